From an optimization exercise on the open Yosys and OpenROAD flow, aimed at small area and a short achievable clock period; shortcuts taken in it are not production practice.
Only simulation tests tie the RTL to the original design; equivalence was not proved.
Order is by start time. A run may have started before the one above it ended, and the first run may already hold edits.
The series may have gaps, and a smaller design here may also do less where the tests do not look.
Power figures rest on the tool's default switching activity, not on a simulated workload.

**design/flow/run.sh**
```bash
#!/bin/bash
# synth_recipe.tcl (not shown) runs the flow's synth.tcl, then flattens the netlist and writes it again
# the make line also repeats each setting of config.mk as NAME=value (left out here)
make -C /OpenROAD-flow-scripts/flow DESIGN_CONFIG=/design/flow/config.mk WORK_HOME=/design/flow/orfs CLKGATE_MAP_FILE= SYNTH_SCRIPT=/design/flow/synth_recipe.tcl finish
```
**design/flow/constraint.sdc**
```tcl
create_clock -name core_clock -period 20.0 [get_ports {clk}]
set_input_delay 4.0000 -clock core_clock [delete_from_list [all_inputs] [get_ports {clk}]]
set_output_delay 4.0000 -clock core_clock [all_outputs]
set_load 0.01 [all_outputs]
```
**design/flow/config.mk**
```make
export PLATFORM = sky130hd
export DESIGN_NAME = bpu_perceptron
export DESIGN_NICKNAME = bpu_perceptron
export VERILOG_FILES = /design/flow/design.v
export SDC_FILE = /design/flow/constraint.sdc
export NUM_CORES = 4
export LEC_CHECK = 0
export CAP_MARGIN = 20
export CORE_MARGIN = 2
export CORE_UTILIZATION = 40
export PLACE_DENSITY = 0.6
export SLEW_MARGIN = 20
```
**design/flow/design.v**
```verilog
module bpu_perceptron (
    input  wire        clk,
    input  wire        rst,           
    input  wire        cmd_valid,
    input  wire [39:0] cmd_word,
    output reg         resp_valid,
    output reg  [2:0]  resp,
    output reg  [1:0]  out_class,
    output wire [15:0] misp_count
);
    localparam PC_BITS       = 32;
    localparam NUM_ROWS      = 16;
    localparam H             = 16;
    localparam W_BITS        = 8;
    localparam MISP_BITS     = 16;
    localparam STALL_PENALTY = 2;
    localparam ROW_BITS = $clog2(NUM_ROWS);
    localparam ROW_W    = H * W_BITS;
    localparam DOT_BITS = W_BITS + $clog2(H + 1);
    localparam [2:0] R_FALSE   = 3'b000;
    localparam [2:0] R_TRUE    = 3'b001;
    localparam [2:0] R_STALLED = 3'b010;
    localparam [2:0] R_ACK     = 3'b011;
    localparam [2:0] R_ERR     = 3'b111;
    localparam [1:0] C_NONE   = 2'b00;
    localparam [1:0] C_STALL  = 2'b01;
    localparam [1:0] C_BRANCH = 2'b10;
    localparam [1:0] C_PASS   = 2'b11;
    reg [NUM_ROWS*ROW_W-1:0] w_q;       
    reg [H-1:0]              ph_q;      
    reg [1:0]                stall_q;
    reg [MISP_BITS-1:0]      misp_q;
    assign misp_count = misp_q;
    wire [7:0]         lo    = cmd_word[7:0];
    wire [PC_BITS-1:0] pc    = cmd_word[39:8];
    wire               taken = lo[4];
    wire is_predict = (lo == 8'h00);
    wire is_update  = ((lo & 8'hEF) == 8'h01);
    wire is_cycle   = ((lo & 8'hE3) == 8'h02);
    wire is_branch  = is_cycle && (lo[3:2] == 2'b00);
    wire is_legal   = is_predict || is_update || is_cycle;
    wire [ROW_BITS-1:0] row = pc[ROW_BITS-1:0];
    wire [ROW_W-1:0]    w_row = w_q[row*ROW_W +: ROW_W];
    reg signed [DOT_BITS-1:0] dot;
    integer j;
    always @* begin
        dot = 0;
        for (j = 0; j < H; j = j + 1) begin
            if (ph_q[j])
                dot = dot + {{(DOT_BITS-W_BITS){w_row[j*W_BITS+W_BITS-1]}}, w_row[j*W_BITS +: W_BITS]};
            else
                dot = dot - {{(DOT_BITS-W_BITS){w_row[j*W_BITS+W_BITS-1]}}, w_row[j*W_BITS +: W_BITS]};
        end
    end
    wire pred = (dot >= 0);
    reg [ROW_W-1:0] w_row_trained;
    integer k;
    always @* begin
        for (k = 0; k < H; k = k + 1) begin
            if (ph_q[k] == taken)
                w_row_trained[k*W_BITS +: W_BITS] = w_row[k*W_BITS +: W_BITS] + 1'b1;
            else
                w_row_trained[k*W_BITS +: W_BITS] = w_row[k*W_BITS +: W_BITS] - 1'b1;
        end
    end
    wire stalled   = is_cycle && (stall_q != 2'd0);
    wire do_update = is_update || (is_branch && !stalled);
    wire wrong     = (pred != taken);
    wire do_train  = do_update && wrong;
    wire misp      = is_branch && !stalled && wrong;
    reg [2:0] resp_d;
    reg [1:0] class_d;
    always @* begin
        resp_d  = R_ERR;
        class_d = C_NONE;
        if (is_predict) begin
            resp_d = pred ? R_TRUE : R_FALSE;
        end else if (is_update) begin
            resp_d = R_ACK;
        end else if (is_cycle) begin
            if (stalled) begin
                resp_d  = R_STALLED;
                class_d = C_STALL;
            end else if (is_branch) begin
                resp_d  = misp ? R_TRUE : R_FALSE;
                class_d = C_BRANCH;
            end else begin
                resp_d  = R_FALSE;
                class_d = C_PASS;
            end
        end
    end
    always @(posedge clk) begin
        if (rst) begin
            w_q        <= {NUM_ROWS*ROW_W{1'b0}};
            ph_q       <= {H{1'b0}};
            stall_q    <= 2'd0;
            misp_q     <= {MISP_BITS{1'b0}};
            resp_valid <= 1'b0;
            resp       <= 3'b000;
            out_class  <= C_NONE;
        end else begin
            resp_valid <= cmd_valid;
            resp       <= cmd_valid ? resp_d  : 3'b000;
            out_class  <= cmd_valid ? class_d : C_NONE;
            if (cmd_valid && is_legal) begin
                if (do_train)
                    w_q[row*ROW_W +: ROW_W] <= w_row_trained;
                if (do_update)
                    ph_q <= {taken, ph_q[H-1:1]};
                if (stalled)
                    stall_q <= stall_q - 2'd1;
                else if (misp)
                    stall_q <= STALL_PENALTY;
                if (misp)
                    misp_q <= misp_q + 1'b1;
            end
        end
    end
endmodule
```
==> results of run 1 <==
-- cell families (layout without fill, tap and decap cells) --
family	count (synthesis)	count (layout)	share of synthesized area [%]
compound gates	2907	2907	21.2
xor+xnor	423	423	3.73
fa+ha+maj	329	329	4.30
buf+inv	1222	945	5.16
flops	2088	2088	41.3
mux	671	671	13.7
other cells	0	1	0
simple gates	2265	2265	10.5
-- path summary, 6_finish.rpt --
| kind | to | cells after the start | slack [ns] |
|---|---|---|---|
| setup reg to reg | w_q[1983] | 64 | 3.97 |
| hold / removal | w_q[1285] | 2 | 0.45 |
| setup / recovery | w_q[1983] | 65 | 0.74 |
| hold reg to reg | w_q[1285] | 2 | 0.45 |
-- what timing repair did --
item | CTS | global route
setup buffers | 0 | 6
resized for setup | 0 | 4
setup endpoints to repair | 0 | 821
-- tightest hold or removal path: stages (launching register included) --
cell and delay (ns):
dfxtp_1 0.30, nand2_1 0.05, o21ai_0 0.06
-- through the flow --
step	hold slack [ns]	setup slack [ns]	std cells	cell area, sq um	util (%)
5_1_grt	0.467	0.0393	13000	113000	45.0
4_1_cts	0.456	0.863	13000	113000	45.0
6_report	0.454	0.737	13000	113000	45.0
3_5_place_dp	0.445	0.0621	12600	106000	42.0
2_1_floorplan	0.427	0.0154	9905	101000	-
3_3_place_gp	0.440	0.115	12600	106000	42.0
-- final cells by class --
cell class	count	share of cell area, %
Clock inverter	84	1.11
Sequential cell	2088	36.9
Multi-Input combinational cell	6595	48.2
Tap cell	3348	3.70
Timing Repair Buffer	316	3.72
Antenna cell	1	0.00221
Clock buffer	312	5.59
Inverter	233	0.786
-- flip-flops by register name (all words and copies together), names as in the netlist --
signal,count
resp_valid,1
ph_q,16
resp,3
w_q,2048
out_class,2
stall_q,2
misp_q,16
-- cells in the final DEF, fill, tap and decap left out, types with 22 or more instances in the layout --
cell | Yosys | routed
mux2_2 | 23 | 23
a21oi_1 | 458 | 457
xnor2_1 | 286 | 286
a211oi_1 | 52 | 52
mux4_2 | 572 | 572
fa_1 | 31 | 31
nand4_1 | 380 | 380
xor2_1 | 132 | 132
a31o_2 | 295 | 295
nand2b_1 | 24 | 22
ha_1 | 298 | 298
buf_4 | 57 | 141
nor3_1 | 350 | 348
clkinv_2 | 0 | 36
nor2b_1 | 26 | 26
nand3_1 | 163 | 159
clkbuf_8 | 0 | 55
o22ai_1 | 47 | 47
o21bai_1 | 113 | 113
a31oi_1 | 37 | 31
o2bb2ai_1 | 41 | 41
clkbuf_16 | 0 | 217
buf_12 | 0 | 136
nand2_1 | 611 | 604
clkbuf_1 | 565 | 41
a22o_1 | 744 | 744
dfxtp_1 | 2088 | 2088
or3_1 | 45 | 44
bufinv_16 | 0 | 23
o21ai_0 | 580 | 580
inv_1 | 228 | 227
a21o_1 | 55 | 55
clkdlybuf4s50_1 | 0 | 30
mux2i_1 | 76 | 76
a32o_1 | 380 | 380
nor2_1 | 574 | 570
-- routing by layer --
| metal | vias up | track usage [%] | routed length, um |
|---|---|---|---|
| met1 | 43400 | 37.2 | 149000 |
| met2 | 5460 | 45.8 | 173000 |
| li1 | 36700 | - | - |
| met3 | 1152 | 6.43 | 41700 |
| met5 | - | 0 | 11 |
| met4 | 2 | 13.0 | 18800 |
==> out/qor.txt, run 1 <==
=================================================================================================
Die H                                                                                      507 um
Outcome                                                                              finished clean
Number of detailed-routing iterations run before antenna repair                                 7
Depth of the CTS H-tree                                                                         4
Sequential cell area                                                                  41800 sq um
Area of the die                                                                      257000 sq um
Unrepaired setup endpoints after global routing                                             false
Hold buffer count at CTS                                                                        0
Register area share after synthesis                                                         41.3%
Grt ovf                                                                                         0
Starting Density                                                                            40.2%
Total wire length after detailed routing                                                383000 um
Crit path launch                                                                      cmd_word[8]
Synthesis-to-layout area growth                                                             11.9%
Slew Viols, Final                                                                               0
Number of buffers on the longest clock path                                                     3
Highest fanout seen on the critical path                                                       23
Synth warnings                                                                                  1
Number of global-route vias before repair                                                   84300
Count of buffers from port buffering                                                           36
Slowest stage cell, crit path                                                              xor3_4
Maxcap violations                                                                               0
Final-report hold violation count                                                               0
DR DRC count                                                                                    0
Share of synthesized flip-flops with an asynchronous set or reset                              0%
Yosys reg bits                                                                               2088
Overall Global Routing Usage                                                                28.8%
Number of buffers created by CTS                                                              215
Type of element capturing the critical path                                                  flop
Fraction of the cycle the final worst path needs                                            96.3%
Leading cell type by number of instances after synthesis                                  dfxtp_1
Flip-flop cell with the highest count after synthesis                                     dfxtp_1
CTS tree                                                                                     done
Total number of vias                                                                        86800
Critical path required time                                                              20.82 ns
Placeable Area                                                                       251000 sq um
FF-to-FF Start                                                                           w_q[769]
Critical path class                                                                     in -> reg
Routed length per instance                                                                29.5 um
Worst Clk Skew                                                                          0.0770 ns
Top area cells in the synthesized netlist                                            dfxtp_1 (41%), mux4_2 (13%), a22o_1 (6.4%), a32o_1 (3.8%), ha_1 (3.7%)
Upper clock frequency limit                                                            0.0519 GHz
Clk Tree Root Cell                                                                      clkbuf_16
Most frequent cells after synthesis                                                  dfxtp_1 (2088), a22o_1 (744), nand2_1 (611)
Post-synthesis instance area                                                         101000 sq um
Largest area contributor in the synthesized netlist                                       dfxtp_1
Total of endpoints with negative setup slack in the final report                                0
Share of cells above drive strength 1                                                       16.6%
Proportion of netlist area held by the largest area contributor                             41.3%
Post-synthesis average cell area                                                       10.2 sq um
Final HPWL from detailed placement                                                      222000 um
Avg Vias per Cell                                                                            6.69
Peak per-stage delay on the critical path                                                 0.66 ns
Clock latency (worst-skew pair)                                                           0.92 ns
Dominant delay contributor by cell family on the critical path                        adder cells
Count of antenna-violating nets left after detailed routing                                     0
Critical path buffer and inverter count                                                         6
Layout Nets                                                                                  9821
Cell mode on critical path                                                                   ha_1
I/O pin total                                                                                  65
Wire length of the first global-routing pass                                            564000 um
Gate count of the mapped netlist                                                             9905
Total area of multi-input combinational cells                                         54500 sq um
Arr. time, crit path                                                                     20.08 ns
EDFF count, synth                                                                               0
Count of standard-cell rows                                                                   184
Routability-driven placement congestion ratio                                               0.905
Number of distinct library cell variants in the gate-level netlist after synthesis             79
Fillcell total                                                                              23100
Clock sink count                                                                             2088
Beginning of the worst hold path                                                        w_q[1285]
Die width                                                                                  507 um
Type of the most critical hold path                                                    reg -> reg
Setup TNS Final                                                                              0 ns
Number of nets in the synthesized netlist                                                   10300
Critical path launch point type                                                      primary input
Number of antenna violations at the first check in global routing                               3
Slew at the pin closest to its max-slew limit                                             1.21 ns
DRC marker count from the first detailed-route iteration                                    10900
Maximum number of pins on one net before global-route repair                                  194
Clock slew at the register clock pins of the worst setup and hold paths                   0.06 ns
Worst relative slew slack                                                                   19.7%
Min cycle time layout                                                                    19.26 ns
=================================================================================================
Power of run 1 is not shown: default switching activity piles up to over one toggle a cycle in this logic, so the estimate is an artifact.
==> inputs of run 2 (changes only) <==
==> design/flow/design.v (replaced) <==
module bpu_perceptron (
    input  wire        clk,
    input  wire        rst,           
    input  wire        cmd_valid,
    input  wire [39:0] cmd_word,
    output reg         resp_valid,
    output reg  [2:0]  resp,
    output reg  [1:0]  out_class,
    output wire [15:0] misp_count
);
    localparam [2:0] R_FALSE   = 3'b000;
    localparam [2:0] R_TRUE    = 3'b001;
    localparam [2:0] R_STALLED = 3'b010;
    localparam [2:0] R_ACK     = 3'b011;
    localparam [2:0] R_ERR     = 3'b111;
    localparam [1:0] C_NONE   = 2'b00;
    localparam [1:0] C_STALL  = 2'b01;
    localparam [1:0] C_BRANCH = 2'b10;
    localparam [1:0] C_PASS   = 2'b11;
    reg [111:0] wu_q [0:15];    
    reg [15:0]  par_q;          
    reg [15:0]  ph_q;           
    reg [1:0]   stall_q;
    reg [15:0]  misp_q;
    assign misp_count = misp_q;
    wire [7:0] lo    = cmd_word[7:0];
    wire [3:0] row   = cmd_word[11:8];
    wire       taken = lo[4];
    wire is_predict = (lo == 8'h00);
    wire is_update  = ((lo & 8'hEF) == 8'h01);
    wire is_cycle   = ((lo & 8'hE3) == 8'h02);
    wire is_branch  = is_cycle && (lo[3:2] == 2'b00);
    wire is_legal   = is_predict || is_update || is_cycle;
    wire [111:0] u_row = wu_q[row];
    wire         p_row = par_q[row];
    reg [4:0] nneg;
    integer i;
    always @* begin
        nneg = 5'd0;
        for (i = 0; i < 16; i = i + 1)
            nneg = nneg + {4'd0, ~ph_q[i]};
    end
    wire [4:0] kconst = p_row ? 5'd8 : nneg;
    reg [11:0] usum;
    integer j;
    always @* begin
        usum = {7'd0, kconst};
        for (j = 0; j < 16; j = j + 1)
            usum = usum + {5'd0, u_row[j*7+6] ^ ph_q[j], u_row[j*7 +: 6] ^ {6{~ph_q[j]}}};
    end
    wire pred = usum[11] | usum[10];
    reg [111:0] u_trained;
    integer k;
    always @* begin
        for (k = 0; k < 16; k = k + 1) begin
            if (ph_q[k] == taken)
                u_trained[k*7 +: 7] = u_row[k*7 +: 7] + {6'd0, p_row};
            else
                u_trained[k*7 +: 7] = u_row[k*7 +: 7] - {6'd0, ~p_row};
        end
    end
    wire stalled   = is_cycle && (stall_q != 2'd0);
    wire do_update = is_update || (is_branch && !stalled);
    wire wrong     = (pred != taken);
    wire do_train  = cmd_valid && do_update && wrong;
    wire misp      = is_branch && !stalled && wrong;
    reg [2:0] resp_d;
    reg [1:0] class_d;
    always @* begin
        resp_d  = R_ERR;
        class_d = C_NONE;
        if (is_predict) begin
            resp_d = pred ? R_TRUE : R_FALSE;
        end else if (is_update) begin
            resp_d = R_ACK;
        end else if (is_cycle) begin
            if (stalled) begin
                resp_d  = R_STALLED;
                class_d = C_STALL;
            end else if (is_branch) begin
                resp_d  = misp ? R_TRUE : R_FALSE;
                class_d = C_BRANCH;
            end else begin
                resp_d  = R_FALSE;
                class_d = C_PASS;
            end
        end
    end
    wire [111:0] u_wdata = rst ? 112'd0 : u_trained;
    wire         p_wdata = ~rst & ~p_row;
    integer r;
    always @(posedge clk) begin
        for (r = 0; r < 16; r = r + 1) begin
            if (rst || (do_train && row == r)) begin
                wu_q[r]  <= u_wdata;
                par_q[r] <= p_wdata;
            end
        end
    end
    always @(posedge clk) begin
        if (rst) begin
            ph_q       <= 16'd0;
            stall_q    <= 2'd0;
            misp_q     <= 16'd0;
            resp_valid <= 1'b0;
            resp       <= 3'b000;
            out_class  <= C_NONE;
        end else begin
            resp_valid <= cmd_valid;
            resp       <= cmd_valid ? resp_d  : 3'b000;
            out_class  <= cmd_valid ? class_d : C_NONE;
            if (cmd_valid && is_legal) begin
                if (do_update)
                    ph_q <= {taken, ph_q[15:1]};
                if (stalled)
                    stall_q <= stall_q - 2'd1;
                else if (misp)
                    stall_q <= 2'd2;
                if (misp)
                    misp_q <= misp_q + 1'b1;
            end
        end
    end
endmodule
==> run 2 against run 1 <==
Still clean. Critical path depth is 39 lower. Clock skew shrank 0.020 ns. Final area is 20% lower. Sequential share of layout area up 24 points. Non-clock buffer count is 85 lower. Count of clock-buffer cells in the layout fell by 76. Routed wire length down 17%. Worst hold slack improved by 0.052 ns. Maximum frequency is 27% higher. Area after synthesis decreased by 21%. Global-route usage up 1.9 points. Highest routed layer unchanged.
==> out/qor.txt, run 2 <==
=================================================================================================
Outcome                                                                              finished clean
Clock latency (worst-skew pair)                                                           0.88 ns
Die width                                                                                  451 um
Number of distinct library cell variants in the gate-level netlist after synthesis             89
Dominant delay contributor by cell family on the critical path                        adder cells
Worst relative slew slack                                                                   17.4%
Count of antenna-violating nets left after detailed routing                                     0
Number of global-route vias before repair                                                   49800
Min cycle time layout                                                                    15.22 ns
Depth of the CTS H-tree                                                                         4
Post-CTS Setup Repair Bufs                                                                      0
Critical path depth                                                                            26
Number of cells upsized or downsized after cts                                                  0
Fillcell total                                                                              17300
Overall Global Routing Usage                                                                30.7%
Critical path required time                                                              20.46 ns
Final Cell Area                                                                       90100 sq um
Crit path launch                                                                     cmd_word[11]
Most frequent cells after synthesis                                                  edfxtp_1 (1808), a22oi_1 (287), nor2_1 (263)
Critical path launch point type                                                      primary input
Type of element capturing the critical path                                                  flop
Cell count of the worst reg-to-reg path                                                        30
Most common cell after layout, fill and taps aside                                       edfxtp_1
DR DRC count                                                                                    0
Layout Nets                                                                                  5638
Slack of the worst reg-to-reg path                                                        8.02 ns
EDFF count, synth                                                                            1808
Clock sink count                                                                             1848
Register area share after synthesis                                                         69.1%
Number of antenna violations at the first check in global routing                              23
Most flop-heavy register                                                                     wu_q
Synth warnings                                                                                  2
Leading cell type by number of instances after synthesis                                 edfxtp_1
Gate count of the mapped netlist                                                             5226
Clk Tree Root Cell                                                                      clkbuf_16
Top area cells in the synthesized netlist                                            edfxtp_1 (68%), fa_1 (3.1%), a22oi_1 (2.7%), mux2i_1 (2.4%), ha_1 (2.2%)
Clock slew at the register clock pins of the worst setup and hold paths                   0.06 ns
Total number of vias                                                                        53200
Routability-driven placement congestion ratio                                               0.994
FF-to-FF Start                                                                           ph_q[11]
Yosys reg bits                                                                               1848
Wire length of the first global-routing pass                                            427000 um
Share of cells above drive strength 1                                                       12.6%
Number of nets in the synthesized netlist                                                    5531
Type of the most critical hold path                                                    reg -> reg
Top library cells by usage in the layout, fill and taps aside                        edfxtp_1 (1808), a22oi_1 (287), a21oi_1 (259), inv_1 (242), nor2_1 (241)
Critical path class                                                                     in -> reg
Leakage Power                                                                             31.7 nW
Area of the die                                                                      203000 sq um
Slowest stage cell, crit path                                                              a21o_4
Peak per-stage delay on the critical path                                                 1.00 ns
Maximum number of pins on one net before global-route repair                                  100
Capture instance of the worst register-to-register path                               wu_q[11][5]
Count of standard-cell rows                                                                   163
Final-report hold violation count                                                               0
Highest fanout seen on the critical path                                                       66
CTS tree                                                                                     done
Critical path buffer and inverter count                                                         8
Flip-flop cell with the highest count after synthesis                                    edfxtp_1
Placeable Area                                                                       198000 sq um
Upper clock frequency limit                                                            0.0657 GHz
Number of detailed-routing iterations run before antenna repair                                 9
Slew at the pin closest to its max-slew limit                                             1.23 ns
Capturing element of the worst setup path                                             wu_q[11][5]
Placement-stage cell area                                                             83900 sq um
Synthesis-to-layout area growth                                                             13.0%
I/O pin total                                                                                  65
Number of buffers on the longest clock path                                                     3
Power Density                                                                         150 nW/um^2
Hold depth                                                                                      2
Maxcap violations                                                                               0
Share of synthesized flip-flops with an asynchronous set or reset                              0%
Grt ovf                                                                                         0
Arr. time, crit path                                                                     15.68 ns
Post-synthesis instance area                                                          79700 sq um
Final HPWL from detailed placement                                                      186000 um
Avg Vias per Cell                                                                            6.53
Cell mode on critical path                                                                   fa_1
Slew Viols, Final                                                                               0
Worst Clk Skew                                                                          0.0575 ns
Die H                                                                                      451 um
Count of buffers from port buffering                                                           36
Starting Density                                                                            40.3%
Total of endpoints with negative setup slack in the final report                                0
Number of buffers created by CTS                                                              192
Largest area contributor in the synthesized netlist                                      edfxtp_1
Post-synthesis average cell area                                                       15.3 sq um
Hold buffer count at CTS                                                                        0
Total wire length after detailed routing                                                318000 um
Proportion of netlist area held by the largest area contributor                             68.1%
Largest register FFs                                                                         1792
Unrepaired setup endpoints after global routing                                             false
Routed length per instance                                                                39.0 um
Fraction of the cycle the final worst path needs                                            76.1%
Peak supply drop                                                                         0.344 mV
Setup TNS Final                                                                              0 ns
DRC marker count from the first detailed-route iteration                                    10100
=================================================================================================
==> run 2: cell count changes after synthesis, sizes merged, moves of 365 or more <==
| cell | before | now |
|---|---|---|
| nand4 | 380 | 15 |
| dfxtp | 2088 | 40 |
| clkbuf | 565 | 138 |
| o21ai | 587 | 160 |
| nand2 | 611 | 144 |
| mux4 | 572 | 17 |
| edfxtp | 0 | 1808 |
| a32o | 380 | 5 |
| a22o | 744 | 73 |
==> run 2: metrics by stage <==
step | setup slack, ns | total power [mW] | hold WS [ns] | instances | utilization, %
finish | 4.78 | 13.6 | 0.507 | 8145 | 45.5
global route | 4.79 | 14.2 | 0.520 | 8133 | 45.5
CTS | 5.09 | 13.4 | 0.501 | 8127 | 45.5
detailed placement | 4.20 | 9.98 | 0.488 | 7776 | 42.4
global placement | 4.22 | 9.92 | 0.462 | 7775 | 42.4
floorplan | 6.58 | 8.23 | 0.453 | 5226 | -
==> run 2: final cells by class <==
class                           instances  area (sq um)  share of cell area (%)
Tap cell                             2640          3300                    3.67
Timing Repair Buffer                  231          2000                    2.22
Clock buffer                          236          4970                    5.52
Clock inverter                        115          1100                    1.22
Inverter                              250           941                    1.04
Multi-Input combinational cell       2810         22700                    25.1
Sequential cell                      1848         55100                    61.1
Antenna cell                           15          37.5                  0.0417
==> run 2: cell families (layout without fill, tap and decap cells) <==
group	count (synthesis)	count (layout)	synth area share (%)
AOI/OAI and AO/OA	1346	1346	11.8
xor gates and xnor gates	180	180	1.99
adders and majority gates	262	262	5.28
buffers and inverters	568	832	3.18
DFF	1848	1848	69.1
muxes	289	289	4.02
other	0	15	0
and+or+nand+nor	733	733	4.60
==> run 2: tightest hold or removal path: cells and delay by family, from the launching register on <==
family,cells,cell delay (ns)
AOI/OAI and AO/OA,2,0.13
DFF,1,0.33
==> run 2: how the worst min path moves through the flow <==
| stage | endpoint | slack [ns] | startpoint |
|---|---|---|---|
| 3_5_place_dp | stall_q[1] | 0.49 | stall_q[1] |
| 2_1_floorplan | stall_q[1] | 0.45 | stall_q[1] |
| 3_3_place_gp | stall_q[1] | 0.46 | stall_q[1] |
| 5_1_grt | stall_q[1] | 0.52 | stall_q[1] |
| 4_1_cts | stall_q[1] | 0.50 | stall_q[1] |
| 6_report | misp_q[1] | 0.51 | misp_q[1] |
==> run 2: power breakdown <==
part	switching [mW]	total (mW)	internal, mW
Combinational	3.11	4.62	1.51
Sequential	0.174	5.43	5.26
Clock	1.58	3.50	1.92
Total	4.86	13.6	8.69
==> run 2: per-layer routing <==
| metal | wire, um | share of wire [%] | track usage, % | vias to the layer above |
|---|---|---|---|---|
| met5 | 97 | 0.031 | 0 | - |
| met4 | 20600 | 6.5 | 17.2 | 14 |
| met2 | 138000 | 43 | 45.5 | 4492 |
| met1 | 116000 | 36 | 40.6 | 27100 |
| li1 | - | - | - | 20700 |
| met3 | 43900 | 14 | 8.48 | 889 |
==> inputs of run 3 (changes only) <==
==> design/flow/design.v (replaced) <==
module bpu_perceptron (
    input  wire        clk,
    input  wire        rst,           
    input  wire        cmd_valid,
    input  wire [39:0] cmd_word,
    output reg         resp_valid,
    output reg  [2:0]  resp,
    output reg  [1:0]  out_class,
    output wire [15:0] misp_count
);
    localparam [2:0] R_FALSE   = 3'b000;
    localparam [2:0] R_TRUE    = 3'b001;
    localparam [2:0] R_STALLED = 3'b010;
    localparam [2:0] R_ACK     = 3'b011;
    localparam [2:0] R_ERR     = 3'b111;
    localparam [1:0] C_NONE   = 2'b00;
    localparam [1:0] C_STALL  = 2'b01;
    localparam [1:0] C_BRANCH = 2'b10;
    localparam [1:0] C_PASS   = 2'b11;
    reg [111:0] wu_q [0:15];    
    reg [15:0]  par_q;          
    reg [15:0]  ph_q;           
    reg [1:0]   stall_q;
    reg [15:0]  misp_q;
    reg [15:0]  misp_p1_q;      
    reg         rst_q;          
    reg         b_predict, b_update, b_cycle, b_branch, b_taken;
    reg [3:0]   b_row;
    reg [111:0] b_u;            
    reg         b_p;            
    reg [37-1:0] vq;           
    wire [37-1:0] vd;
    wire [11:0] sx, sy;
    wire s1;
    wire c2;
    wire s3;
    wire c4;
    wire s5;
    wire c6;
    wire s7;
    wire c8;
    wire s9;
    wire c10;
    wire s11;
    wire c12;
    wire s13;
    wire c14;
    wire s15;
    wire c16;
    wire s17;
    wire c18;
    wire s19;
    wire c20;
    wire s21;
    wire c22;
    wire s23;
    wire c24;
    wire s25;
    wire c26;
    wire s27;
    wire c28;
    wire s29;
    wire c30;
    wire s31;
    wire c32;
    wire s33;
    wire c34;
    wire s35;
    wire c36;
    wire s37;
    wire c38;
    wire s39;
    wire c40;
    wire s41;
    wire c42;
    wire s43;
    wire c44;
    wire s45;
    wire c46;
    wire s47;
    wire c48;
    wire s49;
    wire c50;
    wire s51;
    wire c52;
    wire s53;
    wire c54;
    wire s55;
    wire c56;
    wire s57;
    wire c58;
    wire s59;
    wire c60;
    wire s61;
    wire c62;
    wire s63;
    wire c64;
    wire s65;
    wire c66;
    wire s67;
    wire c68;
    wire s69;
    wire c70;
    wire s71;
    wire c72;
    wire s73;
    wire c74;
    wire s75;
    wire c76;
    wire s77;
    wire c78;
    wire s79;
    wire c80;
    wire s81;
    wire c82;
    wire s83;
    wire c84;
    wire s85;
    wire c86;
    wire s87;
    wire c88;
    wire s89;
    wire c90;
    wire s91;
    wire c92;
    wire s93;
    wire c94;
    wire s95;
    wire c96;
    wire s97;
    wire c98;
    wire s99;
    wire c100;
    wire s101;
    wire c102;
    wire s103;
    wire c104;
    wire s105;
    wire c106;
    wire s107;
    wire c108;
    wire s109;
    wire c110;
    wire s111;
    wire c112;
    wire s113;
    wire c114;
    wire s115;
    wire c116;
    wire s117;
    wire c118;
    wire s119;
    wire c120;
    wire s121;
    wire c122;
    wire s123;
    wire c124;
    wire s125;
    wire c126;
    wire s127;
    wire c128;
    wire s129;
    wire c130;
    wire s131;
    wire c132;
    wire s133;
    wire c134;
    wire s135;
    wire c136;
    wire s137;
    wire c138;
    wire s139;
    wire c140;
    wire s141;
    wire c142;
    wire s143;
    wire c144;
    wire s145;
    wire c146;
    wire s147;
    wire c148;
    wire s149;
    wire c150;
    wire s151;
    wire c152;
    wire s153;
    wire c154;
    wire s155;
    wire c156;
    wire s157;
    wire c158;
    wire s159;
    wire c160;
    wire s161;
    wire c162;
    wire s163;
    wire c164;
    wire s165;
    wire c166;
    wire s167;
    wire c168;
    wire s169;
    wire c170;
    wire s171;
    wire c172;
    wire s173;
    wire c174;
    wire s175;
    wire c176;
    wire s177;
    wire c178;
    wire s179;
    wire c180;
    wire s181;
    wire c182;
    wire s183;
    wire c184;
    wire s185;
    wire c186;
    wire s187;
    wire c188;
    wire s189;
    wire c190;
    wire s191;
    wire c192;
    wire s193;
    wire c194;
    wire s195;
    wire c196;
    wire s197;
    wire c198;
    wire s199;
    wire c200;
    wire s201;
    wire c202;
    wire s203;
    wire c204;
    wire s205;
    wire c206;
    wire s207;
    wire c208;
    wire s209;
    wire c210;
    wire s211;
    wire c212;
    wire s213;
    wire c214;
    wire s215;
    wire c216;
    assign s179 = vq[0] ^ vq[1];
    assign c180 = vq[0] & vq[1];
    assign s181 = vq[4] ^ vq[5] ^ vq[6];
    assign c182 = (vq[4] & vq[5]) | (vq[4] & vq[6]) | (vq[5] & vq[6]);
    assign s183 = vq[8] ^ vq[9] ^ vq[10];
    assign c184 = (vq[8] & vq[9]) | (vq[8] & vq[10]) | (vq[9] & vq[10]);
    assign s185 = vq[12] ^ vq[13] ^ vq[14];
    assign c186 = (vq[12] & vq[13]) | (vq[12] & vq[14]) | (vq[13] & vq[14]);
    assign s187 = vq[16] ^ vq[17] ^ vq[18];
    assign c188 = (vq[16] & vq[17]) | (vq[16] & vq[18]) | (vq[17] & vq[18]);
    assign s189 = vq[20] ^ vq[21] ^ vq[22];
    assign c190 = (vq[20] & vq[21]) | (vq[20] & vq[22]) | (vq[21] & vq[22]);
    assign s191 = vq[24] ^ vq[25] ^ vq[26];
    assign c192 = (vq[24] & vq[25]) | (vq[24] & vq[26]) | (vq[25] & vq[26]);
    assign s193 = vq[28] ^ vq[29] ^ vq[30];
    assign c194 = (vq[28] & vq[29]) | (vq[28] & vq[30]) | (vq[29] & vq[30]);
    assign s195 = vq[32] ^ vq[33] ^ vq[34];
    assign c196 = (vq[32] & vq[33]) | (vq[32] & vq[34]) | (vq[33] & vq[34]);
    assign s197 = vq[2] ^ vq[3];
    assign c198 = vq[2] & vq[3];
    assign s199 = vq[7] ^ c180 ^ s181;
    assign c200 = (vq[7] & c180) | (vq[7] & s181) | (c180 & s181);
    assign s201 = vq[11] ^ c182 ^ s183;
    assign c202 = (vq[11] & c182) | (vq[11] & s183) | (c182 & s183);
    assign s203 = vq[15] ^ c184 ^ s185;
    assign c204 = (vq[15] & c184) | (vq[15] & s185) | (c184 & s185);
    assign s205 = vq[19] ^ c186 ^ s187;
    assign c206 = (vq[19] & c186) | (vq[19] & s187) | (c186 & s187);
    assign s207 = vq[23] ^ c188 ^ s189;
    assign c208 = (vq[23] & c188) | (vq[23] & s189) | (c188 & s189);
    assign s209 = vq[27] ^ c190 ^ s191;
    assign c210 = (vq[27] & c190) | (vq[27] & s191) | (c190 & s191);
    assign s211 = vq[31] ^ c192 ^ s193;
    assign c212 = (vq[31] & c192) | (vq[31] & s193) | (c192 & s193);
    assign s213 = vq[35] ^ c194 ^ s195;
    assign c214 = (vq[35] & c194) | (vq[35] & s195) | (c194 & s195);
    assign s215 = vq[36] ^ c196;
    assign c216 = vq[36] & c196;
    assign sx = {1'b0, c216, c214, c212, c210, c208, c206, c204, c202, c200, c198, s179};
    assign sy = {1'b0, 1'b0, s215, s213, s211, s209, s207, s205, s203, s201, s199, s197};
    wire [11:0] usum = sx + sy;
    wire pred = usum[11] | usum[10];
    wire stalled   = b_cycle & (stall_q != 2'd0);
    wire do_update = b_update | (b_branch & ~stalled);
    wire wrong     = pred ^ b_taken;
    wire train     = do_update & wrong;
    wire misp      = b_branch & ~stalled & wrong;
    always @* begin
        resp      = R_ERR;
        out_class = C_NONE;
        if (b_predict) begin
            resp = pred ? R_TRUE : R_FALSE;
        end else if (b_update) begin
            resp = R_ACK;
        end else if (b_cycle) begin
            if (stalled) begin
                resp      = R_STALLED;
                out_class = C_STALL;
            end else if (b_branch) begin
                resp      = misp ? R_TRUE : R_FALSE;
                out_class = C_BRANCH;
            end else begin
                resp      = R_FALSE;
                out_class = C_PASS;
            end
        end
    end
    assign misp_count = misp ? misp_p1_q : misp_q;
    reg [111:0] b_trained;
    integer k;
    always @* begin
        for (k = 0; k < 16; k = k + 1) begin
            if (ph_q[k] == b_taken)
                b_trained[k*7 +: 7] = b_u[k*7 +: 7] + {6'd0, b_p};
            else
                b_trained[k*7 +: 7] = b_u[k*7 +: 7] - {6'd0, ~b_p};
        end
    end
    wire [15:0] ph_next = do_update ? {b_taken, ph_q[15:1]} : ph_q;
    wire [7:0] lo    = cmd_word[7:0];
    wire [3:0] row   = cmd_word[11:8];
    wire       taken = lo[4];
    wire is_predict = (lo == 8'h00);
    wire is_update  = ((lo & 8'hEF) == 8'h01);
    wire is_cycle   = ((lo & 8'hE3) == 8'h02);
    wire is_branch  = is_cycle && (lo[3:2] == 2'b00);
    reg [111:0] a_u;
    reg         a_p;
    integer r;
    always @* begin
        a_u = 112'd0;
        a_p = 1'b0;
        for (r = 0; r < 16; r = r + 1) begin
            if (row == r && !(train && b_row == r) && !rst_q) begin
                a_u = a_u | wu_q[r];
                a_p = a_p | par_q[r];
            end
        end
        if (train && row == b_row) begin
            a_u = a_u | b_trained;
            a_p = a_p | ~b_p;
        end
    end
    reg [4:0] nneg;
    integer i;
    always @* begin
        nneg = 5'd0;
        for (i = 0; i < 16; i = i + 1)
            nneg = nneg + {4'd0, ~ph_next[i]};
    end
    wire [4:0] kc = a_p ? 5'd8 : nneg;
    wire [6:0] t0,  t1,  t2,  t3,  t4,  t5,  t6,  t7;
    wire [6:0] t8,  t9,  t10, t11, t12, t13, t14, t15;
    wire [111:0] tt;
    genvar g;
    generate
        for (g = 0; g < 16; g = g + 1) begin : g_term
            assign tt[g*7 +: 7] = {a_u[g*7+6] ^ ph_next[g], a_u[g*7 +: 6] ^ {6{~ph_next[g]}}};
        end
    endgenerate
    assign {t15, t14, t13, t12, t11, t10, t9, t8, t7, t6, t5, t4, t3, t2, t1, t0} = tt;
    assign s1 = t0[0] ^ t1[0] ^ t2[0];
    assign c2 = (t0[0] & t1[0]) | (t0[0] & t2[0]) | (t1[0] & t2[0]);
    assign s3 = t3[0] ^ t4[0] ^ t5[0];
    assign c4 = (t3[0] & t4[0]) | (t3[0] & t5[0]) | (t4[0] & t5[0]);
    assign s5 = t0[1] ^ t1[1] ^ t2[1];
    assign c6 = (t0[1] & t1[1]) | (t0[1] & t2[1]) | (t1[1] & t2[1]);
    assign s7 = t3[1] ^ t4[1] ^ t5[1];
    assign c8 = (t3[1] & t4[1]) | (t3[1] & t5[1]) | (t4[1] & t5[1]);
    assign s9 = t6[1] ^ t7[1] ^ t8[1];
    assign c10 = (t6[1] & t7[1]) | (t6[1] & t8[1]) | (t7[1] & t8[1]);
    assign s11 = t0[2] ^ t1[2] ^ t2[2];
    assign c12 = (t0[2] & t1[2]) | (t0[2] & t2[2]) | (t1[2] & t2[2]);
    assign s13 = t3[2] ^ t4[2] ^ t5[2];
    assign c14 = (t3[2] & t4[2]) | (t3[2] & t5[2]) | (t4[2] & t5[2]);
    assign s15 = t6[2] ^ t7[2] ^ t8[2];
    assign c16 = (t6[2] & t7[2]) | (t6[2] & t8[2]) | (t7[2] & t8[2]);
    assign s17 = t9[2] ^ t10[2];
    assign c18 = t9[2] & t10[2];
    assign s19 = t0[3] ^ t1[3] ^ t2[3];
    assign c20 = (t0[3] & t1[3]) | (t0[3] & t2[3]) | (t1[3] & t2[3]);
    assign s21 = t3[3] ^ t4[3] ^ t5[3];
    assign c22 = (t3[3] & t4[3]) | (t3[3] & t5[3]) | (t4[3] & t5[3]);
    assign s23 = t6[3] ^ t7[3] ^ t8[3];
    assign c24 = (t6[3] & t7[3]) | (t6[3] & t8[3]) | (t7[3] & t8[3]);
    assign s25 = t9[3] ^ t10[3] ^ t11[3];
    assign c26 = (t9[3] & t10[3]) | (t9[3] & t11[3]) | (t10[3] & t11[3]);
    assign s27 = t0[4] ^ t1[4] ^ t2[4];
    assign c28 = (t0[4] & t1[4]) | (t0[4] & t2[4]) | (t1[4] & t2[4]);
    assign s29 = t3[4] ^ t4[4] ^ t5[4];
    assign c30 = (t3[4] & t4[4]) | (t3[4] & t5[4]) | (t4[4] & t5[4]);
    assign s31 = t6[4] ^ t7[4] ^ t8[4];
    assign c32 = (t6[4] & t7[4]) | (t6[4] & t8[4]) | (t7[4] & t8[4]);
    assign s33 = t9[4] ^ t10[4] ^ t11[4];
    assign c34 = (t9[4] & t10[4]) | (t9[4] & t11[4]) | (t10[4] & t11[4]);
    assign s35 = t0[5] ^ t1[5] ^ t2[5];
    assign c36 = (t0[5] & t1[5]) | (t0[5] & t2[5]) | (t1[5] & t2[5]);
    assign s37 = t3[5] ^ t4[5] ^ t5[5];
    assign c38 = (t3[5] & t4[5]) | (t3[5] & t5[5]) | (t4[5] & t5[5]);
    assign s39 = t6[5] ^ t7[5] ^ t8[5];
    assign c40 = (t6[5] & t7[5]) | (t6[5] & t8[5]) | (t7[5] & t8[5]);
    assign s41 = t9[5] ^ t10[5];
    assign c42 = t9[5] & t10[5];
    assign s43 = t0[6] ^ t1[6] ^ t2[6];
    assign c44 = (t0[6] & t1[6]) | (t0[6] & t2[6]) | (t1[6] & t2[6]);
    assign s45 = t3[6] ^ t4[6] ^ t5[6];
    assign c46 = (t3[6] & t4[6]) | (t3[6] & t5[6]) | (t4[6] & t5[6]);
    assign s47 = t6[6] ^ t7[6] ^ t8[6];
    assign c48 = (t6[6] & t7[6]) | (t6[6] & t8[6]) | (t7[6] & t8[6]);
    assign s49 = t9[6] ^ t10[6];
    assign c50 = t9[6] & t10[6];
    assign s51 = t6[0] ^ t7[0] ^ t8[0];
    assign c52 = (t6[0] & t7[0]) | (t6[0] & t8[0]) | (t7[0] & t8[0]);
    assign s53 = t9[0] ^ t10[0] ^ t11[0];
    assign c54 = (t9[0] & t10[0]) | (t9[0] & t11[0]) | (t10[0] & t11[0]);
    assign s55 = t9[1] ^ t10[1] ^ t11[1];
    assign c56 = (t9[1] & t10[1]) | (t9[1] & t11[1]) | (t10[1] & t11[1]);
    assign s57 = t12[1] ^ t13[1] ^ t14[1];
    assign c58 = (t12[1] & t13[1]) | (t12[1] & t14[1]) | (t13[1] & t14[1]);
    assign s59 = t15[1] ^ kc[1] ^ c2;
    assign c60 = (t15[1] & kc[1]) | (t15[1] & c2) | (kc[1] & c2);
    assign s61 = t11[2] ^ t12[2] ^ t13[2];
    assign c62 = (t11[2] & t12[2]) | (t11[2] & t13[2]) | (t12[2] & t13[2]);
    assign s63 = t14[2] ^ t15[2] ^ kc[2];
    assign c64 = (t14[2] & t15[2]) | (t14[2] & kc[2]) | (t15[2] & kc[2]);
    assign s65 = c6 ^ c8 ^ c10;
    assign c66 = (c6 & c8) | (c6 & c10) | (c8 & c10);
    assign s67 = s11 ^ s13;
    assign c68 = s11 & s13;
    assign s69 = t12[3] ^ t13[3] ^ t14[3];
    assign c70 = (t12[3] & t13[3]) | (t12[3] & t14[3]) | (t13[3] & t14[3]);
    assign s71 = t15[3] ^ kc[3] ^ c12;
    assign c72 = (t15[3] & kc[3]) | (t15[3] & c12) | (kc[3] & c12);
    assign s73 = c14 ^ c16 ^ c18;
    assign c74 = (c14 & c16) | (c14 & c18) | (c16 & c18);
    assign s75 = s19 ^ s21 ^ s23;
    assign c76 = (s19 & s21) | (s19 & s23) | (s21 & s23);
    assign s77 = t12[4] ^ t13[4] ^ t14[4];
    assign c78 = (t12[4] & t13[4]) | (t12[4] & t14[4]) | (t13[4] & t14[4]);
    assign s79 = t15[4] ^ kc[4] ^ c20;
    assign c80 = (t15[4] & kc[4]) | (t15[4] & c20) | (kc[4] & c20);
    assign s81 = c22 ^ c24 ^ c26;
    assign c82 = (c22 & c24) | (c22 & c26) | (c24 & c26);
    assign s83 = s27 ^ s29 ^ s31;
    assign c84 = (s27 & s29) | (s27 & s31) | (s29 & s31);
    assign s85 = t11[5] ^ t12[5] ^ t13[5];
    assign c86 = (t11[5] & t12[5]) | (t11[5] & t13[5]) | (t12[5] & t13[5]);
    assign s87 = t14[5] ^ t15[5] ^ c28;
    assign c88 = (t14[5] & t15[5]) | (t14[5] & c28) | (t15[5] & c28);
    assign s89 = c30 ^ c32 ^ c34;
    assign c90 = (c30 & c32) | (c30 & c34) | (c32 & c34);
    assign s91 = s35 ^ s37 ^ s39;
    assign c92 = (s35 & s37) | (s35 & s39) | (s37 & s39);
    assign s93 = t11[6] ^ t12[6] ^ t13[6];
    assign c94 = (t11[6] & t12[6]) | (t11[6] & t13[6]) | (t12[6] & t13[6]);
    assign s95 = t14[6] ^ t15[6] ^ c36;
    assign c96 = (t14[6] & t15[6]) | (t14[6] & c36) | (t15[6] & c36);
    assign s97 = c38 ^ c40 ^ c42;
    assign c98 = (c38 & c40) | (c38 & c42) | (c40 & c42);
    assign s99 = s43 ^ s45 ^ s47;
    assign c100 = (s43 & s45) | (s43 & s47) | (s45 & s47);
    assign s101 = t12[0] ^ t13[0] ^ t14[0];
    assign c102 = (t12[0] & t13[0]) | (t12[0] & t14[0]) | (t13[0] & t14[0]);
    assign s103 = t15[0] ^ kc[0];
    assign c104 = t15[0] & kc[0];
    assign s105 = c4 ^ s5 ^ s7;
    assign c106 = (c4 & s5) | (c4 & s7) | (s5 & s7);
    assign s107 = s9 ^ c52 ^ c54;
    assign c108 = (s9 & c52) | (s9 & c54) | (c52 & c54);
    assign s109 = s55 ^ s57;
    assign c110 = s55 & s57;
    assign s111 = s15 ^ s17 ^ c56;
    assign c112 = (s15 & s17) | (s15 & c56) | (s17 & c56);
    assign s113 = c58 ^ c60 ^ s61;
    assign c114 = (c58 & c60) | (c58 & s61) | (c60 & s61);
    assign s115 = s63 ^ s65 ^ s67;
    assign c116 = (s63 & s65) | (s63 & s67) | (s65 & s67);
    assign s117 = s25 ^ c62 ^ c64;
    assign c118 = (s25 & c62) | (s25 & c64) | (c62 & c64);
    assign s119 = c66 ^ c68 ^ s69;
    assign c120 = (c66 & c68) | (c66 & s69) | (c68 & s69);
    assign s121 = s71 ^ s73 ^ s75;
    assign c122 = (s71 & s73) | (s71 & s75) | (s73 & s75);
    assign s123 = s33 ^ c70 ^ c72;
    assign c124 = (s33 & c70) | (s33 & c72) | (c70 & c72);
    assign s125 = c74 ^ c76 ^ s77;
    assign c126 = (c74 & c76) | (c74 & s77) | (c76 & s77);
    assign s127 = s79 ^ s81 ^ s83;
    assign c128 = (s79 & s81) | (s79 & s83) | (s81 & s83);
    assign s129 = s41 ^ c78 ^ c80;
    assign c130 = (s41 & c78) | (s41 & c80) | (c78 & c80);
    assign s131 = c82 ^ c84 ^ s85;
    assign c132 = (c82 & c84) | (c82 & s85) | (c84 & s85);
    assign s133 = s87 ^ s89 ^ s91;
    assign c134 = (s87 & s89) | (s87 & s91) | (s89 & s91);
    assign s135 = s49 ^ c86 ^ c88;
    assign c136 = (s49 & c86) | (s49 & c88) | (c86 & c88);
    assign s137 = c90 ^ c92 ^ s93;
    assign c138 = (c90 & c92) | (c90 & s93) | (c92 & s93);
    assign s139 = s95 ^ s97 ^ s99;
    assign c140 = (s95 & s97) | (s95 & s99) | (s97 & s99);
    assign s141 = c44 ^ c46 ^ c48;
    assign c142 = (c44 & c46) | (c44 & c48) | (c46 & c48);
    assign s143 = c50 ^ c94 ^ c96;
    assign c144 = (c50 & c94) | (c50 & c96) | (c94 & c96);
    assign s145 = c98 ^ c100;
    assign c146 = c98 & c100;
    assign s147 = s1 ^ s3 ^ s51;
    assign c148 = (s1 & s3) | (s1 & s51) | (s3 & s51);
    assign s149 = s59 ^ c102 ^ c104;
    assign c150 = (s59 & c102) | (s59 & c104) | (c102 & c104);
    assign s151 = s105 ^ s107;
    assign c152 = s105 & s107;
    assign s153 = c106 ^ c108 ^ c110;
    assign c154 = (c106 & c108) | (c106 & c110) | (c108 & c110);
    assign s155 = s111 ^ s113 ^ s115;
    assign c156 = (s111 & s113) | (s111 & s115) | (s113 & s115);
    assign s157 = c112 ^ c114 ^ c116;
    assign c158 = (c112 & c114) | (c112 & c116) | (c114 & c116);
    assign s159 = s117 ^ s119 ^ s121;
    assign c160 = (s117 & s119) | (s117 & s121) | (s119 & s121);
    assign s161 = c118 ^ c120 ^ c122;
    assign c162 = (c118 & c120) | (c118 & c122) | (c120 & c122);
    assign s163 = s123 ^ s125 ^ s127;
    assign c164 = (s123 & s125) | (s123 & s127) | (s125 & s127);
    assign s165 = c124 ^ c126 ^ c128;
    assign c166 = (c124 & c126) | (c124 & c128) | (c126 & c128);
    assign s167 = s129 ^ s131 ^ s133;
    assign c168 = (s129 & s131) | (s129 & s133) | (s131 & s133);
    assign s169 = c130 ^ c132 ^ c134;
    assign c170 = (c130 & c132) | (c130 & c134) | (c132 & c134);
    assign s171 = s135 ^ s137 ^ s139;
    assign c172 = (s135 & s137) | (s135 & s139) | (s137 & s139);
    assign s173 = c136 ^ c138 ^ c140;
    assign c174 = (c136 & c138) | (c136 & c140) | (c138 & c140);
    assign s175 = s141 ^ s143 ^ s145;
    assign c176 = (s141 & s143) | (s141 & s145) | (s143 & s145);
    assign s177 = c142 ^ c144;
    assign c178 = c142 & c144;
    assign vd = {c178, s177, c176, c174, c146, s175, s173, c172, c170, s171, s169, c168, c166, s167, s165, c164, c162, s163, s161, c160, c158, s159, s157, c156, c154, s155, s153, c152, c150, s151, s149, c148, s109, s147, s103, s101, s53};
    wire [111:0] w_data = rst_q ? 112'd0 : b_trained;
    wire         p_data = ~rst_q & ~b_p;
    integer q;
    always @(posedge clk) begin
        for (q = 0; q < 16; q = q + 1) begin
            if (rst_q || (train && b_row == q)) begin
                wu_q[q]  <= w_data;
                par_q[q] <= p_data;
            end
        end
    end
    always @(posedge clk) begin
        b_u   <= a_u;
        b_p   <= a_p;
        vq    <= vd;
        b_row <= row;
        b_taken <= taken;
        rst_q <= rst;
        if (rst) begin
            ph_q       <= 16'd0;
            stall_q    <= 2'd0;
            misp_q     <= 16'd0;
            misp_p1_q  <= 16'd1;
            resp_valid <= 1'b0;
            b_predict  <= 1'b0;
            b_update   <= 1'b0;
            b_cycle    <= 1'b0;
            b_branch   <= 1'b0;
        end else begin
            ph_q    <= ph_next;
            if (misp) begin
                misp_q    <= misp_p1_q;
                misp_p1_q <= misp_p1_q + 16'd1;
            end
            if (stalled)
                stall_q <= stall_q - 2'd1;
            else if (misp)
                stall_q <= 2'd2;
            resp_valid <= cmd_valid;
            b_predict  <= cmd_valid & is_predict;
            b_update   <= cmd_valid & is_update;
            b_cycle    <= cmd_valid & is_cycle;
            b_branch   <= cmd_valid & is_branch;
        end
    end
endmodule
==> run 3 against run 2 <==
Still clean on timing, DRC and antenna. Power down 19%. Critical path depth fell by 8. Largest cell class unchanged. Combinational power decreased by 65%. Critical endpoint is now vq[27]. Sequential cell count grew 171. Critical path type unchanged. Highest routed layer is now met4. Non-clock buffer count shrank 85.
==> out/qor.txt, run 3 <==
=================================================================================================
Outcome                                                                              finished clean
Number of global-route vias before repair                                                   45000
Number of buffers on the longest clock path                                                     3
Peak supply drop                                                                         0.147 mV
Top area cells in the synthesized netlist                                            edfxtp_1 (68%), a22oi_1 (6.9%), dfxtp_1 (5.3%), fa_1 (3.1%), ha_1 (2.2%)
Met2 Track Usage GR                                                                         36.8%
Gate count of the mapped netlist                                                             4865
Busiest layer in global routing                                                              met2
Worst Clk Skew                                                                          0.0367 ns
Grt ovf                                                                                         0
Die width                                                                                  450 um
Total wire length after detailed routing                                                234000 um
Routability-driven placement congestion ratio                                               0.861
Most common cell after layout, fill and taps aside                                       edfxtp_1
Number of distinct library cell variants in the gate-level netlist after synthesis             58
Total of endpoints with negative setup slack in the final report                                0
Worst relative slew slack                                                                   21.8%
Highest fanout seen on the critical path                                                       37
Post-synthesis average cell area                                                       16.3 sq um
Count of standard-cell rows                                                                   163
Count of antenna-violating nets left after detailed routing                                     0
Unrepaired setup endpoints after global routing                                             false
Number of antenna violations at the first check in global routing                               4
Total number of vias                                                                        45800
Min cycle time layout                                                                    10.04 ns
Slew Viols, Final                                                                               0
Number of detailed-routing iterations run before antenna repair                                 6
Final-report hold violation count                                                               0
Critical path class                                                                     in -> reg
Starting Density                                                                            40.3%
Flip-flop cell with the highest count after synthesis                                    edfxtp_1
Clk Tree Root Cell                                                                      clkbuf_16
I/O pin total                                                                                  65
Most frequent cells after synthesis                                                  edfxtp_1 (1808), a22oi_1 (735), dfxtp_1 (211)
Met1 layer usage reported by global route                                                   31.9%
Largest area contributor in the synthesized netlist                                      edfxtp_1
Clock slew at the register clock pins of the worst setup and hold paths                   0.06 ns
Overall Global Routing Usage                                                                22.7%
Yosys reg bits                                                                               2019
Regs by FF count                                                                     wu_q: 1792 flops, b_u: 112 flops, vq: 37 flops
Maximum number of pins on one net before global-route repair                                  105
Number of cells upsized or downsized after cts                                                  0
Largest register FFs                                                                         1792
Wire length of the first global-routing pass                                            333000 um
EDFF count, synth                                                                            1808
Synthesis-to-layout area growth                                                             12.8%
Proportion of netlist area held by the largest area contributor                             68.3%
Power Density                                                                         122 nW/um^2
Upper clock frequency limit                                                            0.0996 GHz
Critical path required time                                                              20.72 ns
Final HPWL from detailed placement                                                      119000 um
Routed length per instance                                                                30.1 um
Area of the die                                                                      202000 sq um
DR DRC count                                                                                    0
Number of buffers created by CTS                                                              201
Share of cells above drive strength 1                                                       9.23%
Hold buffer count at CTS                                                                        0
Layout Nets                                                                                  5275
Placeable Area                                                                       197000 sq um
DRC marker count from the first detailed-route iteration                                     6474
Number of nets in the synthesized netlist                                                    5170
Fraction of met3 tracks used by global routing                                              3.51%
Synth warnings                                                                                  2
Type of the most critical hold path                                                    reg -> reg
Register area share after synthesis                                                         73.6%
Avg Vias per Cell                                                                            5.89
Leading cell type by number of instances after synthesis                                 edfxtp_1
Type of element capturing the critical path                                                  flop
Depth of the CTS H-tree                                                                         4
Clock sink count                                                                             2019
CTS tree                                                                                     done
Final core occ                                                                              45.4%
Leakage Power                                                                             32.4 nW
Maxcap violations                                                                               0
Count of buffers from port buffering                                                           36
Setup TNS Final                                                                              0 ns
Slew at the pin closest to its max-slew limit                                             1.17 ns
Fraction of the cycle the final worst path needs                                            50.2%
Clock latency (worst-skew pair)                                                           0.86 ns
Post-CTS Setup Repair Bufs                                                                      0
Share of synthesized flip-flops with an asynchronous set or reset                              0%
Post-synthesis instance area                                                          79500 sq um
Most flop-heavy register                                                                     wu_q
Die H                                                                                      450 um
Critical path launch point type                                                      primary input
Top library cells by usage in the layout, fill and taps aside                        edfxtp_1 (1808), a22oi_1 (735), dfxtp_1 (209), clkbuf_16 (201), xnor2_1 (197)
Arr. time, crit path                                                                     10.76 ns
=================================================================================================
## run 3: final cells by class
class | count | area [sq um]
well taps | 2640 | 3300
repair buffers | 146 | 1260
inverters | 193 | 724
diodes | 1 | 2.50
clock buffers | 267 | 5430
flip-flops and latches | 2019 | 58500
fillers | 17200 | 108000
multi-input cells | 2409 | 19400
clock inverters | 110 | 1070
## run 3: final timing paths
| path | start | endpoint | slack [ns] | depth (start not counted) |
|---|---|---|---|---|
| max | cmd_word[10] | vq[27] | 9.96 | 18 |
| min | misp_p1_q[12] | misp_p1_q[12] | 0.52 | 2 |
| max reg2reg | vq[32] | vq[27] | 10.97 | 23 |
| min reg2reg | misp_p1_q[12] | misp_p1_q[12] | 0.52 | 2 |
## run 3: where the power goes
group	switching, mW	internal, mW	total (mW)
Sequential	0.164	5.45	5.61
Combinational	1.13	0.482	1.61
Clock	1.61	2.12	3.73
Total	2.90	8.05	10.9
## run 3: per-stage QoR
stage	worst slack (ns)	std cells	total power [mW]	cell area (sq um)	hold WS, ns
detailed placement	9.23	7407	7.28	83200	0.510
global route	9.92	7784	11.4	89700	0.572
CTS	9.97	7784	11.0	89700	0.521
floorplan	12.03	4865	6.73	79500	0.468
finish	9.96	7785	10.9	89700	0.521
global placement	9.28	7407	7.23	83200	0.500
## run 3: cells by family after synthesis
| logic type | after synthesis | share of synthesized area, % |
|---|---|---|
| flip-flops | 2019 | 73.6 |
| AO/OA/AOI/OAI | 1052 | 10.1 |
| AND/OR/NAND/NOR | 819 | 5.64 |
| buffers and inverters | 437 | 2.25 |
| adder cells (fa/ha/maj) | 262 | 5.28 |
| XOR/XNOR | 244 | 2.69 |
| multiplexers | 32 | 0.428 |
## run 3: critical path: stages
cell	delay (ns)
clkdlybuf4s50_1	0.59
and2_1	0.16
buf_4	0.52
nand2_1	0.19
nor3_4	0.16
buf_4	0.57
buf_4	0.72
buf_4	0.75
a22oi_1	0.19
and3_1	0.23
nand4_1	0.24
xnor2_1	0.19
fa_1	0.52
inv_1	0.05
fa_1	0.50
fa_1	0.56
inv_1	0.06
fa_1	0.46
## run 3: per-layer routing
metal	share of wire, %	vias to the layer above	wire [um]
met5	0	-	0
met4	2.4	0	5540
met3	8.9	346	20800
met2	48	2372	112000
met1	41	23700	96100
li1	-	19400	-
==> inputs of run 4 (changes only) <==
--- a/design/flow/design.v
+++ b/design/flow/design.v
@@ -29,6 +29,6 @@
     reg [111:0] b_u;            
     reg         b_p;            
-    reg [37-1:0] vq;           
-    wire [37-1:0] vd;
+    reg [29-1:0] vq;           
+    wire [29-1:0] vd;
     wire [11:0] sx, sy;
     wire s1;
@@ -248,43 +248,25 @@
     wire s215;
     wire c216;
-    assign s179 = vq[0] ^ vq[1];
-    assign c180 = vq[0] & vq[1];
-    assign s181 = vq[4] ^ vq[5] ^ vq[6];
-    assign c182 = (vq[4] & vq[5]) | (vq[4] & vq[6]) | (vq[5] & vq[6]);
-    assign s183 = vq[8] ^ vq[9] ^ vq[10];
-    assign c184 = (vq[8] & vq[9]) | (vq[8] & vq[10]) | (vq[9] & vq[10]);
-    assign s185 = vq[12] ^ vq[13] ^ vq[14];
-    assign c186 = (vq[12] & vq[13]) | (vq[12] & vq[14]) | (vq[13] & vq[14]);
-    assign s187 = vq[16] ^ vq[17] ^ vq[18];
-    assign c188 = (vq[16] & vq[17]) | (vq[16] & vq[18]) | (vq[17] & vq[18]);
-    assign s189 = vq[20] ^ vq[21] ^ vq[22];
-    assign c190 = (vq[20] & vq[21]) | (vq[20] & vq[22]) | (vq[21] & vq[22]);
-    assign s191 = vq[24] ^ vq[25] ^ vq[26];
-    assign c192 = (vq[24] & vq[25]) | (vq[24] & vq[26]) | (vq[25] & vq[26]);
-    assign s193 = vq[28] ^ vq[29] ^ vq[30];
-    assign c194 = (vq[28] & vq[29]) | (vq[28] & vq[30]) | (vq[29] & vq[30]);
-    assign s195 = vq[32] ^ vq[33] ^ vq[34];
-    assign c196 = (vq[32] & vq[33]) | (vq[32] & vq[34]) | (vq[33] & vq[34]);
-    assign s197 = vq[2] ^ vq[3];
-    assign c198 = vq[2] & vq[3];
-    assign s199 = vq[7] ^ c180 ^ s181;
-    assign c200 = (vq[7] & c180) | (vq[7] & s181) | (c180 & s181);
-    assign s201 = vq[11] ^ c182 ^ s183;
-    assign c202 = (vq[11] & c182) | (vq[11] & s183) | (c182 & s183);
-    assign s203 = vq[15] ^ c184 ^ s185;
-    assign c204 = (vq[15] & c184) | (vq[15] & s185) | (c184 & s185);
-    assign s205 = vq[19] ^ c186 ^ s187;
-    assign c206 = (vq[19] & c186) | (vq[19] & s187) | (c186 & s187);
-    assign s207 = vq[23] ^ c188 ^ s189;
-    assign c208 = (vq[23] & c188) | (vq[23] & s189) | (c188 & s189);
-    assign s209 = vq[27] ^ c190 ^ s191;
-    assign c210 = (vq[27] & c190) | (vq[27] & s191) | (c190 & s191);
-    assign s211 = vq[31] ^ c192 ^ s193;
-    assign c212 = (vq[31] & c192) | (vq[31] & s193) | (c192 & s193);
-    assign s213 = vq[35] ^ c194 ^ s195;
-    assign c214 = (vq[35] & c194) | (vq[35] & s195) | (c194 & s195);
-    assign s215 = vq[36] ^ c196;
-    assign c216 = vq[36] & c196;
-    assign sx = {1'b0, c216, c214, c212, c210, c208, c206, c204, c202, c200, c198, s179};
+    assign s197 = vq[0] ^ vq[1];
+    assign c198 = vq[0] & vq[1];
+    assign s199 = vq[3] ^ vq[4] ^ vq[5];
+    assign c200 = (vq[3] & vq[4]) | (vq[3] & vq[5]) | (vq[4] & vq[5]);
+    assign s201 = vq[6] ^ vq[7] ^ vq[8];
+    assign c202 = (vq[6] & vq[7]) | (vq[6] & vq[8]) | (vq[7] & vq[8]);
+    assign s203 = vq[9] ^ vq[10] ^ vq[11];
+    assign c204 = (vq[9] & vq[10]) | (vq[9] & vq[11]) | (vq[10] & vq[11]);
+    assign s205 = vq[12] ^ vq[13] ^ vq[14];
+    assign c206 = (vq[12] & vq[13]) | (vq[12] & vq[14]) | (vq[13] & vq[14]);
+    assign s207 = vq[15] ^ vq[16] ^ vq[17];
+    assign c208 = (vq[15] & vq[16]) | (vq[15] & vq[17]) | (vq[16] & vq[17]);
+    assign s209 = vq[18] ^ vq[19] ^ vq[20];
+    assign c210 = (vq[18] & vq[19]) | (vq[18] & vq[20]) | (vq[19] & vq[20]);
+    assign s211 = vq[21] ^ vq[22] ^ vq[23];
+    assign c212 = (vq[21] & vq[22]) | (vq[21] & vq[23]) | (vq[22] & vq[23]);
+    assign s213 = vq[24] ^ vq[25] ^ vq[26];
+    assign c214 = (vq[24] & vq[25]) | (vq[24] & vq[26]) | (vq[25] & vq[26]);
+    assign s215 = vq[27] ^ vq[28];
+    assign c216 = vq[27] & vq[28];
+    assign sx = {1'b0, c216, c214, c212, c210, c208, c206, c204, c202, c200, c198, vq[2]};
     assign sy = {1'b0, 1'b0, s215, s213, s211, s209, s207, s205, s203, s201, s199, s197};
     wire [11:0] usum = sx + sy;
@@ -547,5 +529,23 @@
     assign s177 = c142 ^ c144;
     assign c178 = c142 & c144;
-    assign vd = {c178, s177, c176, c174, c146, s175, s173, c172, c170, s171, s169, c168, c166, s167, s165, c164, c162, s163, s161, c160, c158, s159, s157, c156, c154, s155, s153, c152, c150, s151, s149, c148, s109, s147, s103, s101, s53};
+    assign s179 = s53 ^ s101;
+    assign c180 = s53 & s101;
+    assign s181 = s109 ^ c148 ^ s149;
+    assign c182 = (s109 & c148) | (s109 & s149) | (c148 & s149);
+    assign s183 = c150 ^ c152 ^ s153;
+    assign c184 = (c150 & c152) | (c150 & s153) | (c152 & s153);
+    assign s185 = c154 ^ c156 ^ s157;
+    assign c186 = (c154 & c156) | (c154 & s157) | (c156 & s157);
+    assign s187 = c158 ^ c160 ^ s161;
+    assign c188 = (c158 & c160) | (c158 & s161) | (c160 & s161);
+    assign s189 = c162 ^ c164 ^ s165;
+    assign c190 = (c162 & c164) | (c162 & s165) | (c164 & s165);
+    assign s191 = c166 ^ c168 ^ s169;
+    assign c192 = (c166 & c168) | (c166 & s169) | (c168 & s169);
+    assign s193 = c170 ^ c172 ^ s173;
+    assign c194 = (c170 & c172) | (c170 & s173) | (c172 & s173);
+    assign s195 = c146 ^ c174 ^ c176;
+    assign c196 = (c146 & c174) | (c146 & c176) | (c174 & c176);
+    assign vd = {c196, c178, s195, c194, s177, s193, c192, s175, s191, c190, s171, s189, c188, s167, s187, c186, s163, s185, c184, s159, s183, c182, s155, s181, c180, s151, s179, s147, s103};
     wire [111:0] w_data = rst_q ? 112'd0 : b_trained;
     wire         p_data = ~rst_q & ~b_p;
==> design/flow/flow/run.sh (new file) <==
#!/bin/bash
set -euo pipefail
bash standard.sh SETUP_SLACK_MARGIN=13 finish > flow_make.log 2>&1
==> design/flow/standard.sh (new file) <==
#!/bin/bash
# synth_recipe.tcl (not shown) runs the flow's synth.tcl, then flattens the netlist and writes it again
# the make line also repeats each setting of config.mk as NAME=value (left out here)
make -C /OpenROAD-flow-scripts/flow DESIGN_CONFIG=/design/flow/config.mk WORK_HOME=/design/flow/orfs CLKGATE_MAP_FILE= SYNTH_SCRIPT=/design/flow/synth_recipe.tcl "${@:-finish}"
removed: design/flow/run.sh
==> run 4 against run 3 <==
Sequential share of layout area is 4.1 points lower. First-iteration DRC count is 30% higher. Clock skew is 0.0054 ns lower. Largest power group unchanged. Critical path depth is 5 lower.
==> out/qor.txt, run 4 <==
=================================================================================================
Outcome                                                                              finished clean
Number of nets in the synthesized netlist                                                    5072
Total area of multi-input combinational cells                                         20600 sq um
Placeable Area                                                                       197000 sq um
Min cycle time layout                                                                     8.00 ns
Worst relative slew slack                                                                   19.8%
Number of buffers created by CTS                                                              199
Critical path class                                                                    reg -> out
Sequential cell area                                                                  58400 sq um
Maximum number of pins on one net before global-route repair                                  100
Peak supply drop                                                                        0.0741 mV
Overall Global Routing Usage                                                                26.4%
Final HPWL from detailed placement                                                      116000 um
Upper clock frequency limit                                                             0.125 GHz
Register area share after synthesis                                                         73.9%
Number of buffers on the longest clock path                                                     3
DP Worst Slack                                                                            9.12 ns
Clk Tree Root Cell                                                                      clkbuf_16
Wire length of the first global-routing pass                                            371000 um
Placed cells                                                                                 7296
DR DRC count                                                                                    0
Share of cells above drive strength 1                                                       18.9%
Maxcap violations                                                                               0
Count of antenna-violating nets left after detailed routing                                     0
Routed length per instance                                                                33.6 um
Total number of vias                                                                        48700
Met2 Track Usage GR                                                                         41.9%
Highest fanout seen on the critical path                                                        7
Slowest stage cell, crit path                                                                fa_1
Gate count of the mapped netlist                                                             4767
Grt ovf                                                                                         0
CP cell instances                                                                    fa_1 -> ha_4 -> a21o_1 -> a2111oi_4 -> buf_4 -> o31ai_4 -> buf_6 -> o21ai_4 -> nor3b_4 -> buf_6 -> buf_16 -> mux2_4 -> buf_6
Depth of the CTS H-tree                                                                         4
Proportion of netlist area held by the largest area contributor                             68.8%
Hold buffer count at CTS                                                                        0
Fillcell total                                                                              16200
Critical path required time                                                              16.00 ns
Fraction of met3 tracks used by global routing                                              5.36%
Top library cells by usage in the layout, fill and taps aside                        edfxtp_1 (1808), a22oi_1 (560), buf_4 (203), clkbuf_16 (202), dfxtp_1 (200)
Slew Viols, Final                                                                               0
Final Cell Area                                                                       95500 sq um
Placement-stage cell area                                                             82900 sq um
Cell mode on critical path                                                                  buf_6
Worst Clk Skew                                                                          0.0313 ns
Leading cell type by number of instances after synthesis                                 edfxtp_1
Number of distinct library cell variants in the gate-level netlist after synthesis             56
Most frequent cells after synthesis                                                  edfxtp_1 (1808), a22oi_1 (575), dfxtp_1 (203)
Number of detailed-routing iterations run before antenna repair                                 8
Peak per-stage delay on the critical path                                                 0.58 ns
Final setup margin                                                                       12.00 ns
Count of standard-cell rows                                                                   163
Synthesis-to-layout area growth                                                             21.0%
Post-synthesis instance area                                                          78900 sq um
Leakage Power                                                                             34.7 nW
Share of synthesized flip-flops with an asynchronous set or reset                              0%
Met1 layer usage reported by global route                                                   36.1%
DRC marker count from the first detailed-route iteration                                     8403
Largest register FFs                                                                         1792
Final-report hold violation count                                                               0
I/O pin total                                                                                  65
Number of global-route vias before repair                                                   46900
Flip-flop cell with the highest count after synthesis                                    edfxtp_1
Busiest layer in global routing                                                              met2
Count of buffers from port buffering                                                           36
Routability-driven placement congestion ratio                                               0.842
Unrepaired setup endpoints after global routing                                              true
Yosys reg bits                                                                               2011
Top area cells in the synthesized netlist                                            edfxtp_1 (69%), a22oi_1 (5.5%), dfxtp_1 (5.1%), fa_1 (3.1%), ha_1 (2.2%)
Worst hold slack after final layout                                                      0.527 ns
Total wire length after detailed routing                                                268000 um
CTS tree                                                                                     done
Avg Vias per Cell                                                                            6.12
Synth warnings                                                                                  2
Most flop-heavy register                                                                     wu_q
EDFF count, synth                                                                            1808
Type of element capturing the critical path                                           output port
Total of endpoints with negative setup slack in the final report                                0
Largest area contributor in the synthesized netlist                                      edfxtp_1
Clock sink count                                                                             2011
Starting Density                                                                            40.1%
Layout Nets                                                                                  5453
Setup TNS Final                                                                              0 ns
Final standard cell count with taps included and fillers excluded                            7968
Post-synthesis average cell area                                                       16.6 sq um
Critical path launch point type                                                              flop
Clock slew at the register clock pins of the worst setup and hold paths                   0.06 ns
Clock latency (worst-skew pair)                                                           0.87 ns
Power Density                                                                         116 nW/um^2
Area of the die                                                                      201000 sq um
Most common cell after layout, fill and taps aside                                       edfxtp_1
Regs by FF count                                                                     wu_q: 1792 flops, b_u: 112 flops, vq: 29 flops
Die width                                                                                  448 um
Type of the most critical hold path                                                    reg -> reg
Arr. time, crit path                                                                      4.00 ns
Die H                                                                                      448 um
Number of antenna violations at the first check in global routing                              11
Fraction of the cycle the final worst path needs                                            40.0%
Slew at the pin closest to its max-slew limit                                             1.20 ns
=================================================================================================
[run 4: cell types whose count changed in the layout (fill, tap and decap cells not counted), moves of 53 or more]
cell,delta
a22oi_1,-175
buf_4,+99
nand2_1,-62
xnor2_1,-61
buf_12,+56
nand4_1,+53
[run 4: kinds of logic (layout without fill, tap and decap cells)]
group | after synthesis | count (layout) | share of synthesized area (%)
AO/OA/AOI/OAI | 1031 | 1031 | 10.2
buffers and inverters | 425 | 971 | 2.21
other | 0 | 3 | 0
AND/OR/NAND/NOR | 763 | 775 | 5.19
adder cells (fa/ha/maj) | 262 | 262 | 5.31
multiplexers | 31 | 31 | 0.417
flip-flops | 2011 | 2011 | 73.9
XOR/XNOR | 244 | 244 | 2.71
[run 4: area by class of cell]
class,instances,area share [%]
Inverter,180,0.707
Clock inverter,119,1.37
Timing Repair Buffer,413,6.12
Clock buffer,259,5.65
Sequential cell,2011,61.1
Multi-Input combinational cell,2343,21.6
Antenna cell,3,0.00786
Tap cell,2640,3.46
[run 4: final timing paths]
path / from / end / slack [ns] / cells past startpoint
max: vq[26] / misp_count[13] / 12.00 / 13
min: misp_p1_q[15] / misp_p1_q[15] / 0.53 / 2
max reg2reg: stall_q[0] / vq[11] / 12.42 / 24
min reg2reg: misp_p1_q[15] / misp_p1_q[15] / 0.53 / 2
[run 4: stage by stage]
| stage | utilization, % | power (mW) |
|---|---|---|
| global placement | 42.1 | 7.07 |
| detailed placement | 42.1 | 7.13 |
| finish | 48.5 | 11.1 |
| CTS | 48.3 | 11.1 |
| floorplan | - | 6.59 |
| global route | 48.5 | 11.5 |
[run 4: routing by layer]
layer / wire, um / share of wire (%) / vias up
met1: 102000 / 38 / 25000
met2: 124000 / 46 / 3372
met5: 23 / 0.0086 / -
li1: - / - / 19800
met4: 10800 / 4.0 / 4
met3: 31500 / 12 / 585
[run 4: critical path, delay by kind of cell, from the launching register on]
kind                       cells  cell delay, ns
AOI/OAI and AO/OA              4            0.67
muxes                          1            0.32
adders and majority gates      2            0.79
buffers and inverters          5            0.75
DFF                            1            0.32
and+or+nand+nor                1            0.28
[run 4: repair_timing]
action	in CTS	in global routing
setup buffers	206	19
resized for setup	520	46
gates cloned	64	1
pin swaps	200	53
setup endpoints to repair	84	40
[run 4: report_power, final]
group	total, mW	internal (mW)	switching [mW]
registers	5.61	5.43	0.177
clock network	3.85	2.21	1.64
logic	1.66	0.575	1.09
==> inputs of run 5 (changes only) <==
--- a/design/flow/design.v
+++ b/design/flow/design.v
@@ -25,5 +25,5 @@
     reg [15:0]  misp_p1_q;      
     reg         rst_q;          
-    reg         b_predict, b_update, b_cycle, b_branch, b_taken;
+    reg         b_predict, b_update, b_cycle, b_branch, b_illegal, b_taken;
     reg [3:0]   b_row;
     reg [111:0] b_u;            
@@ -278,7 +278,9 @@
     wire misp      = b_branch & ~stalled & wrong;
     always @* begin
-        resp      = R_ERR;
+        resp      = R_FALSE;
         out_class = C_NONE;
-        if (b_predict) begin
+        if (b_illegal) begin
+            resp = R_ERR;
+        end else if (b_predict) begin
             resp = pred ? R_TRUE : R_FALSE;
         end else if (b_update) begin
@@ -297,5 +299,8 @@
         end
     end
-    assign misp_count = misp ? misp_p1_q : misp_q;
+    wire        br_live = b_branch & ~stalled;
+    wire [15:0] mc_p1 = (br_live & ~b_taken) ? misp_p1_q : misp_q;
+    wire [15:0] mc_p0 = (br_live &  b_taken) ? misp_p1_q : misp_q;
+    assign misp_count = pred ? mc_p1 : mc_p0;
     reg [111:0] b_trained;
     integer k;
@@ -576,4 +581,5 @@
             b_cycle    <= 1'b0;
             b_branch   <= 1'b0;
+            b_illegal  <= 1'b0;
         end else begin
             ph_q    <= ph_next;
@@ -591,4 +597,5 @@
             b_cycle    <= cmd_valid & is_cycle;
             b_branch   <= cmd_valid & is_branch;
+            b_illegal  <= cmd_valid & ~(is_predict | is_update | is_cycle);
         end
     end
==> design/flow/flow/run.sh (replaced) <==
#!/bin/bash
set -euo pipefail
bash standard.sh SETUP_SLACK_MARGIN=13 CTS_CLUSTER_SIZE=25 CTS_CLUSTER_DIAMETER=100 finish > flow_make.log 2>&1
==> run 5 against run 4 <==
Non-clock buffer count decreased by 36. Critical path depth increased by 4. Maximum frequency increased by 0.85%. Die area increased by 0.50%. Combinational power about the same. Cell count decreased by 3.3%. Worst setup slack improved by 0.068 ns. Routed wire length increased by 0.52%. Clock skew increased by 0.0070 ns. Largest power group unchanged. Sequential share of layout area increased by 2.9 points. Worst hold slack got worse by 0.016 ns.
==> out/qor.txt, run 5 <==
=================================================================================================
Share of synthesized flip-flops with an asynchronous set or reset                              0%
DRC marker count from the first detailed-route iteration                                     8120
Post-synthesis average cell area                                                       16.7 sq um
Synth warnings                                                                                  2
Leading cell type by number of instances after synthesis                                 edfxtp_1
Number of distinct library cell variants in the gate-level netlist after synthesis             65
Number of global-route vias before repair                                                   45500
Min cycle time layout                                                                     7.93 ns
Clock slew at the register clock pins of the worst setup and hold paths                   0.10 ns
Gate count of the mapped netlist                                                             4761
Post-synthesis instance area                                                          79300 sq um
Most flop-heavy register                                                                     wu_q
Final standard cell count with taps included and fillers excluded                            7708
Type of element capturing the critical path                                                  flop
Routed length per instance                                                                35.0 um
Critical path launch point type                                                      primary input
Worst Clk Skew                                                                          0.0382 ns
Critical path required time                                                              20.65 ns
Regs by FF count                                                                     wu_q: 1792 flops, b_u: 112 flops, vq: 29 flops
I/O pin total                                                                                  65
Final core occ                                                                              46.3%
Worst relative slew slack                                                                   19.0%
Critical path class                                                                     in -> reg
Placeable Area                                                                       197000 sq um
Largest area contributor in the synthesized netlist                                      edfxtp_1
Hold buffer count at CTS                                                                        0
Highest fanout seen on the critical path                                                       11
Layout Nets                                                                                  5289
Final HPWL from detailed placement                                                      115000 um
Most common cell after layout, fill and taps aside                                       edfxtp_1
Number of buffers on the longest clock path                                                     3
Count of antenna-violating nets left after detailed routing                                     0
Die width                                                                                  449 um
Clock latency (worst-skew pair)                                                           0.77 ns
CTS tree                                                                                     done
Peak per-stage delay on the critical path                                                 0.54 ns
Slew Viols, Final                                                                               0
Overall Global Routing Usage                                                                25.9%
Register area share after synthesis                                                         73.6%
Top library cells by usage in the layout, fill and taps aside                        edfxtp_1 (1808), a22oi_1 (503), dfxtp_1 (200), buf_4 (167), inv_1 (161)
Clk Tree Root Cell                                                                      clkbuf_16
Count of buffers from port buffering                                                           36
Upper clock frequency limit                                                             0.126 GHz
Beginning of the worst hold path                                                     misp_p1_q[12]
Peak supply drop                                                                        0.0710 mV
Grt ovf                                                                                         0
Final Cell Area                                                                       91200 sq um
Placement-stage cell area                                                             83200 sq um
CP cell instances                                                                    buf_12 -> nor2b_4 -> and2_4 -> buf_12 -> and3_4 -> buf_16 -> buf_12 -> a222oi_1 -> nand4_1 -> a2111o_1 -> xnor2_1 -> fa_2 -> fa_1 -> fa_2 -> fa_1 -> inv_1 -> fa_1
FF-to-FF Start                                                                         stall_q[0]
Synthesis-to-layout area growth                                                             15.0%
Top area cells in the synthesized netlist                                            edfxtp_1 (68%), dfxtp_1 (5.1%), a22oi_1 (4.9%), fa_1 (3.1%), ha_1 (2.2%)
Largest register FFs                                                                         1792
Most frequent cells after synthesis                                                  edfxtp_1 (1808), a22oi_1 (514), dfxtp_1 (204)
Arr. time, crit path                                                                      8.58 ns
Number of antenna violations at the first check in global routing                              17
Critical path buffer and inverter count                                                         5
Share of cells above drive strength 1                                                       14.5%
Type of the most critical hold path                                                    reg -> reg
Dominant delay contributor by cell family on the critical path                        adder cells
Leakage Power                                                                             32.7 nW
Crit path launch                                                                     cmd_word[10]
Unrepaired setup endpoints after global routing                                              true
Number of nets in the synthesized netlist                                                    5066
Outcome                                                                              finished clean
Number of buffers created by CTS                                                               91
Total of endpoints with negative setup slack in the final report                                0
Placed cells                                                                                 7292
Total number of vias                                                                        47900
Final-report hold violation count                                                               0
Maxcap violations                                                                               0
Starting Density                                                                            40.2%
Fraction of the cycle the final worst path needs                                            39.6%
Count of standard-cell rows                                                                   163
Slowest stage cell, crit path                                                                fa_1
Power Density                                                                         104 nW/um^2
Slew at the pin closest to its max-slew limit                                             1.21 ns
Die H                                                                                      449 um
Flip-flop cell with the highest count after synthesis                                    edfxtp_1
Routability-driven placement congestion ratio                                               0.825
Maximum number of pins on one net before global-route repair                                   99
Setup TNS Final                                                                              0 ns
Depth of the CTS H-tree                                                                         3
DR DRC count                                                                                    0
Total wire length after detailed routing                                                269000 um
Clock sink count                                                                             2012
Wire length of the first global-routing pass                                            367000 um
Area of the die                                                                      202000 sq um
EDFF count, synth                                                                            1808
Avg Vias per Cell                                                                            6.21
Total Power Consumption                                                                   9.49 mW
Proportion of netlist area held by the largest area contributor                             68.4%
Yosys reg bits                                                                               2012
Number of detailed-routing iterations run before antenna repair                                 9
=================================================================================================
## run 5: cell types whose count changed after synthesis, sizes merged, moves of 18 or more
cell    before  now
nand3b       2   23
and3        49   28
a222oi     122  141
nand2      126  108
a22oi      575  514
or3         80   48
## run 5: worst min-delay path, cell delays in order, from the launching register on
cell and delay (ns):
dfxtp_1 0.34, o21ai_0 0.07, a21oi_1 0.06
## run 5: report_power, final
part | leakage, nW | total, mW | internal [mW] | switching (mW)
registers | 20.1 | 5.60 | 5.42 | 0.175
clock network | 1.29 | 2.22 | 0.914 | 1.30
logic | 11.3 | 1.67 | 0.597 | 1.07
total | 32.7 | 9.49 | 6.93 | 2.55
## run 5: through the flow
step	hold slack [ns]	setup WS [ns]
2_1_floorplan	0.463	11.82
3_3_place_gp	0.484	9.31
3_5_place_dp	0.490	9.33
4_1_cts	0.507	12.16
5_1_grt	0.553	12.01
6_report	0.511	12.07
## run 5: layout make-up
cell class	count	area [sq um]
multi-input combinational	2322	20600
fill	16600	106000
clock buffer	162	2650
timing repair buffer	377	5580
antenna	10	25.0
tap	2640	3300
sequential	2012	58400
clock inverter	5	48.8
inverter	180	676
## run 5: per-layer routing
layer  routed length (um)  global-route usage, %  share of wire (%)  vias up
met3                32000                   5.16                 12      431
met5                   51                      0              0.019        -
met4                10100                   9.35                3.7        8
met2               122000                   39.8                 45     3114
li1                     -                      -                  -    19300
met1               105000                   36.4                 39    25000
## run 5: kinds of logic after synthesis
kind of cell	Yosys count	synth area share, %
DFF	2012	73.6
AOI/OAI and AO/OA	1015	10.2
and+or+nand+nor	750	5.24
buffers and inverters	431	2.31
adders and majority gates	262	5.29
xor gates and xnor gates	243	2.69
muxes	48	0.656
## run 5: worst paths after layout
kind | slack [ns] | cells after the start | end
min reg2reg | 0.51 | 2 | misp_p1_q[12]
min | 0.51 | 2 | misp_p1_q[12]
max | 12.07 | 17 | vq[14]
max reg2reg | 12.27 | 21 | vq[11]
## run 5: timing repair
item                       4_1_cts  5_1_grt
setup buffers                  149       27
gates resized for setup        432       80
pin swaps                      121       85
hold endpoints to repair         0        0
setup endpoints to repair       64       40
cloned                          57        6
==> inputs of run 6 (changes only) <==
--- a/design/flow/design.v
+++ b/design/flow/design.v
@@ -21,4 +21,5 @@
     reg [15:0]  par_q;          
     reg [15:0]  ph_q;           
+    reg [4:0]   nneg_q;         
     reg [1:0]   stall_q;
     reg [15:0]  misp_q;
@@ -338,11 +339,6 @@
         end
     end
-    reg [4:0] nneg;
-    integer i;
-    always @* begin
-        nneg = 5'd0;
-        for (i = 0; i < 16; i = i + 1)
-            nneg = nneg + {4'd0, ~ph_next[i]};
-    end
+    wire [4:0] nneg_sh = nneg_q + {4'd0, ~b_taken} - {4'd0, ~ph_q[0]};
+    wire [4:0] nneg    = do_update ? nneg_sh : nneg_q;
     wire [4:0] kc = a_p ? 5'd8 : nneg;
     wire [6:0] t0,  t1,  t2,  t3,  t4,  t5,  t6,  t7;
@@ -573,4 +569,5 @@
         if (rst) begin
             ph_q       <= 16'd0;
+            nneg_q     <= 5'd16;
             stall_q    <= 2'd0;
             misp_q     <= 16'd0;
@@ -584,4 +581,5 @@
         end else begin
             ph_q    <= ph_next;
+            nneg_q  <= nneg;
             if (misp) begin
                 misp_q    <= misp_p1_q;
==> design/flow/flow/run.sh (replaced) <==
#!/bin/bash
set -euo pipefail
bash standard.sh SETUP_SLACK_MARGIN=12 CTS_CLUSTER_SIZE=25 CTS_CLUSTER_DIAMETER=100 finish > flow_make.log 2>&1
==> run 6 against run 5 <==
Still clean. Maximum frequency shrank 2.2%. Utilization is 0.30 points lower. Global-route usage down 0.32 points. Area after synthesis decreased by 0.19%. Worst setup slack worse by 0.18 ns. Combinational power up 2%. Largest cell class unchanged.
==> out/qor.txt, run 6 <==
=================================================================================================
I/O pin total                                                                                  65
Post-synthesis instance area                                                          79200 sq um
Proportion of netlist area held by the largest area contributor                             68.6%
Depth of the CTS H-tree                                                                         3
Slew Viols, Final                                                                               0
Largest register FFs                                                                         1792
Most flop-heavy register                                                                     wu_q
Highest fanout seen on the critical path                                                       14
Upper clock frequency limit                                                             0.123 GHz
Clk Tree Root Cell                                                                      clkbuf_16
Outcome                                                                              finished clean
Number of buffers created by CTS                                                               91
Number of detailed-routing iterations run before antenna repair                                 9
Share of cells above drive strength 1                                                       14.5%
Die H                                                                                      449 um
DRC marker count from the first detailed-route iteration                                     8517
Worst relative slew slack                                                                   14.1%
Peak per-stage delay on the critical path                                                 0.53 ns
Placeable Area                                                                       197000 sq um
Setup TNS Final                                                                              0 ns
Post-synthesis average cell area                                                       16.8 sq um
Top area cells in the synthesized netlist                                            edfxtp_1 (69%), dfxtp_1 (5.3%), a22oi_1 (3.9%), fa_1 (2.9%), ha_1 (2.2%)
Unrepaired setup endpoints after global routing                                              true
Arr. time, crit path                                                                      8.82 ns
Type of the most critical hold path                                                    reg -> reg
Synth warnings                                                                                  2
Die width                                                                                  449 um
Critical path buffer and inverter count                                                         6
Final standard cell count with taps included and fillers excluded                            7666
Peak supply drop                                                                        0.0917 mV
CP cell instances                                                                    buf_6 -> xor2_2 -> nor3_2 -> nand3_2 -> buf_4 -> a21oi_4 -> buf_12 -> buf_16 -> buf_4 -> a22o_1 -> a221oi_1 -> and3_1 -> nand4_1 -> xnor2_2 -> fa_1 -> fa_2 -> fa_2 -> fa_1 -> inv_1 -> fa_2
Wire length of the first global-routing pass                                            364000 um
Number of distinct library cell variants in the gate-level netlist after synthesis             67
Maximum number of pins on one net before global-route repair                                   96
Total of endpoints with negative setup slack in the final report                                0
Worst Clk Skew                                                                          0.0471 ns
CTS tree                                                                                     done
Top library cells by usage in the layout, fill and taps aside                        edfxtp_1 (1808), a22oi_1 (411), dfxtp_1 (204), buf_4 (185)
Critical path class                                                                     in -> reg
Clock sink count                                                                             2017
Maxcap violations                                                                               0
Placed cells                                                                                 7235
Starting Density                                                                            40.2%
Count of buffers from port buffering                                                           36
Clock latency (worst-skew pair)                                                           0.77 ns
Critical path required time                                                              20.71 ns
Synthesis-to-layout area growth                                                             14.3%
Slowest stage cell, crit path                                                                fa_2
Most frequent cells after synthesis                                                  edfxtp_1 (1808), a22oi_1 (415), dfxtp_1 (209)
Routed length per instance                                                                34.8 um
Area of the die                                                                      202000 sq um
Overall Global Routing Usage                                                                25.5%
Leakage Power                                                                             31.7 nW
Most common cell after layout, fill and taps aside                                       edfxtp_1
Min cycle time layout                                                                     8.10 ns
Dominant delay contributor by cell family on the critical path                        adder cells
Type of element capturing the critical path                                                  flop
Leading cell type by number of instances after synthesis                                 edfxtp_1
Avg Vias per Cell                                                                            6.23
Routability-driven placement congestion ratio                                               0.824
Largest area contributor in the synthesized netlist                                      edfxtp_1
Number of antenna violations at the first check in global routing                              13
Total wire length after detailed routing                                                267000 um
Count of standard-cell rows                                                                   163
Cell mode on critical path                                                                   fa_2
Power Density                                                                         105 nW/um^2
Layout Nets                                                                                  5237
Flip-flop cell with the highest count after synthesis                                    edfxtp_1
Grt ovf                                                                                         0
Final-report hold violation count                                                               0
Slew at the pin closest to its max-slew limit                                             1.26 ns
Regs by FF count                                                                     wu_q: 1792 flops, b_u: 112 flops, vq: 29 flops
Clock slew at the register clock pins of the worst setup and hold paths                   0.11 ns
EDFF count, synth                                                                            1808
Number of buffers on the longest clock path                                                     3
Register area share after synthesis                                                         73.9%
Yosys reg bits                                                                               2017
Share of synthesized flip-flops with an asynchronous set or reset                              0%
Final core occ                                                                              46.0%
Fraction of the cycle the final worst path needs                                            40.5%
Final HPWL from detailed placement                                                      114000 um
Number of nets in the synthesized netlist                                                    5012
Number of global-route vias before repair                                                   45200
Total number of vias                                                                        47800
Gate count of the mapped netlist                                                             4716
Critical path launch point type                                                      primary input
DR DRC count                                                                                    0
Count of antenna-violating nets left after detailed routing                                     0
=================================================================================================
[run 6: changes by cell type in the layout (fill, tap and decap cells not counted), moves of 37 or more]
cell / previous run / this run
a22o_1: 84 / 149
a221o_1: 2 / 42
a221oi_1: 69 / 109
nand3_1: 119 / 65
a22oi_1: 503 / 411
a222oi_1: 141 / 104
[run 6: worst paths after layout]
kind	from	to	slack, ns	cells past startpoint
max	cmd_word[8]	vq[17]	11.90	20
min	nneg_q[4]	nneg_q[4]	0.52	2
max reg2reg	vq[26]	vq[17]	12.19	24
min reg2reg	nneg_q[4]	nneg_q[4]	0.52	2
[run 6: worst min-delay path: stages (launching register included)]
cell      delay, ns
dfxtp_1        0.34
xnor2_1        0.08
nand2b_1       0.07
[run 6: stage by stage]
step	hold WS [ns]	total power [mW]	worst slack, ns	area [sq um]
4_1_cts	0.510	9.44	11.95	89300
5_1_grt	0.545	9.85	11.81	90500
2_1_floorplan	0.460	6.59	11.85	79300
6_report	0.515	9.51	11.90	90500
3_3_place_gp	0.479	7.08	9.56	82700
3_5_place_dp	0.483	7.13	9.48	82700
[run 6: kinds of logic after synthesis]
group / count (synthesis) / synth area share [%]
AO/OA/AOI/OAI: 1069 / 10.8
XOR/XNOR: 241 / 2.67
adder cells (fa/ha/maj): 253 / 5.07
buffers and inverters: 410 / 2.28
flip-flops: 2017 / 73.9
multiplexers: 36 / 0.480
AND/OR/NAND/NOR: 690 / 4.84
[run 6: final cells by class]
class / count / area, sq um
repair buffers: 375 / 5270
clock inverters: 8 / 91.3
clock buffers: 163 / 2610
multi-input cells: 2295 / 20100
diodes: 7 / 17.5
fillers: 16800 / 106000
inverters: 161 / 617
flip-flops and latches: 2017 / 58500
well taps: 2640 / 3300
[run 6: repair_timing]
action	CTS	global route
hold buffers	0	0
setup buffers	142	47
pin swaps	65	96
gates resized for setup	350	134
setup endpoints to repair	44	29
cloned	56	8
[run 6: power breakdown]
group / internal, mW / switching (mW) / leakage [nW]
Combinational: 0.593 / 1.12 / 10.3
Clock: 0.904 / 1.32 / 1.28
Sequential: 5.41 / 0.172 / 20.2
Total: 6.91 / 2.60 / 31.7
[run 6: routing by layer]
metal	track usage, %	share of wire, %
met1	35.5	38
met2	40.3	46
met3	4.69	12
met4	8.90	3.9
met5	0	0.045
==> inputs of run 7 (changes only) <==
==> design/flow/flow/run.sh (replaced) <==
#!/bin/bash
set -euo pipefail
bash standard.sh SETUP_SLACK_MARGIN=13 CTS_CLUSTER_SIZE=25 CTS_CLUSTER_DIAMETER=100 CORE_UTILIZATION=50 PLACE_DENSITY=0.65 finish > flow_make.log 2>&1
==> run 7 against run 6 <==
Power down 0.14%. Final area down 0.30%. Utilization up 11 points. Sequential power about the same. Critical path type unchanged.
==> out/qor.txt, run 7 <==
=================================================================================================
Total wire length after detailed routing                                                256000 um
Most flop-heavy register                                                                     wu_q
Placeable Area                                                                       158000 sq um
Synthesis-to-layout area growth                                                             14.0%
Largest register FFs                                                                         1792
Count of antenna-violating nets left after detailed routing                                     0
Worst relative slew slack                                                                   21.6%
Sum of routed wire segments on met1                                                      95500 um
Starting Density                                                                            50.2%
Highest fanout seen on the critical path                                                       40
Proportion of netlist area held by the largest area contributor                             68.6%
Placed cells                                                                                 6669
Cell count of the worst reg-to-reg path                                                        22
Final core occ                                                                              57.2%
Register area share after synthesis                                                         73.9%
Largest area contributor in the synthesized netlist                                      edfxtp_1
Type of element capturing the critical path                                                  flop
Cell mode on critical path                                                                   fa_2
Type of the most critical hold path                                                    reg -> reg
Die width                                                                                  402 um
Outcome                                                                              finished clean
Slew at the pin closest to its max-slew limit                                             1.17 ns
Dominant delay contributor by cell family on the critical path                        adder cells
Area of the die                                                                      162000 sq um
Regs by FF count                                                                     wu_q: 1792 flops, b_u: 112 flops, vq: 29 flops
Yosys reg bits                                                                               2017
Clk Tree Root Cell                                                                      clkbuf_16
Critical path buffer and inverter count                                                         5
Worst hold slack after final layout                                                      0.510 ns
Most frequent cells after synthesis                                                  edfxtp_1 (1808), a22oi_1 (415), dfxtp_1 (209)
Min cycle time layout                                                                     8.13 ns
Share of synthesized flip-flops with an asynchronous set or reset                              0%
Routability-driven placement congestion ratio                                               0.819
Sequential cell area                                                                  58500 sq um
Clock slew at the register clock pins of the worst setup and hold paths                   0.10 ns
Top library cells by usage in the layout, fill and taps aside                        edfxtp_1 (1808), a22oi_1 (412), dfxtp_1 (206), buf_4 (170), a22o_1 (149)
EDFF count, synth                                                                            1808
Wire length of the first global-routing pass                                            352000 um
Most common cell after layout, fill and taps aside                                       edfxtp_1
Worst Clk Skew                                                                          0.0527 ns
Die H                                                                                      402 um
Maxcap violations                                                                               0
Final HPWL from detailed placement                                                      112000 um
Gate count of the mapped netlist                                                             4716
Post-synthesis average cell area                                                       16.8 sq um
Routed length per instance                                                                36.0 um
Final standard cell count with taps included and fillers excluded                            7110
Total number of vias                                                                        47900
Grt ovf                                                                                         0
Critical path class                                                                     in -> reg
Depth of the CTS H-tree                                                                         3
Top area cells in the synthesized netlist                                            edfxtp_1 (69%), dfxtp_1 (5.3%), a22oi_1 (3.9%), fa_1 (2.9%), ha_1 (2.2%)
DRC marker count from the first detailed-route iteration                                     8428
Leading cell type by number of instances after synthesis                                 edfxtp_1
Top routing layer used                                                                       met5
Number of buffers on the longest clock path                                                     3
Critical path required time                                                              20.70 ns
Number of detailed-routing iterations run before antenna repair                                 7
Clock sink count                                                                             2017
Post-synthesis instance area                                                          79200 sq um
Unrepaired setup endpoints after global routing                                              true
Count of standard-cell rows                                                                   146
Peak supply drop                                                                        0.0692 mV
Fillcell total                                                                              11900
Total area of multi-input combinational cells                                         20300 sq um
Flip-flop cell with the highest count after synthesis                                    edfxtp_1
Power Density                                                                         105 nW/um^2
Upper clock frequency limit                                                             0.123 GHz
Fraction of the cycle the final worst path needs                                            40.6%
Slew Viols, Final                                                                               0
Avg Vias per Cell                                                                            6.74
Hold depth                                                                                      2
CP cell instances                                                                    buf_12 -> buf_4 -> and2_4 -> and3_4 -> buf_16 -> a22o_1 -> a221oi_1 -> nand4b_1 -> xnor2_1 -> fa_1 -> inv_2 -> fa_2 -> fa_2 -> fa_2 -> inv_2 -> fa_2
Total of endpoints with negative setup slack in the final report                                0
Leakage Power                                                                             32.0 nW
Critical path launch point type                                                      primary input
Met2 routed wirelength                                                                  119000 um
Layout Nets                                                                                  5255
Count of buffers from port buffering                                                           36
Synth warnings                                                                                  2
DR DRC count                                                                                    0
Final-report hold violation count                                                               0
Total Power Consumption                                                                   9.50 mW
Arr. time, crit path                                                                      8.83 ns
I/O pin total                                                                                  65
Number of nets in the synthesized netlist                                                    5012
Hold buffer count at CTS                                                                        0
Routed length on met3                                                                    31200 um
Clock latency (worst-skew pair)                                                           0.76 ns
Setup TNS Final                                                                              0 ns
Overall Global Routing Usage                                                                30.9%
Critical path depth                                                                            16
CTS tree                                                                                     done
Number of antenna violations at the first check in global routing                               3
Slowest stage cell, crit path                                                                fa_1
Peak per-stage delay on the critical path                                                 0.62 ns
Number of distinct library cell variants in the gate-level netlist after synthesis             67
Number of global-route vias before repair                                                   45100
Number of buffers created by CTS                                                               91
Maximum number of pins on one net before global-route repair                                  100
Share of cells above drive strength 1                                                       15.5%
=================================================================================================
[run 7: cell counts after synthesis]
Identical to the previous run, type by type.
[run 7: kinds of logic (layout without fill, tap and decap cells)]
| family | after synthesis | after routing | share of synthesized area (%) |
|---|---|---|---|
| compound gates | 1069 | 1070 | 10.8 |
| fa+ha+maj | 253 | 253 | 5.07 |
| mux | 36 | 36 | 0.480 |
| flops | 2017 | 2017 | 73.9 |
| buf+inv | 410 | 726 | 2.28 |
| other cells | 0 | 2 | 0 |
| simple gates | 690 | 693 | 4.84 |
| xor+xnor | 241 | 241 | 2.67 |
[run 7: metrics by stage]
stage	worst slack, ns	instance area, sq um
global route	11.86	90300
CTS	11.93	89400
detailed placement	8.95	82300
global placement	8.95	82300
floorplan	11.85	79700
finish	11.87	90300
[run 7: final timing paths]
path	start	to	slack, ns
min reg2reg	nneg_q[4]	nneg_q[4]	0.51
min	nneg_q[4]	nneg_q[4]	0.51
max reg2reg	vq[24]	vq[17]	12.57
max	cmd_word[10]	vq[23]	11.87
[run 7: worst register-to-register path, delay by kind of cell, from the launching register on]
kind                       cells  cell delay, ns
adders and majority gates      7            3.32
AOI/OAI and AO/OA              4            1.65
buffers and inverters          6            1.08
and+or+nand+nor                4            0.82
DFF                            1            0.34
xor gates and xnor gates       1            0.16
[run 7: power breakdown]
part	internal [mW]	switching [mW]
sequential	5.41	0.173
clock	0.910	1.29
combinational	0.603	1.11
[run 7: area by class of cell]
class                   count  area share (%)
flip-flops and latches   2017            64.8
multi-input cells        2293            22.5
repair buffers            395            6.14
clock buffers             166            2.93
well taps                2072            2.87
inverters                 161           0.678
clock inverters             4          0.0568
diodes                      2         0.00554
[run 7: layer usage]
layer  GRT usage (%)  vias up
li1                -    19300
met1            43.6    24900
met2            49.1     3239
met3            5.09      461
met4            10.9        2
met5               0        -
[run 7: what timing repair did]
action | 4_1_cts | 5_1_grt
setup buffers | 172 | 36
setup endpoints to repair | 96 | 41
gates cloned | 52 | 4
gates resized for setup | 447 | 82
pin swaps | 100 | 67
==> inputs of run 8 (changes only) <==
==> design/flow/flow/run.sh (replaced) <==
#!/bin/bash
set -euo pipefail
bash standard.sh SETUP_SLACK_MARGIN=13 CTS_CLUSTER_SIZE=25 CTS_CLUSTER_DIAMETER=100 finish > flow_make.log 2>&1
==> run 8 against run 7 <==
Via count is 1.7% higher. First-iteration DRC count is 5.0% higher. Sequential cell count stayed put. Final area is 2.2% higher. Sequential share of layout area is 1.4 points lower. Clock skew is 0.0057 ns higher. Critical path depth is 3 higher. Clock power is 2% higher. Cell count is 8.9% higher. Utilization is 10 points lower. Critical endpoint unchanged. Largest cell class unchanged. Largest power group unchanged. Highest routed layer unchanged.
==> out/qor.txt, run 8 <==
=================================================================================================
DR DRC count                                                                                    0
Number of nets in the synthesized netlist                                                    5012
Register area share after synthesis                                                         73.9%
Total Power Consumption                                                                   9.57 mW
Starting Density                                                                            40.2%
Number of distinct library cell variants in the gate-level netlist after synthesis             67
Hold depth                                                                                      2
Final-report hold violation count                                                               0
Count of standard-cell rows                                                                   163
Maxcap violations                                                                               0
Beginning of the worst hold path                                                     misp_p1_q[12]
Yosys reg bits                                                                               2017
Largest area contributor in the synthesized netlist                                      edfxtp_1
Routed length per instance                                                                35.4 um
Final HPWL from detailed placement                                                      115000 um
Die width                                                                                  449 um
Slew at the pin closest to its max-slew limit                                             1.16 ns
Proportion of netlist area held by the largest area contributor                             68.6%
Number of global-route vias before repair                                                   45700
FF-to-FF Start                                                                             vq[26]
Placeable Area                                                                       197000 sq um
Critical path launch point type                                                      primary input
Share of cells above drive strength 1                                                       17.3%
Critical path class                                                                     in -> reg
Placed cells                                                                                 7240
Peak supply drop                                                                        0.0760 mV
Synthesis-to-layout area growth                                                             16.5%
CP cell instances                                                                    buf_12 -> clkinv_8 -> nor3_4 -> nand2_2 -> nor3_4 -> buf_6 -> buf_16 -> buf_16 -> a22o_1 -> a221o_1 -> or4_4 -> xnor2_4 -> fa_1 -> inv_2 -> fa_2 -> fa_2 -> fa_2 -> inv_2 -> fa_2
Setup TNS Final                                                                              0 ns
Regs by FF count                                                                     wu_q: 1792 flops, b_u: 112 flops, vq: 29 flops
Slowest stage cell, crit path                                                               or4_4
Worst Hold Endpoint                                                                  misp_p1_q[12]
Final standard cell count with taps included and fillers excluded                            7745
Cell mode on critical path                                                                   fa_2
Number of buffers created by CTS                                                               92
Slack of the worst reg-to-reg path                                                       12.34 ns
Hold buffer count at CTS                                                                        0
Post-synthesis instance area                                                          79200 sq um
Arr. time, crit path                                                                      8.73 ns
DRC marker count from the first detailed-route iteration                                     8853
Maximum number of pins on one net before global-route repair                                   78
Fraction of the cycle the final worst path needs                                            40.4%
Total of endpoints with negative setup slack in the final report                                0
Synth warnings                                                                                  2
Peak per-stage delay on the critical path                                                 0.63 ns
Critical path depth                                                                            19
Routability-driven placement congestion ratio                                               0.819
Dominant delay contributor by cell family on the critical path                        adder cells
Cell count of the worst reg-to-reg path                                                        22
Number of detailed-routing iterations run before antenna repair                                 8
Share of synthesized flip-flops with an asynchronous set or reset                              0%
Critical path buffer and inverter count                                                         7
Worst relative slew slack                                                                   22.7%
Count of antenna-violating nets left after detailed routing                                     0
Gate count of the mapped netlist                                                             4716
Clock slew at the register clock pins of the worst setup and hold paths                   0.10 ns
Top library cells by usage in the layout, fill and taps aside                        edfxtp_1 (1808), a22oi_1 (410), buf_4 (215), dfxtp_1 (205), a22o_1 (149)
Layout Nets                                                                                  5318
Most flop-heavy register                                                                     wu_q
Power Density                                                                         104 nW/um^2
Most frequent cells after synthesis                                                  edfxtp_1 (1808), a22oi_1 (415), dfxtp_1 (209)
EDFF count, synth                                                                            1808
Clock sink count                                                                             2017
Grt ovf                                                                                         0
Most common cell after layout, fill and taps aside                                       edfxtp_1
Worst Clk Skew                                                                          0.0584 ns
Critical path required time                                                              20.65 ns
Count of buffers from port buffering                                                           36
Die H                                                                                      449 um
Flip-flop cell with the highest count after synthesis                                    edfxtp_1
Total wire length after detailed routing                                                274000 um
Unrepaired setup endpoints after global routing                                              true
Clock latency (worst-skew pair)                                                           0.78 ns
Post-synthesis average cell area                                                       16.8 sq um
Top area cells in the synthesized netlist                                            edfxtp_1 (69%), dfxtp_1 (5.3%), a22oi_1 (3.9%), fa_1 (2.9%), ha_1 (2.2%)
Slew Viols, Final                                                                               0
Largest register FFs                                                                         1792
Depth of the CTS H-tree                                                                         3
Area of the die                                                                      202000 sq um
Upper clock frequency limit                                                             0.124 GHz
Outcome                                                                              finished clean
Highest fanout seen on the critical path                                                        5
Type of the most critical hold path                                                    reg -> reg
Capture instance of the worst register-to-register path                                    vq[23]
Clk Tree Root Cell                                                                      clkbuf_16
Avg Vias per Cell                                                                            6.29
CTS tree                                                                                     done
Total number of vias                                                                        48700
Min cycle time layout                                                                     8.08 ns
Type of element capturing the critical path                                                  flop
Number of buffers on the longest clock path                                                     3
Leakage Power                                                                             32.5 nW
Overall Global Routing Usage                                                                26.3%
Leading cell type by number of instances after synthesis                                 edfxtp_1
I/O pin total                                                                                  65
Number of antenna violations at the first check in global routing                               9
Wire length of the first global-routing pass                                            372000 um
=================================================================================================
-- run 8: cell count changes in the layout (fill, tap and decap cells not counted), moves of 8 or more --
cell / previous run / this run
a221oi_2: 23 / 35
a221oi_1: 103 / 91
buf_6: 80 / 61
buf_4: 170 / 215
buf_12: 48 / 60
or3_4: 32 / 40
or3_1: 27 / 19
buf_16: 49 / 66
-- run 8: worst register-to-register path, delay by kind of cell (launching register included) --
family | cells | cell delay, ns
simple gates | 4 | 1.68
flops | 1 | 0.34
xor+xnor | 1 | 0.18
buf+inv | 6 | 0.97
fa+ha+maj | 7 | 3.24
compound gates | 4 | 1.15
-- run 8: how the worst max path moves through the flow --
stage                      start              to  slack [ns]
floorplan            cmd_word[8]          vq[20]       11.85
global placement     cmd_word[8]          vq[20]        9.10
detailed placement   cmd_word[8]          vq[20]        9.10
CTS                       vq[24]  misp_count[11]       11.93
global route        cmd_word[10]          vq[14]       11.88
finish               cmd_word[9]          vq[23]       11.92
-- run 8: repair_timing --
item                       in CTS  in global routing
pin swaps                     166                 72
setup buffers                 210                 41
setup endpoints to repair      90                 42
gates resized for setup       503                 72
gates cloned                   70                  4
-- run 8: area by class of cell --
cell class	instances	area (sq um)
fill	16700	105000
inverter	161	619
clock inverter	10	114
antenna	5	12.5
clock buffer	162	2630
sequential	2017	58500
multi-input combinational	2294	20500
tap	2640	3300
timing repair buffer	456	6570
-- run 8: per-stage QoR --
| step | utilization, % | instance area (sq um) | setup slack, ns | hold WS (ns) |
|---|---|---|---|---|
| after detailed placement | 42.1 | 83000 | 9.10 | 0.483 |
| after global placement | 42.1 | 83000 | 9.10 | 0.476 |
| after floorplan | - | 79700 | 11.85 | 0.460 |
| after CTS | 46.4 | 91300 | 11.93 | 0.508 |
| after global routing | 46.8 | 92200 | 11.88 | 0.548 |
| final | 46.8 | 92200 | 11.92 | 0.511 |
-- run 8: kinds of logic (layout without fill, tap and decap cells) --
kind of cell / Yosys count / in the layout / synth area share [%]
buf+inv: 410 / 789 / 2.28
flops: 2017 / 2017 / 73.9
simple gates: 690 / 694 / 4.84
xor+xnor: 241 / 241 / 2.67
mux: 36 / 36 / 0.480
compound gates: 1069 / 1070 / 10.8
fa+ha+maj: 253 / 253 / 5.07
other cells: 0 / 5 / 0
-- run 8: per-layer routing --
layer	up-vias	part of all wire [%]	track usage, %
li1	19400	-	-
met1	25400	38	37.0
met2	3347	45	40.8
met3	490	12	4.74
met4	8	4.0	9.65
met5	-	0.018	0
-- run 8: power by group --
| group | internal [mW] | switching (mW) |
|---|---|---|
| clock network | 0.915 | 1.32 |
| registers | 5.41 | 0.174 |
| logic | 0.610 | 1.13 |

## re-timing with driven ports
The flow's constraints put no driver on any port. The routed layouts listed below were extracted and timed again, unchanged, in two steps. Step 1 (the two cells are an assumption about what drives the block):
set clk [get_ports {clk}]
set_driving_cell -lib_cell sky130_fd_sc_hd__clkbuf_16 $clk
set_driving_cell -lib_cell sky130_fd_sc_hd__buf_2 [delete_from_list [all_inputs] $clk]
Step 2 adds t to the input delays and takes it off the output delays; t is the mean of the earliest and latest rising clock arrival at the registers after step 1. Input paths then give back, and output paths get back, about the clock's delay inside the block. Slacks: no drivers / after step 1 / after step 2; pairs: no drivers / after step 1.
run	t (ns)	setup slack, ns	hold WS [ns]	clock arrival spread, ns
run 1	0.976	0.737 / 0.733 / -0.243	0.454 / 0.454 / 0.454	0.077 / 0.077
run 2	0.941	4.780 / 4.819 / 3.879	0.507 / 0.507 / 0.507	0.058 / 0.057
run 3	0.935	9.957 / 9.994 / 9.059	0.521 / 0.521 / 0.521	0.040 / 0.040
run 4	0.950	12.004 / 11.905 / 11.112	0.527 / 0.527 / 0.527	0.034 / 0.034
run 5	0.841	12.072 / 12.095 / 11.253	0.511 / 0.511 / 0.511	0.041 / 0.041
run 6	0.838	11.896 / 11.855 / 11.023	0.515 / 0.515 / 0.515	0.052 / 0.052
run 7	0.819	11.875 / 11.880 / 11.062	0.510 / 0.510 / 0.510	0.055 / 0.055
run 8	0.843	11.917 / 11.846 / 11.050	0.511 / 0.511 / 0.511	0.064 / 0.064
Met with ideal ports but missed after step 2: setup timing in run 1. For run 1, which loses most, drivers alone change the setup slack by -0.004 ns; drivers and shift together by -0.980 ns.
